This design comes from an exercise in tuning for small area on the open sky130 flow, not from production work.
At most, simulation tests tie the RTL to the original design; equivalence was not proved.
Order is by start time. A run may have started before the one above it ended, and the first run may already hold edits.
Not every run is shown, and edits may drop behaviour that the tests do not exercise.
The RTL of runs 2 to 5 was laid out without a check of its function.
No activity file was given, so power comes from the tool's default toggle rates.

$ cat design.v
module btu (
    input  wire        clk,
    input  wire        rst,
    input  wire        req_valid,
    input  wire [4:0]  op,
    input  wire [31:0] a,
    input  wire [31:0] b,
    input  wire [31:0] c,
    output wire        resp_valid,
    output reg  [31:0] r
);
    integer i;
    function [1:0] fa;
        input x, y, z;
        fa = {(x & y) | (x & z) | (y & z), x ^ y ^ z};
    endfunction
    wire o4 = op[4];
    wire [3:0] ol = op[3:0];
    wire op_bcompl   = ~o4 & (ol == 4'h0);
    wire op_sign     = ~o4 & (ol == 4'h1);
    wire op_abs      = ~o4 & (ol == 4'h2);
    wire op_min      = ~o4 & (ol == 4'h3);
    wire op_max      = ~o4 & (ol == 4'h4);
    wire op_ispow2   = ~o4 & (ol == 4'h5);
    wire op_log2     = ~o4 & (ol == 4'h6);
    wire op_log10    = ~o4 & (ol == 4'h7);
    wire op_popcnt   = ~o4 & (ol == 4'h8);
    wire op_ctz      = ~o4 & (ol == 4'h9);
    wire op_nextpow2 = ~o4 & (ol == 4'hA);
    wire op_prevpow2 = ~o4 & (ol == 4'hB);
    wire op_parity   = ~o4 & (ol == 4'hC);
    wire op_bitrev   = ~o4 & (ol == 4'hD);
    wire op_ilv2     = ~o4 & (ol == 4'hE);
    wire op_dilv2    = ~o4 & (ol == 4'hF);
    wire op_ilv3     =  o4 & (op[1:0] == 2'd0);
    wire op_dilv3    =  o4 & (op[1:0] == 2'd1);
    wire op_nextcomb =  o4 & op[1];
    reg [31:0] P, F, G;
    always @(*) begin
        P[0] = a[0];
        for (i = 1; i < 32; i = i + 1) P[i] = P[i-1] | a[i];
        F[31] = a[31];
        for (i = 30; i >= 0; i = i - 1) F[i] = F[i+1] | a[i];
        G[0] = 1'b1;
        for (i = 1; i < 32; i = i + 1) G[i] = G[i-1] & (a[i] | ~P[i-1]);
    end
    wire        nz  = P[31];
    wire [31:0] Pm  = {P[30:0], 1'b0};
    wire [31:0] pp2 = F & ~{1'b0, F[31:1]};      
    reg [31:0] x;
    always @(*) begin
        if (op_ctz)                x = ~P;
        else if (op_log2)          x = {1'b0, F[31:1]};
        else if (op_nextcomb)      x = G & Pm;
        else                       x = a;
    end
    wire [9:0] s0, c0;
    genvar gi;
    generate
        for (gi = 0; gi < 10; gi = gi + 1) begin : w1
            assign {c0[gi], s0[gi]} = fa(x[3*gi], x[3*gi+1], x[3*gi+2]);
        end
    endgenerate
    wire [3:0] s1, c1;
    assign {c1[0], s1[0]} = fa(s0[0], s0[1], s0[2]);
    assign {c1[1], s1[1]} = fa(s0[3], s0[4], s0[5]);
    assign {c1[2], s1[2]} = fa(s0[6], s0[7], s0[8]);
    assign {c1[3], s1[3]} = fa(s0[9], x[30], x[31]);
    wire s2, c2, s3, c3;
    assign {c2, s2} = fa(s1[0], s1[1], s1[2]);
    assign {c3, s3} = fa(s2, s1[3], 1'b0);
    wire [15:0] w2 = {c3, c2, c1, c0};
    wire [4:0] t0, d0;
    generate
        for (gi = 0; gi < 5; gi = gi + 1) begin : w2a
            assign {d0[gi], t0[gi]} = fa(w2[3*gi], w2[3*gi+1], w2[3*gi+2]);
        end
    endgenerate
    wire [1:0] t1, d1;
    assign {d1[0], t1[0]} = fa(t0[0], t0[1], t0[2]);
    assign {d1[1], t1[1]} = fa(t0[3], t0[4], w2[15]);
    wire t2, d2;
    assign {d2, t2} = fa(t1[0], t1[1], 1'b0);
    wire [7:0] w4 = {d2, d1, d0};
    wire [1:0] u0, e0;
    assign {e0[0], u0[0]} = fa(w4[0], w4[1], w4[2]);
    assign {e0[1], u0[1]} = fa(w4[3], w4[4], w4[5]);
    wire u1, e1, u2, e2;
    assign {e1, u1} = fa(u0[0], u0[1], w4[6]);
    assign {e2, u2} = fa(u1, w4[7], 1'b0);
    wire v0, f0, v1, f1;
    assign {f0, v0} = fa(e0[0], e0[1], e1);
    assign {f1, v1} = fa(v0, e2, 1'b0);
    wire [5:0] pc = {f0 & f1, f0 ^ f1, v1, u2, t2, s3};
    wire ispow2 = (pc == 6'd1);
    function ge_const;           
        input [31:0] av;
        input [31:0] kv;
        input integer top;
        integer j;
        reg g;
        begin
            g = 1'b1;
            for (j = 0; j < top; j = j + 1)
                g = kv[j] ? (av[j] & g) : (av[j] | g);
            ge_const = g;
        end
    endfunction
    wire [9:1] ge;
    assign ge[1] = ~a[31] & (F[4]  | a[3]  & ge_const(a, 32'd10,         3));
    assign ge[2] = ~a[31] & (F[7]  | a[6]  & ge_const(a, 32'd100,        6));
    assign ge[3] = ~a[31] & (F[10] | a[9]  & ge_const(a, 32'd1000,       9));
    assign ge[4] = ~a[31] & (F[14] | a[13] & ge_const(a, 32'd10000,      13));
    assign ge[5] = ~a[31] & (F[17] | a[16] & ge_const(a, 32'd100000,     16));
    assign ge[6] = ~a[31] & (F[20] | a[19] & ge_const(a, 32'd1000000,    19));
    assign ge[7] = ~a[31] & (F[24] | a[23] & ge_const(a, 32'd10000000,   23));
    assign ge[8] = ~a[31] & (F[27] | a[26] & ge_const(a, 32'd100000000,  26));
    assign ge[9] = ~a[31] & (F[30] | a[29] & ge_const(a, 32'd1000000000, 29));
    wire [3:0] log10_v;
    assign log10_v[3] = ge[8];
    assign log10_v[2] = ge[4] & ~ge[8];
    assign log10_v[1] = ge[2] & ~ge[4] | ge[6] & ~ge[8];
    assign log10_v[0] = ge[1] & ~ge[2] | ge[3] & ~ge[4] | ge[5] & ~ge[6] |
                        ge[7] & ~ge[8] | ge[9];
    wire a_msb_only = a[31] & ~P[30];
    reg [31:0] thermo;
    always @(*) begin
        for (i = 0; i < 32; i = i + 1)
            thermo[i] = (i < pc[4:0]) | (~nz & (i != 31)) | a_msb_only;
    end
    wire [31:0] r_nextcomb = (~G & (a | {G[30:0], 1'b1})) | thermo;
    reg lt;
    always @(*) begin
        lt = 1'b0;
        for (i = 0; i < 31; i = i + 1)
            lt = (~a[i] & b[i]) | (~a[i] & lt) | (b[i] & lt);
        lt = (a[31] & ~b[31]) | (a[31] & lt) | (~b[31] & lt);
    end
    wire pick_b = op_min ? ~lt : lt;
    wire [4:0] sh = b[4:0];
    reg  [3:0] q3;
    reg  [1:0] r3;
    always @(*) begin
        q3 = sh / 3;
        r3 = sh % 3;
    end
    reg [15:0] dv;
    reg [3:0]  dq;
    always @(*) begin
        dv = 16'd0;
        if (op_dilv3) begin
            dq = q3;
            for (i = 0; i < 11; i = i + 1) begin
                if (r3 == 2'd0)      dv[i] = a[3*i];
                else if (r3 == 2'd1) dv[i] = a[3*i+1];
                else                 dv[i] = (i < 10) ? a[3*i+2] : 1'b0;
            end
        end else begin
            dq = sh[4:1];
            for (i = 0; i < 16; i = i + 1)
                dv[i] = sh[0] ? a[2*i+1] : a[2*i];
        end
    end
    wire [15:0] dsh = dv >> dq;
    wire [31:0] r_dilv = {16'd0, dsh[15:10] & {6{~op_dilv3}}, dsh[9:0]};
    reg [31:0] r_ilv2, r_ilv3, r_bitrev;
    always @(*) begin
        r_ilv3 = 32'd0;
        for (i = 0; i < 16; i = i + 1) begin
            r_ilv2[2*i]     = a[i];
            r_ilv2[2*i + 1] = b[i];
        end
        for (i = 0; i < 10; i = i + 1) begin
            r_ilv3[3*i]     = a[i];
            r_ilv3[3*i + 1] = b[i];
            r_ilv3[3*i + 2] = c[i];
        end
        for (i = 0; i < 32; i = i + 1) r_bitrev[i] = a[31-i];
    end
    wire [31:0] m_abs = Pm & {32{a[31]}};
    wire [31:0] r_np2 = ispow2 ? a : {pp2[30:0], ~nz};
    wire [31:0] result =
          ({32{op_bcompl}}   & ~a)
        | ({32{op_sign}}     & {{31{a[31]}}, nz})
        | ({32{op_abs}}      & (a ^ m_abs))
        | ({32{(op_min | op_max) & ~pick_b}} & a)
        | ({32{(op_min | op_max) &  pick_b}} & b)
        | ({32{op_ispow2}}   & {31'd0, ispow2})
        | ({32{op_log2 | op_popcnt | op_ctz}} & {26'd0, pc})
        | ({32{op_log10}}    & {28'd0, log10_v})
        | ({32{op_nextpow2}} & r_np2)
        | ({32{op_prevpow2}} & pp2)
        | ({32{op_parity}}   & {31'd0, pc[0]})
        | ({32{op_bitrev}}   & r_bitrev)
        | ({32{op_ilv2}}     & r_ilv2)
        | ({32{op_dilv2 | op_dilv3}} & r_dilv)
        | ({32{op_ilv3}}     & r_ilv3)
        | ({32{op_nextcomb}} & r_nextcomb);
    reg valid_q;
    always @(posedge clk) begin
        if (rst)
            valid_q <= 1'b0;
        else
            valid_q <= req_valid;
        r <= result;
    end
    assign resp_valid = valid_q & ~rst;
endmodule
$ cat run.sh
#!/bin/bash
# synth_recipe.tcl (not shown) runs the flow's synth.tcl, then flattens the netlist and writes it again
# the make line also repeats each setting of config.mk as NAME=value (left out here)
make -C /OpenROAD-flow-scripts/flow DESIGN_CONFIG=/design/flow/config.mk WORK_HOME=/design/flow/orfs CLKGATE_MAP_FILE= SYNTH_SCRIPT=/design/flow/synth_recipe.tcl finish
$ cat config.mk
export PLATFORM = sky130hd
export DESIGN_NAME = btu
export DESIGN_NICKNAME = btu
export VERILOG_FILES = /design/flow/design.v
export SDC_FILE = /design/flow/constraint.sdc
export NUM_CORES = 4
export LEC_CHECK = 0
export CAP_MARGIN = 20
export CORE_MARGIN = 2
export CORE_UTILIZATION = 40
export SLEW_MARGIN = 20
$ cat constraint.sdc
create_clock -name core_clock -period 12.0 [get_ports {clk}]
set_input_delay 2.4000 -clock core_clock [delete_from_list [all_inputs] [get_ports {clk}]]
set_output_delay 2.4000 -clock core_clock [all_outputs]
set_load 0.01 [all_outputs]
==> impl_results.md, run 1 <==
* Hold Path Class: input port to register
* CTS Buf Count at 5
* Commonest non-fill, non-tap cell in the layout: nand2_1
* Iter 0 DRT Violations at about 2300
* Area taken by multi-input logic gates at 7980 µm²
* Sw Share at 0.630
* Final Hold Violating Endpoints at 0
* VDD IR max at ~1.0 mV
* Worst-path clk slew at 0.06 ns
* TNS Setup at 0 ns
* Clock power frac at 0.045
* Core area at roughly 23000 µm²
* Worst EP arrival at between 10 and 15 ns
* Clk buf depth at 2
* Max-cap violation count at 0
* Yosys top cell area share at 0.0746
* Width of the die at ~160 µm
* Vias in the first global route at about 12000
* Drt pass-1 iters at 9
* CTS sink count at 33
* CP required at around 12 ns
* Die height at around 160 µm
* Crit. End Element: register
* RSZ-0062 raised after global routing: false
* Pwr dens at 254 nW/µm²
* Hpwl dp at about 40000 µm
* Startpoint Class: input port
* Cell taking the most area after synthesis: nand2_1
* Slew headroom at 0.255
* Die Area at between 20000 and 30000 µm²
* Filler cells at around 2500
* Syn nets at roughly 1600
* Post-CTS setup buffer count at 0
* Leakage at between 4 and 5 nW
* Synth Flop Type: dfxtp_1
* All-Layer GR Usage at 0.420
* Fraction of layout cells with a size suffix above 1 at 0.0873
* Drt total wl at approximately 53000 µm
* CTS tree: done
* CP delay by family, top: adder cells
* Syn Area/Cell at about 6.3 µm²
* Post-synthesis sequential area ratio at 0.0695
* Vias/cell at approximately 7.1
* DRC Markers at 0
* Starting Density at 0.406
* Pin count of the biggest net entering global routing at 52
* Hold_sp: req_valid
* Core Util, Final at 0.479
* Sequential cell area at between 600 and 700 µm²
* Number of synthesized flops with an enable pin at 0
* Post-synthesis register bit count at 33
* Crit-path max cell delay at between 0.6 and 0.7 ns
* Nets at ~1700
* Worst-Margin Slew at roughly 1.1 ns
* Most frequent cells in the layout: 189 x nand2_1, 138 x a21oi_1, 129 x nor2_1
* Ant diodes at 0
* First-pass GRT wire length at around 80000 µm
* Drt wl/cell at around 29 µm
* Gpl congestion at 1.10
* Worst Setup SP: a[1]
* IO buf count at 114
* Area contributors post-synth: nand2_1 7.5%, a21oi_1 7.3%, dfxtp_1 6.9%
* NetSw at about 1.8 mW
* Minimum hold slack at 2.65 ns
* Max frequency at between 80 and 90 MHz
* Cell-internal power at 1.05 mW
* Area added between synthesis and finish at 17.8%
* Max H-tree Level at 2
* Outcome: no timing/DRC/antenna violations
* Min Clock Period, post-route at around 12 ns
* Synth Cell Area at between 9000 and 10000 µm²
* Cell area after layout at around 11000 µm²
* Worst path bufs/invs at 7
* Antenna viol nets, final at 0
* Initial antenna violation count at 3
* Yosys cell types at 93
* CTS resizes at 0
* Post-DP Area at 11100 µm²
* Worst Path Max Fanout at 8
* GRT overflow at 0
* Flop pwr share at 0.062
* Max-slew violations at 0
* CTS Root Cell: clkbuf_16
* CP Class: input port to register
* Fraction of the cycle the final worst path needs at 0.959
* YS warnings at 1
* Hold-fix buffers at CTS at 0
* I/O pin count at between 100 and 150
* Mapped Cells at approximately 1500
* CP most frequent cell: fa_1
* Row count at 56
* WHS Endpoint: valid_q
* Final setup fails at 0
* Synth async-reset ratio at 0
* Hold Crit Depth at 2
* Logic gate share of total power at 0.893
* Worst path slowest cell: clkdlybuf4s50_1
* Routed vias at roughly 13000
flip-flops by register name (all words and copies together) (netlist names):
register,cells
r,32
valid_q,1
worst max-delay path by stage:
| stage | endpoint | cells past startpoint |
|---|---|---|
| after floorplan | r[0] | 32 |
| after global placement | r[0] | 34 |
| after detailed placement | r[0] | 34 |
| after CTS | r[0] | 34 |
| after global routing | r[0] | 36 |
| final | r[0] | 34 |
power by group through the flow:
stage	Sequential [mW]	Clock [mW]	Combinational (mW)
after global placement	0.178	0	2.39
after CTS	0.176	0.131	2.40
after floorplan	0.205	0	1.33
final	0.176	0.128	2.54
after detailed placement	0.179	0	2.39
after global routing	0.180	0.133	2.63
cell type report:
type                            instances  area share
Clock buffer                            6      0.0115
Clock inverter                          2    0.000893
Inverter                               74      0.0248
Multi-Input combinational cell       1236       0.712
Sequential cell                        33      0.0590
Tap cell                              319      0.0356
Timing Repair Buffer                  196       0.156
layer usage:
layer | share of wire | global-route usage | wire length, µm
met5 | 0.00024 | 0 | 13
met4 | 0.060 | 0.213 | 3230
met3 | 0.16 | 0.134 | 8330
met2 | 0.39 | 0.594 | 21000
met1 | 0.39 | 0.566 | 20800
per-stage QoR:
step | power [mW] | setup WS [ns] | std cells
after floorplan | 1.53 | 2.15 | 1499
after detailed placement | 2.56 | 0.434 | 1858
after global placement | 2.56 | 0.475 | 1858
after global routing | 2.95 | 0.158 | 1866
after CTS | 2.71 | 0.718 | 1866
final | 2.84 | 0.488 | 1866
cell usage after synthesis (33+ instances only):
cell / instances
o211ai_1: 34
a221oi_1: 34
clkbuf_1: 116
nor3_1: 43
nand3_1: 46
inv_1: 72
nand2_1: 189
dfxtp_1: 33
o21ai_0: 113
a21oi_1: 138
o221ai_1: 35
nor2_1: 131
cells by family (layout without fill, tap and decap cells):
family / count (synthesis) / in the layout / synth area share
compound gates: 573 / 573 / 0.412
xor+xnor: 24 / 24 / 0.0221
fa+ha+maj: 44 / 44 / 0.0760
buf+inv: 230 / 278 / 0.0955
flops: 33 / 33 / 0.0695
mux: 36 / 36 / 0.0413
simple gates: 559 / 559 / 0.283
==> run 2, diff against run 1 <==
--- a/design.v
+++ b/design.v
@@ -139,28 +139,9 @@
     wire pick_b = op_min ? ~lt : lt;
-    wire [4:0] sh = b[4:0];
-    reg  [3:0] q3;
-    reg  [1:0] r3;
+    wire [31:0] w = a >> b[4:0];
+    reg  [15:0] r_dilv;
     always @(*) begin
-        q3 = sh / 3;
-        r3 = sh % 3;
+        r_dilv = 16'd0;
+        if (op_dilv3) for (i = 0; i < 10; i = i + 1) r_dilv[i] = w[3*i];
+        else          for (i = 0; i < 16; i = i + 1) r_dilv[i] = w[2*i];
     end
-    reg [15:0] dv;
-    reg [3:0]  dq;
-    always @(*) begin
-        dv = 16'd0;
-        if (op_dilv3) begin
-            dq = q3;
-            for (i = 0; i < 11; i = i + 1) begin
-                if (r3 == 2'd0)      dv[i] = a[3*i];
-                else if (r3 == 2'd1) dv[i] = a[3*i+1];
-                else                 dv[i] = (i < 10) ? a[3*i+2] : 1'b0;
-            end
-        end else begin
-            dq = sh[4:1];
-            for (i = 0; i < 16; i = i + 1)
-                dv[i] = sh[0] ? a[2*i+1] : a[2*i];
-        end
-    end
-    wire [15:0] dsh = dv >> dq;
-    wire [31:0] r_dilv = {16'd0, dsh[15:10] & {6{~op_dilv3}}, dsh[9:0]};
     reg [31:0] r_ilv2, r_ilv3, r_bitrev;
@@ -179,19 +160,22 @@
     end
-    wire [31:0] m_abs = Pm & {32{a[31]}};
-    wire [31:0] r_np2 = ispow2 ? a : {pp2[30:0], ~nz};
+    wire minmax = op_min | op_max;
+    wire ka = op_bcompl | op_abs | (minmax & ~pick_b) | (op_nextpow2 & ispow2);
+    wire m1 = op_bcompl | (op_sign & a[31]);
+    wire m2 = op_abs & a[31];
+    wire [31:0] xm = {{31{m1}}, op_bcompl | (op_sign & nz)} | ({32{m2}} & Pm);
+    wire [31:0] xa = (a & {32{ka}}) ^ xm;
+    wire [5:0] sml =
+          ({6{op_log2 | op_popcnt | op_ctz}} & pc)
+        | ({6{op_parity}} & {5'd0, pc[0]})
+        | ({6{op_ispow2}} & {5'd0, ispow2})
+        | ({6{op_log10}}  & {2'd0, log10_v});
     wire [31:0] result =
-          ({32{op_bcompl}}   & ~a)
-        | ({32{op_sign}}     & {{31{a[31]}}, nz})
-        | ({32{op_abs}}      & (a ^ m_abs))
-        | ({32{(op_min | op_max) & ~pick_b}} & a)
-        | ({32{(op_min | op_max) &  pick_b}} & b)
-        | ({32{op_ispow2}}   & {31'd0, ispow2})
-        | ({32{op_log2 | op_popcnt | op_ctz}} & {26'd0, pc})
-        | ({32{op_log10}}    & {28'd0, log10_v})
-        | ({32{op_nextpow2}} & r_np2)
+          xa
+        | ({32{minmax & pick_b}} & b)
+        | {26'd0, sml}
+        | ({32{op_nextpow2 & ~ispow2}} & {pp2[30:0], ~nz})
         | ({32{op_prevpow2}} & pp2)
-        | ({32{op_parity}}   & {31'd0, pc[0]})
         | ({32{op_bitrev}}   & r_bitrev)
         | ({32{op_ilv2}}     & r_ilv2)
-        | ({32{op_dilv2 | op_dilv3}} & r_dilv)
+        | ({32{op_dilv2 | op_dilv3}} & {16'd0, r_dilv})
         | ({32{op_ilv3}}     & r_ilv3)
--- a/config.mk
+++ b/config.mk
@@ -7,2 +7,3 @@
 export LEC_CHECK = 0
+export ABC_AREA = 1
 export CAP_MARGIN = 20
==> impl_results.md, run 2 <==
* Outcome: no timing/DRC/antenna violations (unchanged)
* CP required at 12.19 ns (was 12.17 ns)
* CP most frequent cell: nor2_4 (was fa_1)
* Nets at 1827 (was 1685)
* Hold-fix buffers at CTS at 0 (unchanged)
* Final setup fails at 0 (unchanged)
* Drt wl/cell at 24.1 µm (was 28.6 µm)
* All-Layer GR Usage at 0.400 (was 0.420)
* Area contributors post-synth: nand2_1 16%, inv_1 10%, nand3_1 8.2% (was nand2_1 7.5%, a21oi_1 7.3%, dfxtp_1 6.9%)
* Routed vias at 12100 (was 13200)
* Biggest regs: r (32), valid_q (1) (unchanged)
* Cell taking the most area after synthesis: nand2_1 (unchanged)
* Clk buf depth at 2 (unchanged)
* Max-slew violations at 0 (unchanged)
* Max frequency at 87.7 MHz (was 86.9 MHz)
* Post-synthesis sequential area ratio at 0.0752 (was 0.0695)
* Filler cells at 2414 (was 2499)
* Min Clock Period, post-route at 11.40 ns (was 11.51 ns)
* IO buf count at 114 (unchanged)
* Largest register FFs at 32 (unchanged)
* RSZ-0062 raised after global routing: false (unchanged)
* Crit-path max cell delay at 0.63 ns (about the same)
* Post-synth top cells: 375 x nand2_1, 236 x inv_1, 143 x nand3_1 (was 189 x nand2_1, 138 x a21oi_1, 131 x nor2_1)
* Antenna viol nets, final at 0 (unchanged)
* Worst EP arrival at 11.59 ns (was 11.68 ns)
* Startpoint Class: input port (unchanged)
* Synth async-reset ratio at 0 (unchanged)
* Drt total wl at 47500 µm (was 53400 µm)
* Crit. End Element: register (unchanged)
* DRC Markers at 0 (unchanged)
* CTS Buf Count at 5 (unchanged)
* Worst Path Max Fanout at 8 (unchanged)
* Leakage at 5.02 nW (was 4.06 nW)
* Syn nets at 1720 (was 1638)
* Core Util, Final at 0.493 (was 0.479)
* CTS sink count at 33 (unchanged)
* TNS Setup at 0 ns (unchanged)
* YS warnings at 1 (unchanged)
* Post-CTS setup buffer count at 0 (unchanged)
* CTS tree: done (unchanged)
* Worst path bufs/invs at 14 (was 7)
* Iter 0 DRT Violations at 1748 (was 2281)
* Yosys cell types at 57 (was 93)
* Final Hold Violating Endpoints at 0 (unchanged)
* Syn Area/Cell at 5.54 µm² (was 6.34 µm²)
* CTS Root Cell: clkbuf_16 (unchanged)
* First-pass GRT wire length at 71300 µm (was 78100 µm)
* VDD IR max at 0.291 mV (was 1.04 mV)
* Worst-path clk slew at 0.06 ns (about the same)
* Fraction of the cycle the final worst path needs at 0.950 (was 0.959)
* Fraction of layout cells with a size suffix above 1 at 0.111 (was 0.0873)
* GRT overflow at 0 (unchanged)
* Cell area after layout at 10700 µm² (was 11200 µm²)
* Post-synthesis register bit count at 33 (unchanged)
* Pin count of the biggest net entering global routing at 65 (was 52)
* Row count at 54 (was 56)
* Most frequent cell after synthesis: nand2_1 (unchanged)
* Hpwl dp at 36500 µm (was 39500 µm)
* Gpl congestion at 1.06 (was 1.10)
* Commonest non-fill, non-tap cell in the layout: nand2_1 (unchanged)
* Width of the die at 152 µm (was 158 µm)
* Mapped Cells at 1584 (was 1499)
* CP Class: input port to register (unchanged)
* Power Total at 2.84 mW (about the same)
* Worst path slowest cell: fa_1 (was clkdlybuf4s50_1)
* Most frequent cells in the layout: 374 x nand2_1, 236 x inv_1, 142 x nand3_1 (was 189 x nand2_1, 138 x a21oi_1, 129 x nor2_1)
* Number of synthesized flops with an enable pin at 0 (unchanged)
* Vias in the first global route at 11300 (was 12000)
* Max H-tree Level at 2 (unchanged)
* Slew headroom at 0.182 (was 0.255)
* Max-cap violation count at 0 (unchanged)
* Initial antenna violation count at 1 (was 3)
* Vias/cell at 6.14 (was 7.07)
* Synth Cell Area at 8780 µm² (was 9510 µm²)
* Hold Path Class: input port to register (unchanged)
* Worst-Margin Slew at 1.22 ns (was 1.11 ns)
* I/O pin count at 137 (unchanged)
* Die height at 152 µm (was 158 µm)
* Core area at 21700 µm² (was 23400 µm²)
* Synth Flop Type: dfxtp_1 (unchanged)
* Area added between synthesis and finish at 21.9% (was 17.8%)
* Starting Density at 0.405 (was 0.406)
* CP delay by family, top: simple AND/OR/NAND/NOR gates (was adder cells)
* Minimum hold slack at 2.63 ns (was 2.65 ns)
* Pwr dens at 266 nW/µm² (was 254 nW/µm²)
* Largest Register: r (unchanged)
* Post-DP Area at 10500 µm² (was 11100 µm²)
* Drt pass-1 iters at 6 (was 9)
* Die Area at 23100 µm² (was 25000 µm²)
* Yosys top cell area share at 0.160 (was 0.0746)
* Ant diodes at 0 (unchanged)
-- run 2: final timing paths --
| check | startpoint | to | slack, ns | cells after the start |
|---|---|---|---|---|
| worst max-delay path | a[30] | r[7] | 0.60 | 52 |
| worst min-delay path | req_valid | valid_q | 2.63 | 3 |
-- run 2: timing repair --
action                                  CTS  global route
endpoints found under the setup margin    0             2
gates resized for setup                   0             2
endpoints found under the hold margin     0             0
-- run 2: power by group --
group / total (mW) / switching (mW) / internal (mW)
Clock: 0.139 / 0.0622 / 0.0766
Combinational: 2.53 / 1.60 / 0.925
Sequential: 0.178 / 0.0128 / 0.165
-- run 2: metal layers --
layer	share of wire	GRT usage	up-vias	wire, µm
li1	-	-	5542	-
met1	0.39	0.524	5505	18500
met2	0.43	0.611	882	20400
met3	0.12	0.103	170	5830
met4	0.057	0.200	2	2710
met5	0.00027	0	-	13
-- run 2: logic make-up (layout without fill, tap and decap cells) --
family                     count (synthesis)  after routing  share of synthesized area
and+or+nand+nor                          755            755                      0.405
buffers and inverters                    370            478                      0.167
AOI/OAI and AO/OA                        380            380                      0.269
muxes                                     14             14                     0.0160
adders and majority gates                 32             32                     0.0678
DFF                                       33             33                     0.0752
-- run 2: per-stage QoR --
step / std cells / worst slack [ns]
after floorplan: 1584 / 1.83
after global placement: 1962 / 0.419
after detailed placement: 1962 / 0.407
after CTS: 1970 / 0.662
after global routing: 1972 / 0.0630
final: 1972 / 0.602
-- run 2: tightest hold or removal path: stages --
cell,delay [ns]
clkdlybuf4s50_1,0.40
inv_1,0.06
nor2_1,0.03
-- run 2: layout make-up --
class                           instances  area (µm²)  area share
Inverter                              269        1030      0.0961
Clock buffer                            6         129      0.0120
Tap cell                              280         350      0.0327
Timing Repair Buffer                  201        1840       0.172
Clock inverter                          2        10.0    0.000935
Sequential cell                        33         661      0.0617
Multi-Input combinational cell       1181        6680       0.624
==> run 3, diff against run 2 <==
==> flow/run.sh (new file) <==
#!/bin/bash
set -euo pipefail
W=$(pwd)
{
  echo 'proc abc {args} {'
  echo '  set i [lsearch $args -script]'
  echo "  if {\$i >= 0} { lset args [expr {\$i + 1}] $W/flow/area.abc }"
  echo '  yosys abc {*}$args'
  echo '}'
  echo "source $W/synth_recipe.tcl"
} > "$W/synth_area.tcl"
mk=$(grep '^make ' standard.sh)
mk_synth=$(printf '%s' "$mk" | sed -e "s#SYNTH_SCRIPT=[^ ]*#SYNTH_SCRIPT=$W/synth_area.tcl#" -e 's#"${@:-finish}"#synth#')
echo "$mk_synth" > synth_cmd.txt
eval "$mk_synth" > synth.log 2>&1
bash standard.sh > layout.log 2>&1
==> flow/area.abc (new file) <==
strash
dc2
balance; rewrite; refactor; balance; rewrite; rewrite -z; balance; refactor -z; rewrite -z; balance
&get -n
&dch -f
&nf -a -p
&put
topo
==> standard.sh (new file) <==
#!/bin/bash
# synth_recipe.tcl (not shown) runs the flow's synth.tcl, then flattens the netlist and writes it again
# the make line also repeats each setting of config.mk as NAME=value (left out here)
make -C /OpenROAD-flow-scripts/flow DESIGN_CONFIG=/design/flow/config.mk WORK_HOME=/design/flow/orfs CLKGATE_MAP_FILE= SYNTH_SCRIPT=/design/flow/synth_recipe.tcl "${@:-finish}"
--- a/config.mk
+++ b/config.mk
@@ -7,3 +7,2 @@
 export LEC_CHECK = 0
-export ABC_AREA = 1
 export CAP_MARGIN = 20
removed: run.sh
==> impl_results.md, run 3 <==
* Max H-tree Level at 2 (unchanged)
* VDD IR max at 0.395 mV (was 0.291 mV)
* Hold Crit Depth at 2 (was 3)
* Minimum hold slack at 2.66 ns (was 2.63 ns)
* Fraction of the cycle the final worst path needs at 0.966 (was 0.950)
* Worst-path clk slew at 0.06 ns (about the same)
* Vias/cell at 6.99 (was 6.14)
* Leakage at 3.98 nW (was 5.02 nW)
* Pin count of the biggest net entering global routing at 45 (was 65)
* Flop pwr share at 0.067 (was 0.063)
* Antenna viol nets, final at 0 (unchanged)
* Grt met1 use at 0.552 (was 0.524)
* Clock power frac at 0.055 (was 0.049)
* Die height at 138 µm (was 152 µm)
* Post-synthesis register bit count at 33 (unchanged)
* Worst Path Max Fanout at 16 (was 8)
* I/O pin count at 137 (unchanged)
* Area contributors post-synth: dfxtp_1 9.2%, a21oi_1 9.1%, o21ai_0 9.1% (was nand2_1 16%, inv_1 10%, nand3_1 8.2%)
* Core area at 17800 µm² (was 21700 µm²)
* Min Clock Period, post-route at 11.59 ns (was 11.40 ns)
* DRC Markers at 0 (unchanged)
* CP most frequent cell: fa_1 (was nor2_4)
* Number of synthesized flops with an enable pin at 0 (unchanged)
* Grt peak-use layer: met2 (unchanged)
* Core Util, Final at 0.574 (was 0.493)
* Most frequent cell after synthesis: nand2_1 (unchanged)
* GRT met3 Usage at 0.103 (about the same)
* Worst EP arrival at 11.77 ns (was 11.59 ns)
* Drt wl/cell at 25.5 µm (was 24.1 µm)
* Final Hold Violating Endpoints at 0 (unchanged)
* Syn nets at 1263 (was 1720)
* Max-cap violation count at 0 (unchanged)
* Clk buf depth at 2 (unchanged)
* CTS sink count at 33 (unchanged)
* Area added between synthesis and finish at 41.8% (was 21.9%)
* Slew headroom at 0.337 (was 0.182)
* Drt total wl at 42000 µm (was 47500 µm)
* CP required at 12.17 ns (was 12.19 ns)
* Hpwl dp at 31300 µm (was 36500 µm)
* Cell-internal power at 1.18 mW (was 1.17 mW)
* Drt pass-1 iters at 9 (was 6)
* Width of the die at 138 µm (was 152 µm)
* Row count at 49 (was 54)
* Crit-path max cell delay at 0.55 ns (was 0.63 ns)
* YS warnings at 1 (unchanged)
* Placed insts at 1636 (was 1962)
* CTS tree: done (unchanged)
* Post-synthesis sequential area ratio at 0.0916 (was 0.0752)
* Crit. End Element: register (unchanged)
* Hold-fix buffers at CTS at 0 (unchanged)
* Startpoint Class: input port (unchanged)
* Mapped Cells at 1127 (was 1584)
* Sw Share at 0.557 (was 0.590)
* GRT overflow at 0 (unchanged)
* Vias in the first global route at 10500 (was 11300)
* Synth Cell Area at 7220 µm² (was 8780 µm²)
* CP Class: input port to register (unchanged)
* Synth async-reset ratio at 0 (unchanged)
* CTS Root Cell: clkbuf_16 (unchanged)
* Logic gate share of total power at 0.879 (was 0.889)
* Dpl ws at -0.662 ns (was 0.407 ns)
* Worst-Margin Slew at 0.992 ns (was 1.22 ns)
* Iter 0 DRT Violations at 2104 (was 1748)
* Worst path bufs/invs at 8 (was 14)
* Hold_sp: req_valid (unchanged)
* Final WS setup at 0.407 ns (was 0.602 ns)
* Ant diodes at 0 (unchanged)
* Outcome: no timing/DRC/antenna violations (unchanged)
* Yosys top cell area share at 0.0916 (was 0.160)
* Die Area at 19100 µm² (was 23100 µm²)
* Largest Register: r (unchanged)
* M2 GR Usage at 0.623 (was 0.611)
* Yosys cell types at 58 (was 57)
* Max frequency at 86.3 MHz (was 87.7 MHz)
* Cell taking the most area after synthesis: dfxtp_1 (was nand2_1)
* Gpl congestion at 1.06 (about the same)
* CP delay by family, top: adder cells (was simple AND/OR/NAND/NOR gates)
* NetSw at 1.49 mW (was 1.68 mW)
* CTS Buf Count at 5 (unchanged)
* Nets at 1553 (was 1827)
* Max-slew violations at 0 (unchanged)
* Hold Path Class: input port to register (unchanged)
* Post-synth top cells: 143 x nand2_1, 131 x a21oi_1, 131 x o21ai_0 (was 375 x nand2_1, 236 x inv_1, 143 x nand3_1)
* Biggest regs: r (32), valid_q (1) (unchanged)
* Cell area after layout at 10200 µm² (was 10700 µm²)
* Fraction of layout cells with a size suffix above 1 at 0.145 (was 0.111)
* Starting Density at 0.404 (was 0.405)
* Syn Area/Cell at 6.40 µm² (was 5.54 µm²)
* Post-DP Area at 9970 µm² (was 10500 µm²)
* Non-Filler Instances at 1647 (was 1972)
* Initial antenna violation count at 1 (unchanged)
* All-Layer GR Usage at 0.416 (was 0.400)
* Most frequent cells in the layout: 165 x buf_4, 143 x nand2_1, 131 x a21oi_1 (was 374 x nand2_1, 236 x inv_1, 142 x nand3_1)
* Commonest non-fill, non-tap cell in the layout: buf_4 (was nand2_1)
* Largest register FFs at 32 (unchanged)
* Synth Flop Type: dfxtp_1 (unchanged)
* First-pass GRT wire length at 62300 µm (was 71300 µm)
* WHS Endpoint: valid_q (unchanged)
* Worst Setup SP: a[0] (was a[30])
* Worst path slowest cell: fa_1 (unchanged)
* IO buf count at 114 (unchanged)
* Routed vias at 11500 (was 12100)
* Final setup fails at 0 (unchanged)
* Pwr dens at 261 nW/µm² (was 266 nW/µm²)
==> run 3: changes by cell type after synthesis, moves of 18 or more <==
| cell | delta |
|---|---|
| inv_2 | -20 |
| and3_1 | +18 |
| a222oi_1 | +28 |
| nand2_1 | -232 |
| nand4_1 | -25 |
| clkinv_1 | +56 |
| clkbuf_1 | -81 |
| a31oi_1 | +24 |
| a21oi_1 | +32 |
| nand3_1 | -60 |
| inv_1 | -236 |
==> run 3: cells by family (layout without fill, tap and decap cells) <==
family	after synthesis	after routing	share of synthesized area
XOR/XNOR	1	1	0.00121
buffers and inverters	65	356	0.0338
multiplexers	26	26	0.0432
AO/OA/AOI/OAI	492	492	0.435
adder cells (fa/ha/maj)	32	32	0.0825
flip-flops	33	33	0.0916
AND/OR/NAND/NOR	478	478	0.313
==> run 3: power groups by stage <==
| stage | clock, mW | sequential (mW) | combinational [mW] |
|---|---|---|---|
| 2_1_floorplan | 0 | 0.207 | 0.964 |
| 3_3_place_gp | 0 | 0.178 | 2.15 |
| 3_5_place_dp | 0 | 0.180 | 2.17 |
| 4_1_cts | 0.148 | 0.178 | 2.18 |
| 5_1_grt | 0.152 | 0.183 | 2.40 |
| 6_report | 0.146 | 0.178 | 2.35 |
==> run 3: metrics by stage <==
step | TNS, ns | power, mW
3_5_place_dp | -17.38 | 2.35
5_1_grt | -0.0352 | 2.74
3_3_place_gp | -11.98 | 2.32
6_report | 0 | 2.67
2_1_floorplan | -0.0294 | 1.17
4_1_cts | 0 | 2.50
==> run 3: routing by layer <==
metal | vias up | wire (µm)
met2 | 999 | 17400
li1 | 5024 | -
met3 | 228 | 5910
met4 | 2 | 2850
met5 | - | 11
met1 | 5267 | 15800
==> run 3: repair_timing <==
action / CTS / global route
gates resized for setup: 3 / 20
setup endpoints to repair: 32 / 32
gates cloned: 0 / 0
pin swaps: 0 / 1
setup buffers: 3 / 0
==> run 3: final cells by class <==
class | instances | area (µm²)
inverter | 65 | 244
multi-input combinational | 1029 | 6440
clock inverter | 1 | 5.00
tap | 229 | 287
fill | 1855 | 7610
timing repair buffer | 283 | 2450
clock buffer | 7 | 153
sequential | 33 | 661
==> run 3: how the worst max path moves through the flow <==
stage | endpoint | slack, ns | depth (start not counted)
final | r[31] | 0.41 | 40
after global placement | r[16] | -0.50 | 39
after detailed placement | r[16] | -0.66 | 39
after CTS | r[15] | 0.02 | 41
after floorplan | r[8] | -0.03 | 36
after global routing | r[31] | -0.02 | 40
==> run 4, diff against run 3 <==
--- a/design.v
+++ b/design.v
@@ -37,11 +37,25 @@
     wire op_nextcomb =  o4 & op[1];
-    reg [31:0] P, F, G;
-    always @(*) begin
-        P[0] = a[0];
-        for (i = 1; i < 32; i = i + 1) P[i] = P[i-1] | a[i];
-        F[31] = a[31];
-        for (i = 30; i >= 0; i = i - 1) F[i] = F[i+1] | a[i];
-        G[0] = 1'b1;
-        for (i = 1; i < 32; i = i + 1) G[i] = G[i-1] & (a[i] | ~P[i-1]);
-    end
+    function [31:0] pfx_or;
+        input [31:0] v;
+        reg   [31:0] t;
+        integer l, k;
+        begin
+            t = v;
+            for (l = 1; l < 32; l = l * 2)
+                for (k = 2 * l - 1; k < 32; k = k + 2 * l)
+                    t[k] = t[k] | t[k - l];
+            for (l = 8; l >= 1; l = l / 2)
+                for (k = 3 * l - 1; k < 32; k = k + 2 * l)
+                    t[k] = t[k] | t[k - l];
+            pfx_or = t;
+        end
+    endfunction
+    function [31:0] rev;
+        input [31:0] v;
+        integer k;
+        for (k = 0; k < 32; k = k + 1) rev[k] = v[31 - k];
+    endfunction
+    wire [31:0] P = pfx_or(a);
+    wire [31:0] F = rev(pfx_or(rev(a)));
+    wire [31:0] G = ~pfx_or(~a & {P[30:0], 1'b0});
     wire        nz  = P[31];
--- a/flow/run.sh
+++ b/flow/run.sh
@@ -15,2 +15,2 @@
 eval "$mk_synth" > synth.log 2>&1
-bash standard.sh > layout.log 2>&1
+bash standard.sh "BUFFER_PORTS_ARGS=-buffer_cell sky130_fd_sc_hd__buf_1" finish > layout.log 2>&1
--- a/config.mk
+++ b/config.mk
@@ -10,2 +10,3 @@
 export CORE_UTILIZATION = 40
+export GPL_TIMING_DRIVEN = 0
 export SLEW_MARGIN = 20
==> impl_results.md, run 4 <==
* Outcome: no timing/DRC/antenna violations (unchanged)
* Hold Path Class: input port to register (unchanged)
* Hold_sp: rst (was req_valid)
* Area added between synthesis and finish at 20.4% (was 41.8%)
* All-Layer GR Usage at 0.398 (was 0.416)
* Biggest regs: r (32), valid_q (1) (unchanged)
* Pwr dens at 269 nW/µm² (was 261 nW/µm²)
* Synth async-reset ratio at 0 (unchanged)
* Worst path slowest cell: fa_1 (unchanged)
* Cell taking the most area after synthesis: a21oi_1 (was dfxtp_1)
* Area contributors post-synth: a21oi_1 11%, dfxtp_1 9.2%, o21ai_0 8.7% (was dfxtp_1 9.2%, a21oi_1 9.1%, o21ai_0 9.1%)
* Clk buf depth at 2 (unchanged)
* Power Total at 2.32 mW (was 2.67 mW)
* Antenna viol nets, final at 0 (unchanged)
* Final setup fails at 0 (unchanged)
* Crit. End Element: register (unchanged)
* Yosys top cell area share at 0.114 (was 0.0916)
* Post-synthesis sequential area ratio at 0.0921 (was 0.0916)
* Startpoint Class: input port (unchanged)
* Most frequent cell after synthesis: a21oi_1 (was nand2_1)
* DRC Markers at 0 (unchanged)
* Largest Register: r (unchanged)
* CTS tree: done (unchanged)
* Routed vias at 10900 (was 11500)
* Synth Flop Type: dfxtp_1 (unchanged)
* I/O pin count at 137 (unchanged)
* First-pass GRT wire length at 57100 µm (was 62300 µm)
* Placed insts at 1485 (was 1636)
* Row count at 48 (was 49)
* Hpwl dp at 27100 µm (was 31300 µm)
* Die Area at 19000 µm² (was 19100 µm²)
* Post-synth top cells: 163 x a21oi_1, 152 x nand2_1, 125 x o21ai_0 (was 143 x nand2_1, 131 x a21oi_1, 131 x o21ai_0)
* Wire length on met2 at 15900 µm (was 17400 µm)
* Worst-Margin Slew at 1.14 ns (was 0.992 ns)
* Max frequency at 86.4 MHz (was 86.3 MHz)
* Worst Setup SP: a[29] (was a[0])
* Pin count of the biggest net entering global routing at 43 (was 45)
* Post-DP Area at 8090 µm² (was 9970 µm²)
* Worst EP arrival at 11.76 ns (was 11.77 ns)
* Initial antenna violation count at 0 (was 1)
* Fraction of the cycle the final worst path needs at 0.965 (was 0.966)
* Fraction of layout cells with a size suffix above 1 at 0.0709 (was 0.145)
* Width of the die at 138 µm (about the same)
* Min Clock Period, post-route at 11.58 ns (was 11.59 ns)
* Starting Density at 0.412 (was 0.404)
* Number of synthesized flops with an enable pin at 0 (unchanged)
* Iter 0 DRT Violations at 2416 (was 2104)
* Yosys cell types at 60 (was 58)
* Leakage at 3.03 nW (was 3.98 nW)
* VDD IR max at 0.319 mV (was 0.395 mV)
* Minimum hold slack at 2.28 ns (was 2.66 ns)
* CP most frequent cell: fa_1 (unchanged)
* Syn nets at 1274 (was 1263)
* CTS Buf Count at 5 (unchanged)
* Filler cells at 1869 (was 1855)
* Final Hold Violating Endpoints at 0 (unchanged)
* Slew headroom at 0.237 (was 0.337)
* Most frequent cells in the layout: 162 x a21oi_1, 150 x nand2_1, 125 x o21ai_0 (was 165 x buf_4, 143 x nand2_1, 131 x a21oi_1)
* CTS Root Cell: clkbuf_16 (unchanged)
* Commonest non-fill, non-tap cell in the layout: a21oi_1 (was buf_4)
* Max layer used: met5 (unchanged)
* Crit-path max cell delay at 0.59 ns (was 0.55 ns)
* Synth Cell Area at 7170 µm² (was 7220 µm²)
* CP Class: input port to register (unchanged)
* YS warnings at 1 (unchanged)
* CP required at 12.18 ns (was 12.17 ns)
* Met3 WL at 5810 µm (was 5910 µm)
* Nets at 1420 (was 1553)
* Die height at 138 µm (about the same)
* Mapped Cells at 1138 (was 1127)
* Non-Filler Instances at 1508 (was 1647)
* Drt wl/cell at 25.7 µm (was 25.5 µm)
* Ant diodes at 0 (unchanged)
* Post-synthesis register bit count at 33 (unchanged)
* Core area at 17400 µm² (was 17800 µm²)
* Worst Path Max Fanout at 14 (was 16)
* Syn Area/Cell at 6.30 µm² (was 6.40 µm²)
* Vias/cell at 7.20 (was 6.99)
* Max-slew violations at 0 (unchanged)
* RSZ-0062 raised after global routing: false
* IO buf count at 114 (unchanged)
* Max-cap violation count at 0 (unchanged)
* Vias in the first global route at 9475 (was 10500)
* CP Capture Point: r[12] (was r[31])
* Drt pass-1 iters at 15 (was 9)
* Largest register FFs at 32 (unchanged)
* GRT overflow at 0 (unchanged)
* Worst-path clk slew at 0.06 ns (about the same)
* Gpl congestion at 1.06 (about the same)
* Met1 wire length at 14000 µm (was 15800 µm)
* Max H-tree Level at 2 (unchanged)
* Drt total wl at 38700 µm (was 42000 µm)
* Cell area after layout at 8640 µm² (was 10200 µm²)
* CTS sink count at 33 (unchanged)
## run 4: per-stage QoR
stage	TNS, ns	utilization	setup WS, ns
2_1_floorplan	0	-	0.0109
3_3_place_gp	-101.38	0.454	-3.41
3_5_place_dp	-87.02	0.465	-3.04
4_1_cts	0	0.488	0.0103
5_1_grt	0	0.496	0.0209
6_report	0	0.496	0.422
## run 4: kinds of logic after synthesis
logic type      Yosys count  share of synthesized area
compound gates          499                      0.439
xor+xnor                  2                    0.00244
fa+ha+maj                32                     0.0831
buf+inv                  64                     0.0335
flops                    33                     0.0921
mux                      25                     0.0370
simple gates            483                      0.313
## run 4: power by group
group          switching (mW)  internal, mW
registers              0.0112         0.162
logic                    1.39         0.622
clock network          0.0622        0.0746
## run 4: routing by layer
layer | GRT usage | up-vias
li1 | - | 4760
met4 | 0.209 | 2
met5 | 0 | -
met3 | 0.119 | 253
met1 | 0.517 | 4903
met2 | 0.592 | 943
## run 4: layout make-up
cell class                      count  area [µm²]  area share
Clock buffer                        5         125      0.0145
Timing Repair Buffer              138         713      0.0826
Sequential cell                    33         661      0.0765
Inverter                           64         244      0.0283
Multi-Input combinational cell   1042        6610       0.765
Clock inverter                      1        5.00    0.000580
Tap cell                          225         282      0.0326
## run 4: worst min path at each step
| stage | depth (start not counted) | to | slack [ns] |
|---|---|---|---|
| floorplan | 1 | valid_q | 2.47 |
| global placement | 2 | valid_q | 2.59 |
| detailed placement | 2 | valid_q | 2.60 |
| CTS | 2 | valid_q | 2.29 |
| global route | 2 | valid_q | 2.32 |
| finish | 2 | valid_q | 2.28 |
## run 4: timing repair
action	CTS	global route
pin swaps	2	9
hold buffers	0	0
endpoints found under the hold margin	0	0
setup buffers	3	13
gates cloned	1	0
setup endpoints to repair	32	32
resized for setup	50	36
## run 4: worst max-delay path: cells and delay by family
family,cells,cell delay [ns]
adders and majority gates,9,3.58
and+or+nand+nor,13,3.78
AOI/OAI and AO/OA,6,1.41
buffers and inverters,5,0.56
==> run 5, diff against run 4 <==
==> flow/area.abc (replaced) <==
strash
dch -f
map
topo
==> impl_results.md, run 5 <==
* Outcome: no timing/DRC/antenna violations (unchanged)
* NetSw at 1.46 mW (about the same)
* Synth Cell Area at 7740 µm² (was 7170 µm²)
* Final Hold Violating Endpoints at 0 (unchanged)
* Drt total wl at 45100 µm (was 38700 µm)
* Nets at 1646 (was 1420)
* CTS Root Cell: clkbuf_16 (unchanged)
* Core area at 18800 µm² (was 17400 µm²)
* Fraction of the cycle the final worst path needs at 0.963 (was 0.965)
* Clock power frac at 0.072 (was 0.059)
* All-Layer GR Usage at 0.432 (was 0.398)
* Post-synth top cells: 217 x nor2_1, 200 x nand2_1, 197 x clkinv_1 (was 163 x a21oi_1, 152 x nand2_1, 125 x o21ai_0)
* Biggest regs: r (32), valid_q (1) (unchanged)
* CP Class: input port to register (unchanged)
* IO buf count at 114 (unchanged)
* Die height at 143 µm (was 138 µm)
* Drt pass-1 iters at 8 (was 15)
* Iter 0 DRT Violations at 1741 (was 2416)
* Flop pwr share at 0.074 (about the same)
* Worst Path Max Fanout at 22 (was 14)
* RSZ-0062 raised after global routing: false (unchanged)
* Final setup fails at 0 (unchanged)
* Met3 WL at 5980 µm (was 5810 µm)
* Sw Share at 0.625 (was 0.630)
* Worst EP arrival at 11.74 ns (was 11.76 ns)
* Minimum hold slack at 2.27 ns (was 2.28 ns)
* Crit-path max cell delay at 0.53 ns (was 0.59 ns)
* Starting Density at 0.411 (was 0.412)
* Synth Flop Type: dfxtp_1 (unchanged)
* I/O pin count at 137 (unchanged)
* CP most frequent cell: fa_1 (unchanged)
* Routed vias at 12000 (was 10900)
* Initial antenna violation count at 0 (unchanged)
* Commonest non-fill, non-tap cell in the layout: nor2_1 (was a21oi_1)
* CTS tree: done (unchanged)
* Number of synthesized flops with an enable pin at 0 (unchanged)
* CTS Buf Count at 5 (unchanged)
* Filler cells at 2152 (was 1869)
* Max layer used: met4 (was met5)
* Max H-tree Level at 2 (unchanged)
* Drt wl/cell at 25.4 µm (was 25.7 µm)
* Logic gate share of total power at 0.853 (was 0.867)
* YS warnings at 1 (unchanged)
* Mapped Cells at 1370 (was 1138)
* Leakage at 3.05 nW (was 3.03 nW)
* Fraction of layout cells with a size suffix above 1 at 0.0582 (was 0.0709)
* VDD IR max at 0.277 mV (was 0.319 mV)
* Wire length on met2 at 18800 µm (was 15900 µm)
* Area contributors post-synth: nor2_1 11%, nand2_1 9.7%, clkinv_1 9.6% (was a21oi_1 11%, dfxtp_1 9.2%, o21ai_0 8.7%)
* Hold Crit Depth at 3 (was 2)
* Most frequent cells in the layout: 198 x nor2_1, 197 x nand2_1, 189 x clkinv_1 (was 162 x a21oi_1, 150 x nand2_1, 125 x o21ai_0)
* Cell-internal power at 0.875 mW (was 0.858 mW)
* Gpl congestion at 1.06 (about the same)
* Max-cap violation count at 0 (unchanged)
* Die Area at 20500 µm² (was 19000 µm²)
* Min Clock Period, post-route at 11.56 ns (was 11.58 ns)
* Vias in the first global route at 10800 (was 9475)
* Synth async-reset ratio at 0 (unchanged)
* Antenna viol nets, final at 0 (unchanged)
* CP required at 12.18 ns (about the same)
* Crit. End Element: register (unchanged)
* Worst-Margin Slew at 1.22 ns (was 1.14 ns)
* Most frequent cell after synthesis: nor2_1 (was a21oi_1)
* Yosys top cell area share at 0.105 (was 0.114)
* Cell taking the most area after synthesis: nor2_1 (was a21oi_1)
* Vias/cell at 6.78 (was 7.20)
* Syn nets at 1506 (was 1274)
* Hold-fix buffers at CTS at 0 (unchanged)
* Slew headroom at 0.186 (was 0.237)
* Clk buf depth at 2 (unchanged)
* First-pass GRT wire length at 66600 µm (was 57100 µm)
* GRT overflow at 0 (unchanged)
* Hold_sp: req_valid (was rst)
* Area added between synthesis and finish at 20.2% (was 20.4%)
* Syn Area/Cell at 5.65 µm² (was 6.30 µm²)
* Width of the die at 143 µm (was 138 µm)
* Startpoint Class: input port (unchanged)
* Max-slew violations at 0 (unchanged)
* Worst-path clk slew at 0.06 ns (about the same)
* Row count at 50 (was 48)
* Pwr dens at 251 nW/µm² (was 269 nW/µm²)
* Hpwl dp at 34300 µm (was 27100 µm)
* Met1 wire length at 17900 µm (was 14000 µm)
* DRC Markers at 0 (unchanged)
* Max frequency at 86.5 MHz (was 86.4 MHz)
* Largest register FFs at 32 (unchanged)
* Worst path slowest cell: fa_1 (unchanged)
* Post-synthesis sequential area ratio at 0.0854 (was 0.0921)
* Post-synthesis register bit count at 33 (unchanged)
* Yosys cell types at 36 (was 60)
* Largest Register: r (unchanged)
* Hold Path Class: input port to register (unchanged)
* Pin count of the biggest net entering global routing at 38 (was 43)
* TNS Setup at 0 ns (unchanged)
* CTS sink count at 33 (unchanged)
* WHS Endpoint: valid_q (unchanged)
==> run 5: worst max path at each step <==
stage          startpoint  endpoint  slack (ns)  cells past startpoint
2_1_floorplan        a[0]     r[10]        0.87                     41
3_5_place_dp         a[3]      r[2]       -2.77                     42
5_1_grt              a[0]      r[0]        0.06                     43
4_1_cts              a[7]      r[0]       0.009                     43
3_3_place_gp        op[4]      r[6]       -3.42                     26
6_report             a[0]      r[2]        0.44                     44
==> run 5: critical path: cells and delay by family <==
kind	cells	cell delay [ns]
and+or+nand+nor	13	2.12
adders and majority gates	8	3.19
buffers and inverters	9	1.09
AOI/OAI and AO/OA	14	2.89
==> run 5: cell type report <==
| cell class | instances | area [µm²] | area share |
|---|---|---|---|
| inverter | 197 | 762 | 0.0820 |
| sequential | 33 | 661 | 0.0711 |
| tap | 260 | 325 | 0.0350 |
| clock inverter | 1 | 30.0 | 0.00323 |
| antenna | 1 | 2.50 | 0.000269 |
| multi-input combinational | 1140 | 6590 | 0.709 |
| clock buffer | 7 | 143 | 0.0153 |
| timing repair buffer | 133 | 786 | 0.0845 |
==> run 5: what timing repair did <==
| action | CTS | global route |
|---|---|---|
| setup endpoints to repair | 32 | 32 |
| cloned | 0 | 0 |
| gates resized for setup | 31 | 35 |
| setup buffers | 4 | 4 |
| pin swaps | 2 | 1 |
==> run 5: stage by stage <==
step / instances / util / worst slack (ns) / total power, mW / cell area [µm²]
6_report: 1772 / 0.494 / 0.442 / 2.33 / 9300
5_1_grt: 1771 / 0.493 / 0.0633 / 2.48 / 9290
4_1_cts: 1767 / 0.485 / 0.00872 / 2.15 / 9140
3_5_place_dp: 1755 / 0.470 / -2.77 / 1.92 / 8850
3_3_place_gp: 1744 / 0.451 / -3.42 / 1.91 / 8490
2_1_floorplan: 1370 / - / 0.866 / 1.29 / 7740
==> run 5: power groups by stage <==
| stage | combinational (mW) | sequential, mW | clock [mW] |
|---|---|---|---|
| after floorplan | 1.09 | 0.204 | 0 |
| after global placement | 1.73 | 0.176 | 0 |
| after detailed placement | 1.75 | 0.176 | 0 |
| after CTS | 1.80 | 0.174 | 0.170 |
| after global routing | 2.12 | 0.179 | 0.174 |
| final | 1.99 | 0.173 | 0.168 |
==> run 5: cells by family (layout without fill, tap and decap cells) <==
kind of cell	count (synthesis)	count (layout)	share of synthesized area
other cells	0	1	0
flops	33	33	0.0854
fa+ha+maj	32	32	0.0770
simple gates	584	584	0.314
compound gates	521	521	0.424
buf+inv	197	338	0.0956
mux	3	3	0.00388
==> run 5: routing by layer <==
layer	vias to the layer above	GRT usage
li1	5344	-
met1	5539	0.592
met5	-	0
met3	166	0.0848
met4	0	0.190
met2	960	0.654
==> run 6, diff against run 5 <==
--- a/design.v
+++ b/design.v
@@ -1 +1,16 @@
+module btu_pfx_or (
+    input  wire [31:0] v,
+    output reg  [31:0] o
+);
+    integer l, k;
+    always @(*) begin
+        o = v;
+        for (l = 1; l < 32; l = l * 2)
+            for (k = 2 * l - 1; k < 32; k = k + 2 * l)
+                o[k] = o[k] | o[k - l];
+        for (l = 8; l >= 1; l = l / 2)
+            for (k = 3 * l - 1; k < 32; k = k + 2 * l)
+                o[k] = o[k] | o[k - l];
+    end
+endmodule
 module btu (
@@ -37,17 +52,2 @@
     wire op_nextcomb =  o4 & op[1];
-    function [31:0] pfx_or;
-        input [31:0] v;
-        reg   [31:0] t;
-        integer l, k;
-        begin
-            t = v;
-            for (l = 1; l < 32; l = l * 2)
-                for (k = 2 * l - 1; k < 32; k = k + 2 * l)
-                    t[k] = t[k] | t[k - l];
-            for (l = 8; l >= 1; l = l / 2)
-                for (k = 3 * l - 1; k < 32; k = k + 2 * l)
-                    t[k] = t[k] | t[k - l];
-            pfx_or = t;
-        end
-    endfunction
     function [31:0] rev;
@@ -57,5 +57,8 @@
     endfunction
-    wire [31:0] P = pfx_or(a);
-    wire [31:0] F = rev(pfx_or(rev(a)));
-    wire [31:0] G = ~pfx_or(~a & {P[30:0], 1'b0});
+    wire [31:0] P, Fr, K;
+    btu_pfx_or u_p (.v(a), .o(P));
+    btu_pfx_or u_f (.v(rev(a)), .o(Fr));
+    wire [31:0] F = rev(Fr);
+    btu_pfx_or u_g (.v(~a & {P[30:0], 1'b0}), .o(K));
+    wire [31:0] G = ~K;
     wire        nz  = P[31];
@@ -66,3 +69,2 @@
         if (op_ctz)                x = ~P;
-        else if (op_log2)          x = {1'b0, F[31:1]};
         else if (op_nextcomb)      x = G & Pm;
@@ -109,2 +111,8 @@
     wire ispow2 = (pc == 6'd1);
+    reg [4:0] log2_v;
+    always @(*) begin
+        log2_v = 5'd0;
+        for (i = 0; i < 32; i = i + 1)
+            if (pp2[i]) log2_v = log2_v | i[4:0];
+    end
     function ge_const;           
@@ -181,3 +189,4 @@
     wire [5:0] sml =
-          ({6{op_log2 | op_popcnt | op_ctz}} & pc)
+          ({6{op_popcnt | op_ctz}} & pc)
+        | ({6{op_log2}}   & {1'b0, log2_v})
         | ({6{op_parity}} & {5'd0, pc[0]})
==> flow/area.abc (replaced) <==
strash
dc2
balance; rewrite; refactor; balance; rewrite; rewrite -z; balance; refactor -z; rewrite -z; balance
&get -n
&dch -f
&nf -a -p
&put
topo
==> impl_results.md, run 6 <==
* Outcome: no timing/DRC/antenna violations (unchanged)
* Core Util, Final at 0.486 (was 0.494)
* Mapped Cells at 1093 (was 1370)
* Yosys top cell area share at 0.0951 (was 0.105)
* Antenna viol nets, final at 0 (unchanged)
* Final Hold Violating Endpoints at 0 (unchanged)
* Largest register FFs at 32 (unchanged)
* Worst Path Max Fanout at 20 (was 22)
* WHS Endpoint: valid_q (unchanged)
* Sequential cell area at 661 µm² (unchanged)
* Most frequent cell after synthesis: a21oi_1 (was nor2_1)
* Hold-fix buffers at CTS at 0 (unchanged)
* Iter 0 DRT Violations at 1667 (was 1741)
* CP Class: input port to register (unchanged)
* Max frequency at 86.1 MHz (was 86.5 MHz)
* Syn Area/Cell at 6.50 µm² (was 5.65 µm²)
* Routed vias at 10400 (was 12000)
* Initial antenna violation count at 0 (unchanged)
* Final setup fails at 0 (unchanged)
* Worst path slowest cell: or4_4 (was fa_1)
* Worst EP arrival at 11.78 ns (was 11.74 ns)
* Yosys cell types at 63 (was 36)
* Filler cells at 1917 (was 2152)
* Vias in the first global route at 9377 (was 10800)
* Syn nets at 1229 (was 1506)
* Number of synthesized flops with an enable pin at 0 (unchanged)
* Die Area at 18800 µm² (was 20500 µm²)
* Max-slew violations at 0 (unchanged)
* Min Clock Period, post-route at 11.61 ns (was 11.56 ns)
* I/O pin count at 137 (unchanged)
* Leakage at 2.87 nW (was 3.05 nW)
* Hpwl dp at 28900 µm (was 34300 µm)
* Hold Crit Depth at 2 (was 3)
* All-Layer GR Usage at 0.404 (was 0.432)
* Area taken by multi-input logic gates at 6430 µm² (was 6590 µm²)
* Pin count of the biggest net entering global routing at 39 (was 38)
* Worst-path clk slew at 0.05 ns (was 0.06 ns)
* Synth async-reset ratio at 0 (unchanged)
* Gpl congestion at 1.02 (was 1.06)
* Synth Flop Type: dfxtp_1 (unchanged)
* Worst-Margin Slew at 1.17 ns (was 1.22 ns)
* Row count at 48 (was 50)
* Max-cap violation count at 0 (unchanged)
* Largest Register: r (unchanged)
* Minimum hold slack at 2.31 ns (was 2.27 ns)
* Fraction of layout cells with a size suffix above 1 at 0.0592 (was 0.0582)
* Most frequent cells in the layout: 133 x a21oi_1, 131 x nand2_1, 130 x o21ai_0 (was 198 x nor2_1, 197 x nand2_1, 189 x clkinv_1)
* Clk buf depth at 2 (unchanged)
* Drt wl/cell at 26.4 µm (was 25.4 µm)
* Startpoint Class: input port (unchanged)
* Drt pass-1 iters at 8 (unchanged)
* Crit-path max cell delay at 0.63 ns (was 0.53 ns)
* Starting Density at 0.409 (was 0.411)
* YS warnings at 2 (was 1)
* CTS Root Cell: clkbuf_16 (unchanged)
* Synth Cell Area at 7110 µm² (was 7740 µm²)
* Post-synthesis sequential area ratio at 0.0930 (was 0.0854)
* Ant diodes at 0 (was 1)
* CTS Buf Count at 5 (unchanged)
* IO buf count at 114 (unchanged)
* Vias/cell at 7.13 (was 6.78)
* GRT overflow at 0 (unchanged)
* Core area at 17400 µm² (was 18800 µm²)
* Hold Path Class: input port to register (unchanged)
* CP required at 12.17 ns (was 12.18 ns)
* CP most frequent cell: fa_1 (unchanged)
* Slew headroom at 0.219 (was 0.186)
* Post-synthesis register bit count at 33 (unchanged)
* Crit. End Element: register (unchanged)
* Nets at 1369 (was 1646)
* Post-synth top cells: 135 x a21oi_1, 132 x nand2_1, 131 x o21ai_0 (was 217 x nor2_1, 200 x nand2_1, 197 x clkinv_1)
* Max H-tree Level at 2 (unchanged)
* Area added between synthesis and finish at 18.6% (was 20.2%)
* DRC Markers at 0 (unchanged)
* Drt total wl at 38500 µm (was 45100 µm)
* Commonest non-fill, non-tap cell in the layout: a21oi_1 (was nor2_1)
* Hold_sp: rst (was req_valid)
* Cell taking the most area after synthesis: a21oi_1 (was nor2_1)
* Fraction of the cycle the final worst path needs at 0.968 (was 0.963)
* CTS tree: done (unchanged)
* CTS sink count at 33 (unchanged)
* VDD IR max at 0.643 mV (was 0.277 mV)
* Die height at 137 µm (was 143 µm)
* Width of the die at 137 µm (was 143 µm)
* Biggest regs: r (32), valid_q (1) (unchanged)
* Pwr dens at 230 nW/µm² (was 251 nW/µm²)
* Area contributors post-synth: a21oi_1 9.5%, dfxtp_1 9.3%, o21ai_0 9.2% (was nor2_1 11%, nand2_1 9.7%, clkinv_1 9.6%)
* First-pass GRT wire length at 56800 µm (was 66600 µm)
==> run 6: timing repair <==
item	in CTS	in global routing
pin swaps	1	2
setup buffers	2	5
cloned	0	0
setup endpoints to repair	32	32
resized for setup	39	21
==> run 6: cell families (layout without fill, tap and decap cells) <==
family,count (synthesis),after routing,synth area share
simple gates,427,427,0.286
buf+inv,61,201,0.0322
compound gates,513,513,0.465
mux,26,26,0.0387
xor+xnor,1,1,0.00123
fa+ha+maj,32,32,0.0838
flops,33,33,0.0930
==> run 6: metrics by stage <==
step | setup slack (ns) | total power [mW] | instances | cell area (µm²) | TNS, ns
2_1_floorplan | 0.250 | 1.01 | 1093 | 7110 | 0
3_3_place_gp | -3.08 | 1.56 | 1432 | 7820 | -87.18
3_5_place_dp | -2.26 | 1.56 | 1443 | 8060 | -62.89
4_1_cts | 0.0268 | 1.82 | 1452 | 8320 | 0
5_1_grt | -0.00678 | 2.01 | 1458 | 8430 | -0.00678
6_report | 0.390 | 1.94 | 1458 | 8430 | 0
==> run 6: worst max-delay path by stage <==
stage,from,to,depth (start not counted)
4_1_cts,a[3],r[21],35
5_1_grt,a[1],r[3],39
3_3_place_gp,a[4],r[3],33
3_5_place_dp,a[4],r[26],35
6_report,a[1],r[3],39
2_1_floorplan,a[0],r[3],32
==> run 6: cell type report <==
type                       count  share of cell area
clock buffer                   7              0.0169
inverter                      61              0.0273
multi-input combinational    999               0.763
sequential                    33              0.0784
tap                          225              0.0334
timing repair buffer         133              0.0812
==> run 6: power breakdown <==
part	leakage [nW]	total (mW)	internal, mW	switching (mW)
clock	0.0700	0.136	0.0817	0.0542
sequential	0.277	0.171	0.161	0.0104
combinational	2.52	1.63	0.484	1.14
total	2.87	1.94	0.727	1.21
==> run 6: worst max-delay path, delay by kind of cell <==
family,cells,cell delay [ns]
adders and majority gates,8,3.06
and+or+nand+nor,12,2.74
AOI/OAI and AO/OA,12,2.66
buffers and inverters,7,0.89
==> run 6: layer usage <==
layer  vias up  wire length [µm]  global-route usage
li1       4643                 -                   -
met1      4897             14900               0.530
met2       722             16600               0.613
met3       138              4770              0.0960
met4         0              2260               0.214
met5         -                 0                   0
==> run 7, diff against run 6 <==
--- a/design.v
+++ b/design.v
@@ -61,3 +61,3 @@
     wire [31:0] F = rev(Fr);
-    btu_pfx_or u_g (.v(~a & {P[30:0], 1'b0}), .o(K));
+    btu_pfx_or u_g (.v(~a & {a[30:0], 1'b0}), .o(K));
     wire [31:0] G = ~K;
@@ -68,4 +68,3 @@
     always @(*) begin
-        if (op_ctz)                x = ~P;
-        else if (op_nextcomb)      x = G & Pm;
+        if (op_nextcomb)      x = G & a & {a[30:0], 1'b0};
         else                       x = a;
@@ -111,2 +110,9 @@
     wire ispow2 = (pc == 6'd1);
+    wire [31:0] lsb = a & ~Pm;
+    reg [4:0] ctz_v;
+    always @(*) begin
+        ctz_v = 5'd0;
+        for (i = 0; i < 32; i = i + 1)
+            if (lsb[i]) ctz_v = ctz_v | i[4:0];
+    end
     reg [4:0] log2_v;
@@ -183,3 +189,3 @@
     wire minmax = op_min | op_max;
-    wire ka = op_bcompl | op_abs | (minmax & ~pick_b) | (op_nextpow2 & ispow2);
+    wire ka = op_bcompl | op_abs | (minmax & ~pick_b);
     wire m1 = op_bcompl | (op_sign & a[31]);
@@ -189,3 +195,4 @@
     wire [5:0] sml =
-          ({6{op_popcnt | op_ctz}} & pc)
+          ({6{op_popcnt}} & pc)
+        | ({6{op_ctz}}    & {~nz, ctz_v})
         | ({6{op_log2}}   & {1'b0, log2_v})
@@ -199,3 +206,3 @@
         | ({32{op_nextpow2 & ~ispow2}} & {pp2[30:0], ~nz})
-        | ({32{op_prevpow2}} & pp2)
+        | ({32{op_prevpow2 | (op_nextpow2 & ispow2)}} & pp2)
         | ({32{op_bitrev}}   & r_bitrev)
==> flow/area.abc (replaced) <==
strash
dc2
balance; rewrite; refactor; balance; rewrite; rewrite -z; balance; refactor -z; rewrite -z; balance
resub -K 6; rewrite; resub -K 6 -N 2; refactor; resub -K 8; balance; resub -K 8 -N 2; rewrite; resub -K 10; rewrite -z; resub -K 10 -N 2; balance; resub -K 12; refactor -z; resub -K 12 -N 2; rewrite -z; balance
dc2
&get -n
&dch -f
&nf -a -p -F 8 -A 8 -C 32
&put
topo
--- a/config.mk
+++ b/config.mk
@@ -9,4 +9,5 @@
 export CORE_MARGIN = 2
-export CORE_UTILIZATION = 40
+export CORE_UTILIZATION = 50
 export GPL_TIMING_DRIVEN = 0
+export SETUP_SLACK_MARGIN = 0.35
 export SLEW_MARGIN = 20
==> impl_results.md, run 7 <==
* Mapped Cells at 1046 (was 1093)
* Final setup fails at 0 (unchanged)
* Outcome: no timing/DRC/antenna violations (unchanged)
* Power Total at 2.06 mW (was 1.94 mW)
* First-pass GRT wire length at 55300 µm (was 56800 µm)
* Adder-Cell Fraction of Synth Area at 0.0872 (was 0.0838)
* XOR/XNOR Fraction of Synth Area at 0 (was 0.00123)
* CTS sink count at 33 (unchanged)
* Final WS setup at 0.628 ns (was 0.390 ns)
* Most frequent cell after synthesis: a21oi_1 (unchanged)
* Routed vias at 10600 (was 10400)
* CTS Buf Count at 5 (unchanged)
* Synth Cell Area at 6950 µm² (was 7110 µm²)
* Clk buf depth at 2 (unchanged)
* Startpoint Class: input port (unchanged)
* Nets at 1324 (was 1369)
* IO buf count at 114 (unchanged)
* Commonest non-fill, non-tap cell in the layout: a21oi_1 (unchanged)
* VDD IR max at 0.518 mV (was 0.643 mV)
* RSZ-0062 raised after global routing: false
* Antenna viol nets, final at 0 (unchanged)
* Fraction of the cycle the final worst path needs at 0.948 (was 0.968)
* Syn Area/Cell at 6.64 µm² (was 6.50 µm²)
* Core Util, Final at 0.601 (was 0.486)
* Starting Density at 0.506 (was 0.409)
* CP required at 12.23 ns (was 12.17 ns)
* Max-slew violations at 0 (unchanged)
* Vias/cell at 7.76 (was 7.13)
* Hold Path Class: input port to register (unchanged)
* Pin count of the biggest net entering global routing at 39 (unchanged)
* Max frequency at 87.9 MHz (was 86.1 MHz)
* Worst-Margin Slew at 1.19 ns (was 1.17 ns)
* Post-synthesis register bit count at 33 (unchanged)
* CP Class: input port to register (unchanged)
* Slew headroom at 0.205 (was 0.219)
* Largest register FFs at 32 (unchanged)
* Synth async-reset ratio at 0 (unchanged)
* CTS Root Cell: clkbuf_16 (unchanged)
* Die Area at 14900 µm² (was 18800 µm²)
* Worst path slowest cell: nor2_1 (was or4_4)
* Hold Crit Depth at 2 (unchanged)
* CTS tree: done (unchanged)
* Drt wl/cell at 27.9 µm (was 26.4 µm)
* Gpl congestion at 1.04 (was 1.02)
* DRC Markers at 0 (unchanged)
* Hold-fix buffers at CTS at 0 (unchanged)
* Fraction of layout cells with a size suffix above 1 at 0.0723 (was 0.0592)
* I/O pin count at 137 (unchanged)
* Largest family of logic cells by synthesized area: compound AO/OA/AOI/OAI gates (unchanged)
* GRT overflow at 0 (unchanged)
* Max-cap violation count at 0 (unchanged)
* Crit-path max cell delay at 0.67 ns (was 0.63 ns)
* Leakage at 2.77 nW (was 2.87 nW)
* Initial antenna violation count at 0 (unchanged)
* Min Clock Period, post-route at 11.37 ns (was 11.61 ns)
* Largest Register: r (unchanged)
* Post-synthesis sequential area ratio at 0.0951 (was 0.0930)
* Iter 0 DRT Violations at 2664 (was 1667)
* Ant diodes at 0 (unchanged)
* Worst Path Max Fanout at 16 (was 20)
* Final Hold Violating Endpoints at 0 (unchanged)
* Syn nets at 1182 (was 1229)
* Simple-gate area share of the yosys netlist at 0.266 (was 0.286)
* Most frequent cells in the layout: 125 x a21oi_1, 119 x nand2_1, 116 x nor2_1, 116 x o21ai_0, 103 x buf_1 (was 133 x a21oi_1, 131 x nand2_1, 130 x o21ai_0)
* Hpwl dp at 27500 µm (was 28900 µm)
* Worst-path clk slew at 0.06 ns (was 0.05 ns)
* Core area at 13700 µm² (was 17400 µm²)
* Mux share of post-synthesis cell area at 0.0474 (was 0.0387)
* WHS Endpoint: valid_q (unchanged)
* Number of synthesized flops with an enable pin at 0 (unchanged)
* Worst EP arrival at 11.61 ns (was 11.78 ns)
* Dpl ws at -2.43 ns (was -2.26 ns)
* Hold_sp: rst (unchanged)
* Cell taking the most area after synthesis: dfxtp_1 (was a21oi_1)
* Drt total wl at 38200 µm (was 38500 µm)
* Row count at 43 (was 48)
* Drt pass-1 iters at 13 (was 8)
* Vias in the first global route at 9082 (was 9377)
* Post-synth top cells: 125 x a21oi_1, 124 x nor2_1, 122 x nand2_1 (was 135 x a21oi_1, 132 x nand2_1, 131 x o21ai_0)
* Die height at 122 µm (was 137 µm)
* YS warnings at 2 (unchanged)
* Biggest regs: r (32), valid_q (1) (unchanged)
* Width of the die at 122 µm (was 137 µm)
* Area added between synthesis and finish at 18.6% (about the same)
* Max H-tree Level at 2 (unchanged)
* Synth Flop Type: dfxtp_1 (unchanged)
* All-Layer GR Usage at 0.494 (was 0.404)
* Crit. End Element: register (unchanged)
* Area contributors post-synth: dfxtp_1 9.5%, a21oi_1 9.0%, o21ai_0 8.4% (was a21oi_1 9.5%, dfxtp_1 9.3%, o21ai_0 9.2%)
* Compound-Gate Fraction of Synth Area at 0.471 (was 0.465)
* Yosys cell types at 63 (unchanged)
* Yosys top cell area share at 0.0951 (about the same)
* Pwr dens at 251 nW/µm² (was 230 nW/µm²)
[run 7: cell count changes after synthesis, sizes merged, moves of 9 or more]
cell and change:
nand2 -10, a22oi -12, o21ai -14, nor2 +36, o221ai +11, nor3 -15
a21oi -10, a211oi -16, a222oi +9
[run 7: timing repair]
action	CTS	global route
pin swaps	2	8
resized for setup	35	27
endpoints found under the setup margin	32	32
setup buffers	2	10
[run 7: through the flow]
| step | setup TNS [ns] | hold slack (ns) | cell area, µm² | std cells |
|---|---|---|---|---|
| 6_report | 0 | 2.29 | 8240 | 1369 |
| 5_1_grt | 0 | 2.30 | 8240 | 1369 |
| 4_1_cts | 0 | 2.29 | 8060 | 1359 |
| 3_5_place_dp | -63.32 | 2.59 | 7800 | 1349 |
| 3_3_place_gp | -103.21 | 2.59 | 7600 | 1340 |
| 2_1_floorplan | 0 | 2.47 | 6950 | 1046 |
[run 7: report_power, final]
| group | leakage (nW) | switching [mW] | internal, mW |
|---|---|---|---|
| registers | 0.277 | 0.0110 | 0.158 |
| clock network | 0.0706 | 0.0560 | 0.0764 |
| logic | 2.42 | 1.17 | 0.591 |
[run 7: critical path: cells and delay by family]
kind                       cells  cell delay [ns]
AOI/OAI and AO/OA              5             0.75
buffers and inverters          6             1.14
adders and majority gates      7             3.15
and+or+nand+nor               14             4.15
[run 7: cell families (layout without fill, tap and decap cells)]
| group | Yosys count | after routing |
|---|---|---|
| AO/OA/AOI/OAI | 487 | 487 |
| AND/OR/NAND/NOR | 406 | 406 |
| buffers and inverters | 63 | 206 |
| adder cells (fa/ha/maj) | 33 | 33 |
| flip-flops | 33 | 33 |
| multiplexers | 24 | 24 |
[run 7: layer usage]
| metal | track usage | wire [µm] |
|---|---|---|
| met1 | 0.637 | 13400 |
| met2 | 0.722 | 15500 |
| met3 | 0.147 | 6020 |
| met4 | 0.304 | 3260 |
| met5 | 0 | 0 |
[run 7: worst max-delay path by stage]
stage	start	to
floorplan	a[2]	r[27]
global placement	a[3]	r[27]
detailed placement	a[3]	r[16]
CTS	a[1]	r[2]
global route	a[1]	r[27]
finish	a[11]	r[27]
[run 7: cell type report]
| cell class | instances | area [µm²] |
|---|---|---|
| Clock buffer | 6 | 129 |
| Clock inverter | 2 | 10.0 |
| Fill cell | 1387 | 5480 |
| Inverter | 63 | 236 |
| Multi-Input combinational cell | 950 | 6300 |
| Sequential cell | 33 | 661 |
| Tap cell | 180 | 225 |
| Timing Repair Buffer | 135 | 676 |
==> run 8, diff against run 7 <==
--- a/config.mk
+++ b/config.mk
@@ -10,2 +10,3 @@
 export CORE_UTILIZATION = 50
+export CTS_BUF_LIST = sky130_fd_sc_hd__clkbuf_8
 export GPL_TIMING_DRIVEN = 0
==> impl_results.md, run 8 <==
* Outcome: no timing/DRC/antenna violations (unchanged)
* NetSw at 1.23 mW (was 1.24 mW)
* Worst path bufs/invs at 6 (unchanged)
* Number of synthesized flops with an enable pin at 0 (unchanged)
* Drt wl/cell at 28.0 µm (was 27.9 µm)
* CTS Root Cell: clkbuf_8 (was clkbuf_16)
* Pwr dens at 244 nW/µm² (was 251 nW/µm²)
* CTS sink count at 33 (unchanged)
* Cell-internal power at 0.761 mW (was 0.824 mW)
* Routed vias at 10600 (about the same)
* Initial antenna violation count at 0 (unchanged)
* Core area at 13700 µm² (unchanged)
* Pin count of the biggest net entering global routing at 39 (unchanged)
* Hpwl dp at 27500 µm (unchanged)
* Drt pass-1 iters at 11 (was 13)
* Crit-path max cell delay at 0.53 ns (was 0.67 ns)
* CTS tree: done (unchanged)
* Vias in the first global route at 9093 (was 9082)
* Vias/cell at 7.78 (was 7.76)
* M2 GR Usage at 0.717 (was 0.722)
* Max-slew violations at 0 (unchanged)
* Commonest non-fill, non-tap cell in the layout: a21oi_1 (unchanged)
* Post-synthesis sequential area ratio at 0.0951 (unchanged)
* Max H-tree Level at 2 (unchanged)
* Clk buf depth at 2 (unchanged)
* WP depth at 36 (was 32)
* Yosys top cell area share at 0.0951 (unchanged)
* Yosys cell types at 63 (unchanged)
* Min Clock Period, post-route at 11.39 ns (was 11.37 ns)
* Leakage at 2.73 nW (was 2.77 nW)
* Synth Cell Area at 6950 µm² (unchanged)
* IO buf count at 114 (unchanged)
* Post-DP Area at 7800 µm² (unchanged)
* Fraction of layout cells with a size suffix above 1 at 0.0682 (was 0.0723)
* CP most frequent cell: fa_1
* Flop pwr share at 0.085 (was 0.082)
* Gpl congestion at 1.04 (unchanged)
* TNS Setup at 0 ns (unchanged)
* Nets at 1322 (was 1324)
* Most frequent cell after synthesis: a21oi_1 (unchanged)
* Startpoint Class: input port (unchanged)
* GRT overflow at 0 (unchanged)
* DRC Markers at 0 (unchanged)
* Max frequency at 87.8 MHz (was 87.9 MHz)
* CTS Buf Count at 5 (unchanged)
* First-pass GRT wire length at 55200 µm (was 55300 µm)
* Clock power frac at 0.046 (was 0.064)
* Final Hold Violating Endpoints at 0 (unchanged)
* Fraction of the cycle the final worst path needs at 0.949 (was 0.948)
* Post-synthesis register bit count at 33 (unchanged)
* Drt total wl at 38300 µm (was 38200 µm)
* Grt peak-use layer: met2 (unchanged)
* Largest register FFs at 32 (unchanged)
* Hold-fix buffers at CTS at 0 (unchanged)
* Ant diodes at 0 (unchanged)
* Worst path slowest cell: fa_1 (was nor2_1)
* CP delay by family, top: adder cells (was simple AND/OR/NAND/NOR gates)
* GRT met3 Usage at 0.150 (was 0.147)
* Worst Path Max Fanout at 15 (was 16)
* Largest Register: r (unchanged)
* Synth Flop Type: dfxtp_1 (unchanged)
* Area contributors post-synth: dfxtp_1 9.5%, a21oi_1 9.0%, o21ai_0 8.4% (unchanged)
* Syn Area/Cell at 6.64 µm² (unchanged)
* Logic gate share of total power at 0.869 (was 0.854)
* Core Util, Final at 0.594 (was 0.601)
* Area added between synthesis and finish at 17.3% (was 18.6%)
* Iter 0 DRT Violations at 2819 (was 2664)
* Cell area after layout at 8150 µm² (was 8240 µm²)
* Syn nets at 1182 (unchanged)
* Worst EP arrival at 11.65 ns (was 11.61 ns)
* Slew headroom at 0.209 (was 0.205)
* Sw Share at 0.617 (was 0.601)
* Worst Setup SP: a[5] (was a[11])
* Cell taking the most area after synthesis: dfxtp_1 (unchanged)
* Sequential cell area at 661 µm² (unchanged)
* Grt met1 use at 0.640 (was 0.637)
* I/O pin count at 137 (unchanged)
* RSZ-0062 raised after global routing: true (was false)
* Die height at 122 µm (unchanged)
* Worst-Margin Slew at 1.19 ns (about the same)
* YS warnings at 2 (unchanged)
* Synth async-reset ratio at 0 (unchanged)
* Biggest regs: r (32), valid_q (1) (unchanged)
* Width of the die at 122 µm (unchanged)
* Crit. End Element: register (unchanged)
* VDD IR max at 0.460 mV (was 0.518 mV)
* CP required at 12.26 ns (was 12.23 ns)
* CP Class: input port to register (unchanged)
* CP Capture Point: r[27] (unchanged)
* Filler cells at 1403 (was 1387)
* Most frequent cells in the layout: 125 x a21oi_1, 119 x nand2_1, 117 x nor2_1 (was 125 x a21oi_1, 119 x nand2_1, 116 x nor2_1, 116 x o21ai_0, 103 x buf_1)
* Starting Density at 0.506 (unchanged)
* Row count at 43 (unchanged)
* Antenna viol nets, final at 0 (unchanged)
* Hold Path Class: input port to register (unchanged)
* All-Layer GR Usage at 0.495 (was 0.494)
* Worst-path clk slew at 0.08 ns (was 0.06 ns)
* Post-synth top cells: 125 x a21oi_1, 124 x nor2_1, 122 x nand2_1 (unchanged)
* Final setup fails at 0 (unchanged)
* Area taken by multi-input logic gates at 6280 µm² (was 6300 µm²)
* Max-cap violation count at 0 (unchanged)
* Die Area at 14900 µm² (unchanged)
* Mapped Cells at 1046 (unchanged)
==> run 8: worst min path at each step <==
stage / startpoint / to / cells after the start
global placement: rst / valid_q / 2
CTS: rst / valid_q / 2
detailed placement: rst / valid_q / 2
floorplan: rst / valid_q / 1
finish: rst / valid_q / 2
global route: rst / valid_q / 2
==> run 8: layer usage <==
metal | part of all wire | wire length [µm]
met5 | 0 | 0
met1 | 0.35 | 13500
met4 | 0.082 | 3150
met2 | 0.41 | 15600
met3 | 0.16 | 6100
==> run 8: final cells by class <==
type / count / area share
Inverter: 63 / 0.0290
Tap cell: 180 / 0.0276
Clock inverter: 3 / 0.00169
Clock buffer: 5 / 0.00844
Sequential cell: 33 / 0.0810
Multi-Input combinational cell: 950 / 0.771
Timing Repair Buffer: 133 / 0.0812
==> run 8: stage by stage <==
stage	worst slack, ns	std cells	power, mW	hold WS (ns)
detailed placement	-2.43	1349	1.59	2.59
global placement	-3.71	1340	1.56	2.59
CTS	0.385	1359	1.76	2.26
global route	0.293	1367	2.04	2.27
floorplan	0.385	1046	1.04	2.47
finish	0.615	1367	1.99	2.26
==> run 8: what timing repair did <==
| action | CTS | global route |
|---|---|---|
| resized for setup | 35 | 23 |
| setup buffers | 2 | 8 |
| endpoints found under the setup margin | 32 | 32 |
| pin swaps | 2 | 7 |
==> run 8: logic make-up after synthesis <==
| family | after synthesis | synth area share |
|---|---|---|
| flip-flops | 33 | 0.0951 |
| multiplexers | 24 | 0.0474 |
| buffers and inverters | 63 | 0.0340 |
| AND/OR/NAND/NOR | 406 | 0.266 |
| adder cells (fa/ha/maj) | 33 | 0.0872 |
| AO/OA/AOI/OAI | 487 | 0.471 |
==> run 8: power groups by stage <==
stage               Clock [mW]  Combinational [mW]  Sequential, mW
floorplan                    0               0.847           0.197
global placement             0                1.39           0.169
detailed placement           0                1.42           0.170
CTS                     0.0921                1.50           0.168
global route            0.0976                1.76           0.173
finish                  0.0920                1.73           0.168

## separate check: timing with driven ports
In the flow no input, the clock included, has a driving cell. The finished layouts below were timed again as built, in two steps.
Step 1 (the two cells are an assumption about what drives the block):
set clk [get_ports {clk}]
set_driving_cell -lib_cell sky130_fd_sc_hd__clkbuf_16 $clk
set_driving_cell -lib_cell sky130_fd_sc_hd__buf_2 [delete_from_list [all_inputs] $clk]
Step 2 adds t to the input delays and takes it off the output delays; t is the mean of the earliest and latest rising clock arrival at the registers after step 1. Input paths then give back, and output paths get back, about the clock's delay inside the block.
Slacks: ideal ports / drivers / drivers and shift; pairs: ideal ports / drivers.
run	t (ns)	slack for setup (ns)	worst slew at a driven data input, ns
run 1	0.344	0.488 / 0.514 / 0.171	0.07
run 2	0.352	0.602 / 0.623 / 0.271	0.05
run 3	0.335	0.407 / 0.429 / 0.094	0.06
run 4	0.344	0.422 / 0.442 / 0.098	0.06
run 5	0.355	0.442 / 0.471 / 0.116	0.04
run 6	0.333	0.390 / 0.410 / 0.077	0.04
run 7	0.340	0.628 / 0.654 / 0.314	0.04
run 8	0.352	0.615 / 0.632 / 0.280	0.04
After both steps every run listed still meets setup and hold. For run 8, which loses most, drivers alone change the setup slack by +0.017 ns; drivers and shift together by -0.335 ns.
